This is an optimization exercise on Yosys and OpenROAD, whose aim is small area, a short achievable clock period and few clock cycles, not a production implementation. In this exercise RTL edits were held to simulation tests only and were not proved equivalent to the original. Order is by start time. A run may have started before the one above it ended, and the first run may already hold edits. The series may have gaps, and a smaller design here may also do less where the tests do not look. Power is estimated from default activity; no workload was simulated.

<file path="run.sh">
#!/bin/bash
# synth_recipe.tcl (not shown) runs the flow's synth.tcl, then flattens the netlist and writes it again
# the make line also repeats each setting of config.mk as NAME=value (left out here)
make -C /OpenROAD-flow-scripts/flow DESIGN_CONFIG=/design/flow/config.mk WORK_HOME=/design/flow/orfs CLKGATE_MAP_FILE= SYNTH_SCRIPT=/design/flow/synth_recipe.tcl finish
</file>
<file path="config.mk">
export PLATFORM = sky130hd
export DESIGN_NAME = fxp_unit
export DESIGN_NICKNAME = fxp_unit
export VERILOG_FILES = /design/flow/design.v
export SDC_FILE = /design/flow/constraint.sdc
export NUM_CORES = 4
export LEC_CHECK = 0
export CAP_MARGIN = 20
export CORE_MARGIN = 2
export CORE_UTILIZATION = 40
export SLEW_MARGIN = 20
</file>
<file path="constraint.sdc">
create_clock -name core_clock -period 14.0 [get_ports {clk}]
set_input_delay 2.8000 -clock core_clock [delete_from_list [all_inputs] [get_ports {clk}]]
set_output_delay 2.8000 -clock core_clock [all_outputs]
set_load 0.01 [all_outputs]
</file>
<file path="design.v">
module fxp_unit (
    input  wire        clk,
    input  wire        rst,
    input  wire        in_valid,
    output wire        in_ready,
    input  wire [31:0] in_cmd,
    input  wire [31:0] in_opa,
    input  wire [31:0] in_opb,
    output reg         out_valid,
    output reg  [31:0] out_res,
    output reg  [7:0]  out_code,
    output reg         out_defaulted
);
    localparam [7:0] C_OK        = 8'h00;
    localparam [7:0] C_ILL_CMD   = 8'h10;
    localparam [7:0] C_ILL_FMT   = 8'h11;
    localparam [7:0] C_DIV_ZERO  = 8'h12;
    localparam [7:0] C_BAD_FLOAT = 8'h13;
    localparam [5:0] OP_INIT = 6'h01;
    localparam [5:0] OP_F2Q  = 6'h02;
    localparam [5:0] OP_Q2F  = 6'h03;
    localparam [5:0] OP_I2Q  = 6'h04;
    localparam [5:0] OP_Q2I  = 6'h05;
    localparam [5:0] OP_ADD  = 6'h06;
    localparam [5:0] OP_SUB  = 6'h07;
    localparam [5:0] OP_MUL  = 6'h08;
    localparam [5:0] OP_DIV  = 6'h09;
    localparam [5:0] OP_ONE  = 6'h0A;
    localparam [1:0] S_IDLE = 2'd0;
    localparam [1:0] S_EXEC = 2'd1;
    localparam [1:0] S_DIV  = 2'd2;
    localparam [1:0] S_DONE = 2'd3;
    localparam signed [63:0] MAX32 = 64'sh000000007FFFFFFF;
    localparam signed [63:0] MIN32 = -64'sh0000000080000000;
    reg [1:0]  state;
    reg [31:0] cmd, opa, opb;
    assign in_ready = (state == S_IDLE);
    wire [5:0] opc = cmd[31:26];
    wire [4:0] fp  = cmd[25:21];
    wire [4:0] fi  = cmd[20:16];
    wire [7:0] sel = cmd[15:8];
    wire [7:0] rsv = cmd[7:0];
    reg takes_fmt, known;
    always @(*) begin
        known = 1'b1;
        takes_fmt = 1'b0;
        case (opc)
            OP_INIT, OP_ADD, OP_SUB: takes_fmt = 1'b0;
            OP_F2Q, OP_Q2F, OP_I2Q, OP_Q2I, OP_MUL, OP_DIV, OP_ONE: takes_fmt = 1'b1;
            default: known = 1'b0;
        endcase
    end
    wire [5:0] fmt_sum = {1'b0, fp} + {1'b0, fi};
    wire ill_cmd = !known || (rsv != 8'd0) || (sel != 8'd0) ||
                   (!takes_fmt && (fp != 5'd0 || fi != 5'd0));
    wire ill_fmt = takes_fmt && (fmt_sum > 6'd31);
    wire signed [31:0] a = opa;
    wire signed [31:0] b = opb;
    function [31:0] sat32;
        input signed [63:0] v;
        begin
            if (v > MAX32)      sat32 = 32'h7FFFFFFF;
            else if (v < MIN32) sat32 = 32'h80000000;
            else                sat32 = v[31:0];
        end
    endfunction
    reg [31:0] init_res;
    reg        init_dflt;
    reg [4:0]  init_p, init_i;
    wire [33:0] init_sum = {2'b00, opa} + {2'b00, opb} + 34'd1;
    always @(*) begin
        init_dflt = 1'b0;
        init_p = 5'd16;
        init_i = 5'd15;
        if (opa == 32'd0 && opb == 32'd0) begin
            init_p = 5'd16; init_i = 5'd15;
        end else if (init_sum > 34'd32) begin
            init_p = 5'd16; init_i = 5'd15; init_dflt = 1'b1;
        end else if (opa == 32'd0) begin
            init_p = 5'd31 - opb[4:0]; init_i = opb[4:0];
        end else if (opb == 32'd0) begin
            init_p = opa[4:0]; init_i = 5'd31 - opa[4:0];
        end else begin
            init_p = opa[4:0]; init_i = opb[4:0];
        end
        init_res = {6'd0, init_p, init_i, 16'd0};
    end
    wire        f_sign = opa[31];
    wire [7:0]  f_exp  = opa[30:23];
    wire [22:0] f_frac = opa[22:0];
    wire        f_nan  = (f_exp == 8'hFF) && (f_frac != 23'd0);
    wire        f_inf  = (f_exp == 8'hFF) && (f_frac == 23'd0);
    wire [23:0] f_mant = (f_exp == 8'd0) ? {1'b0, f_frac} : {1'b1, f_frac};
    wire [7:0]  f_eeff = (f_exp == 8'd0) ? 8'd1 : f_exp;
    wire signed [9:0] f_sh = $signed({2'b00, f_eeff}) - 10'sd150 + $signed({5'd0, fp});
    reg  [32:0] f_mag;       
    reg  [31:0] f_lim;       
    reg  [31:0] f2q_res;
    reg  [55:0] f_shl;
    reg  [23:0] f_shr;
    always @(*) begin
        f_shl = 56'd0;
        f_shr = 24'd0;
        if (f_inf) begin
            f_mag = {1'b1, 32'd0};
        end else if (f_sh >= 10'sd32) begin
            f_mag = (f_mant != 24'd0) ? {1'b1, 32'd0} : 33'd0;
        end else if (f_sh >= 10'sd0) begin
            f_shl = {32'd0, f_mant} << f_sh[4:0];
            f_mag = (f_shl[55:32] != 24'd0) ? {1'b1, 32'd0} : {1'b0, f_shl[31:0]};
        end else if (f_sh > -10'sd24) begin
            f_shr = f_mant >> (-f_sh);
            f_mag = {9'd0, f_shr};
        end else begin
            f_mag = 33'd0;
        end
        if (f_sign)
            f_lim = 32'd1 << fmt_sum[4:0];
        else
            f_lim = (32'd1 << fmt_sum[4:0]) - (32'd1 << fp);
        if (fmt_sum[5]) f_lim = 32'd0;  
        if (f_mag > {1'b0, f_lim})
            f2q_res = f_sign ? (32'd0 - f_lim) : f_lim;
        else
            f2q_res = f_sign ? (32'd0 - f_mag[31:0]) : f_mag[31:0];
    end
    wire        q_sign = opa[31];
    wire [31:0] q_mag  = q_sign ? (32'd0 - opa) : opa;
    reg  [5:0]  q_lz;
    reg  [31:0] q_norm;
    reg  [24:0] q_sig;
    reg  [7:0]  q_exp;
    reg         q_guard, q_sticky;
    reg  [31:0] q2f_res;
    integer k;
    always @(*) begin
        q_lz = 6'd32;
        for (k = 0; k < 32; k = k + 1)
            if (q_mag[k]) q_lz = 6'd31 - k[5:0];
        q_norm   = q_mag << q_lz[4:0];
        q_guard  = q_norm[7];
        q_sticky = (q_norm[6:0] != 7'd0);
        q_sig    = {1'b0, q_norm[31:8]};
        if (q_guard && (q_sticky || q_norm[8]))
            q_sig = q_sig + 25'd1;
        q_exp = 8'd158 - {2'b00, q_lz} - {3'b000, fp};
        if (q_sig[24]) begin
            q_exp = q_exp + 8'd1;
            q_sig = q_sig >> 1;
        end
        if (q_mag == 32'd0)
            q2f_res = 32'd0;
        else
            q2f_res = {q_sign, q_exp, q_sig[22:0]};
    end
    wire signed [63:0] a64 = a;
    wire signed [63:0] b64 = b;
    wire signed [63:0] i2q_full = a64 <<< fp;
    wire [31:0] i2q_res = sat32(i2q_full);
    wire [31:0] q2i_res = a >>> fp;
    wire [31:0] add_res = sat32(a64 + b64);
    wire [31:0] sub_res = sat32(a64 - b64);
    wire signed [63:0] mul_prod = a64 * b64;
    wire signed [63:0] mul_shr  = mul_prod >>> fp;
    wire [31:0] mul_res = sat32(mul_shr);
    wire [31:0] one_res = (fp == 5'd31) ? 32'h7FFFFFFF : (32'd1 << fp);
    reg  [62:0] div_num;     
    reg  [31:0] div_den;
    reg  [31:0] div_rem;
    reg  [62:0] div_quo;
    reg  [5:0]  div_cnt;
    reg         div_neg;
    wire [31:0] a_mag = a[31] ? (32'd0 - opa) : opa;
    wire [31:0] b_mag = b[31] ? (32'd0 - opb) : opb;
    wire [33:0] div_trial = {1'b0, div_rem, div_num[62]} - {2'b00, div_den};
    wire        div_ge    = !div_trial[33];
    wire [31:0] div_res = div_neg ?
        ((div_quo > 63'h80000000) ? 32'h80000000 : (32'd0 - div_quo[31:0])) :
        ((div_quo > 63'h7FFFFFFF) ? 32'h7FFFFFFF : div_quo[31:0]);
    reg [31:0] ex_res;
    reg [7:0]  ex_code;
    reg        ex_dflt;
    always @(*) begin
        ex_res  = 32'd0;
        ex_code = C_OK;
        ex_dflt = 1'b0;
        if (ill_cmd) begin
            ex_code = C_ILL_CMD;
        end else if (ill_fmt) begin
            ex_code = C_ILL_FMT;
        end else begin
            case (opc)
                OP_INIT: begin ex_res = init_res; ex_dflt = init_dflt; end
                OP_F2Q:  begin
                    if (f_nan) ex_code = C_BAD_FLOAT;
                    else       ex_res  = f2q_res;
                end
                OP_Q2F:  ex_res = q2f_res;
                OP_I2Q:  ex_res = i2q_res;
                OP_Q2I:  ex_res = q2i_res;
                OP_ADD:  ex_res = add_res;
                OP_SUB:  ex_res = sub_res;
                OP_MUL:  ex_res = mul_res;
                OP_DIV:  if (opb == 32'd0) ex_code = C_DIV_ZERO;
                OP_ONE:  ex_res = one_res;
                default: ex_code = C_ILL_CMD;
            endcase
        end
    end
    wire start_div = !ill_cmd && !ill_fmt && (opc == OP_DIV) && (opb != 32'd0);
    always @(posedge clk) begin
        if (rst) begin
            state     <= S_IDLE;
            out_valid <= 1'b0;
        end else begin
            out_valid <= 1'b0;
            case (state)
                S_IDLE: begin
                    if (in_valid) begin
                        cmd   <= in_cmd;
                        opa   <= in_opa;
                        opb   <= in_opb;
                        state <= S_EXEC;
                    end
                end
                S_EXEC: begin
                    if (start_div) begin
                        div_num <= {a_mag, 31'd0} >> (5'd31 - fp);
                        div_den <= b_mag;
                        div_rem <= 32'd0;
                        div_quo <= 63'd0;
                        div_cnt <= 6'd62;
                        div_neg <= a[31] ^ b[31];
                        state   <= S_DIV;
                    end else begin
                        out_valid     <= 1'b1;
                        out_res       <= ex_res;
                        out_code      <= ex_code;
                        out_defaulted <= ex_dflt;
                        state         <= S_IDLE;
                    end
                end
                S_DIV: begin
                    div_num <= {div_num[61:0], 1'b0};
                    div_quo <= {div_quo[61:0], div_ge};
                    div_rem <= div_ge ? div_trial[31:0] : {div_rem[30:0], div_num[62]};
                    div_cnt <= div_cnt - 6'd1;
                    if (div_cnt == 6'd0)
                        state <= S_DONE;
                end
                default: begin  
                    out_valid     <= 1'b1;
                    out_res       <= div_res;
                    out_code      <= C_OK;
                    out_defaulted <= 1'b0;
                    state         <= S_IDLE;
                end
            endcase
        end
    end
endmodule
</file>
==> results_dict.tcl, run 1 <==
set metrics [dict create \
    wl_per_cell_um 32.63 \
    yosysWarningCount 1 \
    synthesis.area_um2 84360 \
    grt_first_pass_wirelength_um 599500 \
    port_buffers 136 \
    row_count 168 \
    die_w_um 463.2 \
    grt_use_total_pct 38.45 \
    root_buffer "clkbuf_16" \
    cts_hold_buf 0 \
    skew_ns 0.02647 \
    whs_path_depth 2 \
    ctsResizeCount 0 \
    antenna_found_initial 46 \
    area_growth_pct 6.955 \
    fin_setup_tns_ns 0 \
    clk_pin_slew_ns 0.06 \
    routabilityCongestion 1.059 \
    critPathArrivalTime_ns 13.72 \
    min_period_ns 13.25 \
    drive_above_1_share_pct 7.198 \
    cp_max_fo 23 \
    ys_seq_elements 334 \
    postRouteAntennaNets 0 \
    initial_utilization_pct 40.25 \
    die_y_um 463.2 \
    finalSetupViolCount 0 \
    grt_overflow 0 \
    vias 81520 \
    worstMarginPinSlew_ns 1.265 \
    die_area_um2 214600 \
    cts_tree "built" \
    hold_viol 0 \
    status "finished clean" \
    drt_iter0_drc 10600 \
    cts_made_buffers 42 \
    rr_worst_depth 33 \
    hold_path_class "flip-flop to flip-flop" \
    fin_crit_sh_pct 94.65 \
    relSlewSlack_pct 14.36 \
    cp_common_cell "fa_1" \
    cts.sinks 334 \
    grt_pass1_vias 80310 \
    grt_max_degree 141 \
    cts_max_level 2 \
    clk_latency_ns 0.65 \
    pin_count 142 \
    avgSynthCellArea_um2 8.249 \
    async_flop_share_pct 0 \
    max_freq_ghz 0.07547 \
    nets 11560 \
    maxCapViolCount 0 \
    core_area_um2 209600 \
    grt_setup_unrepaired "no" \
    worstSetupPathType "flip-flop to flip-flop" \
    max_stage_delay_ns 1.04 \
    detail_route.drc_violations 0 \
    maxSlewViolCount 0 \
    crit_path_start_kind "flip-flop" \
    place_hpwl_um 338300 \
    worstSetupEndpointType "flip-flop" \
    synth-seq-area-share_pct 11.83 \
    yosysUniqueCellTypes 128 \
    clk_path_buf_depth 3 \
    detail_route.vias_per_cell 6.352 \
    dr.pass1.iters 8 \
    cp_slowest_cell "edfxtp_1" \
    synth-main-ff-cell "edfxtp_1" \
    synth_edf_count 329 \
    postCtsSetupBuffers 0 \
    syn_inst 10230 \
    required_ns 14.47 \
    finalWirelength_um 418800 \
]
cells by family after synthesis:
logic type	share of synthesized area, %
other	0.004445
and+or+nand+nor	19.70
buffers and inverters	9.086
AOI/OAI and AO/OA	17.24
xor gates and xnor gates	3.312
DFF	11.83
muxes	7.331
adders and majority gates	31.50
layout make-up:
type	count	area [µm²]
well taps	2805	3510
repair buffers	426	3664
inverters	1290	4861
fillers	21160	119300
flip-flops and latches	334	9980
diodes	13	32.53
clock buffers	49	1097
clock inverters	23	215.2
multi-input cells	7894	66870
sequential cells by signal (all words and copies together), names as in the netlist, 6 cells and up, named ones only:
register,cells
div_quo,63
opa,32
div_den,32
cmd,32
div_cnt,6
out_res,32
div_rem,32
opb,32
div_num,63
worst paths after layout:
kind | from | endpoint | slack (ns)
max reg2reg | opa[20] | out_res[0] | 0.75
min reg2reg | div_num[39] | div_num[40] | 0.53
min | div_num[39] | div_num[40] | 0.53
max | opa[20] | out_res[0] | 0.75
placed cells by master (no fill, tap or decap), types with 117 or more instances in the layout:
cell type and instances:
ha_1 378, buf_4 280, inv_1 1256, fa_1 1088, a211oi_1 117, nand2_1 1009
mux2i_1 294, a21oi_1 518, nand3_1 171, clkdlybuf4s50_1 136, xnor2_1 230, a21o_1 118
nor3_1 210, and2_1 500, nor2_1 926, o21ai_0 467, edfxtp_1 329
worst max-delay path, delay by kind of cell (launching register included):
| kind | cells | cell delay [ns] |
|---|---|---|
| adder cells (fa/ha/maj) | 9 | 4.76 |
| buffers and inverters | 6 | 1.02 |
| AO/OA/AOI/OAI | 7 | 2.18 |
| multiplexers | 1 | 0.42 |
| XOR/XNOR | 1 | 0.44 |
| flip-flops | 1 | 1.04 |
| AND/OR/NAND/NOR | 9 | 3.16 |
metal layers:
metal  GRT usage (%)  share of wire [%]  vias up
met3           8.951                 10      973
met2           57.14                 43     4803
met5               0              0.030        -
met1           51.59                 40    41340
li1                -                  -    34380
met4           20.97                6.6       18
stage by stage:
step | instances | util [%] | hold WS [ns] | area, µm² | setup WS (ns)
final | 12830 | 43.05 | 0.5252 | 90230 | 0.7494
after detailed placement | 12750 | 42.40 | 0.5124 | 88870 | 1.053
after global placement | 12750 | 42.40 | 0.5079 | 88860 | 1.164
after CTS | 12820 | 43.03 | 0.5255 | 90180 | 0.9826
after floorplan | 10230 | - | 0.4927 | 84390 | 0.08857
after global routing | 12820 | 43.04 | 0.5474 | 90200 | 0.3296
synthesized netlist by cell type (90+ instances only):
cell | number | share of area, %
and2_1 | 500 | 3.7
ha_1 | 380 | 5.6
xnor2_1 | 232 | 2.4
nand2_1 | 1009 | 4.5
buf_1 | 106 | 0.47
a21o_1 | 118 | 1.1
nor3_1 | 212 | 1.3
nor2_1 | 928 | 4.1
nand3_1 | 171 | 1.0
a211oi_1 | 117 | 1.0
mux2_2 | 101 | 1.3
o211ai_1 | 93 | 0.83
mux4_2 | 93 | 2.5
mux2i_1 | 295 | 3.5
clkbuf_1 | 556 | 2.5
o21ai_0 | 471 | 2.8
inv_1 | 1262 | 5.6
a21oi_1 | 519 | 3.1
nor4_1 | 92 | 0.68
edfxtp_1 | 329 | 12
fa_1 | 1090 | 26
a31oi_1 | 90 | 0.67
Testbench counts, summed over its fixed seeds: cycles 168,648.
Power of run 1 is left out: the tool's default activity adds up to more than one toggle a clock period on the data nets, which glitch-free logic cannot reach.
## Run 2: large edit since run 1, in outline
design.v: 261 -> 1941 lines; modules unchanged: 0
  fxp_unit: edited, 261 -> 254 lines
  fxp_mul_cs: new, 1687 lines, shown in part
==> module fxp_unit as of run 2 <==
module fxp_unit (
    input  wire        clk,
    input  wire        rst,
    input  wire        in_valid,
    output wire        in_ready,
    input  wire [31:0] in_cmd,
    input  wire [31:0] in_opa,
    input  wire [31:0] in_opb,
    output reg         out_valid,
    output reg  [31:0] out_res,
    output reg  [7:0]  out_code,
    output reg         out_defaulted
);
    localparam [5:0] OP_INIT = 6'h01;
    localparam [5:0] OP_F2Q  = 6'h02;
    localparam [5:0] OP_Q2F  = 6'h03;
    localparam [5:0] OP_I2Q  = 6'h04;
    localparam [5:0] OP_Q2I  = 6'h05;
    localparam [5:0] OP_ADD  = 6'h06;
    localparam [5:0] OP_SUB  = 6'h07;
    localparam [5:0] OP_MUL  = 6'h08;
    localparam [5:0] OP_DIV  = 6'h09;
    localparam [5:0] OP_ONE  = 6'h0A;
    reg        rdy;
    reg        v0;
    reg [31:0] c0, a0, b0;
    assign in_ready = rdy;
    wire acc = in_valid && rdy;
    always @(posedge clk) begin
        c0 <= in_cmd;
        a0 <= in_opa;
        b0 <= in_opb;
        v0 <= acc && !rst;
    end
    wire [5:0] opc = c0[31:26];
    wire [4:0] fp  = c0[25:21];
    wire [4:0] fi  = c0[20:16];
    reg takes_fmt, known;
    always @(*) begin
        known = 1'b1;
        takes_fmt = 1'b0;
        case (opc)
            OP_INIT, OP_ADD, OP_SUB: takes_fmt = 1'b0;
            OP_F2Q, OP_Q2F, OP_I2Q, OP_Q2I, OP_MUL, OP_DIV, OP_ONE: takes_fmt = 1'b1;
            default: known = 1'b0;
        endcase
    end
    wire [5:0] fmt_sum = {1'b0, fp} + {1'b0, fi};
    wire ill_cmd = !known || (c0[15:0] != 16'd0) ||
                   (!takes_fmt && (c0[25:16] != 10'd0));
    wire ill_fmt = takes_fmt && fmt_sum[5];
    wire ok      = !ill_cmd && !ill_fmt;
    function [31:0] dec32;
        input [4:0] k;
        begin
            dec32 = 32'd1 << k;
        end
    endfunction
    wire [31:0] p_dec = dec32(fp);
    wire [31:0] mb = opc[3] ? b0 : (opc[0] ? 32'd1 : p_dec);
    wire [63:0] m_r1, m_r2;
    fxp_mul_cs u_mul (.a(a0), .b(mb), .r1(m_r1), .r2(m_r2));
    wire i2q_big = (fp == 5'd31);    
    wire sel_m   = ok && (opc == OP_MUL || opc == OP_Q2I || (opc == OP_I2Q && !i2q_big));
    wire [4:0] m_sh = (opc == OP_I2Q) ? 5'd0 : fp;
    wire [31:0] a_mag = a0[31] ? (32'd0 - a0) : a0;
    wire [31:0] b_mag = b0[31] ? (32'd0 - b0) : b0;
    function [4:0] lzc32;
        input [31:0] x;
        integer k;
        begin
            lzc32 = 5'd31;
            for (k = 0; k < 32; k = k + 1)
                if (x[k]) lzc32 = 5'd31 - k[4:0];
        end
    endfunction
    wire [4:0]  a_lz = lzc32(a_mag);
    wire [4:0]  b_lz = lzc32(b_mag);
    wire [31:0] a_nrm = a_mag << a_lz;
    wire [31:0] b_nrm = b_mag << b_lz;
    wire        a_zero = (a0 == 32'd0);
    wire        b_zero = (b0 == 32'd0);
    wire [7:0]  q_exp   = 8'd158 - {3'b000, a_lz} - {3'b000, fp};
    wire        q_round = a_nrm[7] && (a_nrm[8] || (a_nrm[6:0] != 7'd0));
    wire [31:0] q2f_pre = a_zero ? 32'd0 : {a0[31], q_exp, a_nrm[30:8]};
    wire        f_sign = a0[31];
    wire [7:0]  f_exp  = a0[30:23];
    wire        f_nan  = (f_exp == 8'hFF) && (a0[22:0] != 23'd0);
    wire [23:0] f_mant = {(f_exp != 8'd0), a0[22:0]};
    wire [7:0]  f_eeff = (f_exp == 8'd0) ? 8'd1 : f_exp;
    wire [8:0]  f_i127 = {4'd0, fi} + 9'd127;
    wire        f_geI  = ({1'b0, f_eeff} >= f_i127);
    wire        f_eqI1 = ({1'b0, f_eeff} == f_i127 - 9'd1);
    reg  [23:0] f_tmask;
    integer kk;
    always @(*) begin
        for (kk = 0; kk < 24; kk = kk + 1)
            f_tmask[kk] = ({1'b0, fi} + kk[5:0] >= 6'd24);
    end
    wire        f_top1 = (fi <= 5'd24) && ((f_mant | ~f_tmask) == 24'hFFFFFF);
    wire        f_clamp = f_geI || (!f_sign && (fi == 5'd0 || (f_eqI1 && f_top1)));
    wire [9:0]  f_r    = 10'd157 - {2'b00, f_eeff} - {5'd0, fp};
    wire [30:0] f_shr  = {f_mant, 7'd0} >> f_r[4:0];
    wire [30:0] f_m    = (f_r[9:5] == 5'd0) ? f_shr : 31'd0;
    wire [31:0] t_ip   = dec32(fmt_sum[4:0]);
    wire [31:0] lim_p  = (t_ip - 32'd1) & ~(p_dec - 32'd1);
    wire [31:0] f2q_mag = f_clamp ? (f_sign ? t_ip : lim_p) : {1'b0, f_m};
    wire [32:0] as_b   = opc[0] ? ~{b0[31], b0} : {b0[31], b0};
    wire [32:0] as_sum = {a0[31], a0} + as_b + {32'd0, opc[0]};
    wire [31:0] as_res = (as_sum[32] != as_sum[31]) ?
                         (as_sum[32] ? 32'h80000000 : 32'h7FFFFFFF) : as_sum[31:0];
    reg        init_dflt;
    reg [4:0]  init_p, init_i;
    wire       init_hi  = (a0[31:5] != 27'd0) || (b0[31:5] != 27'd0);
    wire [5:0] init_s5  = {1'b0, a0[4:0]} + {1'b0, b0[4:0]};
    always @(*) begin
        init_dflt = 1'b0;
        init_p = 5'd16;
        init_i = 5'd15;
        if (a_zero && b_zero) begin
            init_p = 5'd16; init_i = 5'd15;
        end else if (init_hi || init_s5[5]) begin
            init_dflt = 1'b1;
        end else if (a_zero) begin
            init_p = 5'd31 - b0[4:0]; init_i = b0[4:0];
        end else if (b_zero) begin
            init_p = a0[4:0]; init_i = 5'd31 - a0[4:0];
        end else begin
            init_p = a0[4:0]; init_i = b0[4:0];
        end
    end
    wire [31:0] one_res = (fp == 5'd31) ? 32'h7FFFFFFF : p_dec;
    wire [31:0] i2q_big_res = a_zero ? 32'd0 : (a0[31] ? 32'h80000000 : 32'h7FFFFFFF);
    wire [6:0]  d_e     = {2'b00, b_lz} - {2'b00, a_lz} + {2'b00, fp};
    wire        d_neg   = a0[31] ^ b0[31];
    wire        d_zero  = a_zero || d_e[6];
    wire        d_sat   = !d_zero && (d_e[5]);
    wire        d_long  = !d_zero && !d_sat;
    wire [3:0]  d_ncyc  = d_e[4:1];           
    wire [33:0] d_r0    = d_e[0] ? {1'b0, a_nrm, 1'b0} : {2'b00, a_nrm};
    wire        is_div  = (opc == OP_DIV);
    wire        div_go  = v0 && ok && is_div && !b_zero && d_long;
    reg [31:0] x_pre;
    reg        x_inv, x_cin, x_dflt;
    reg [2:0]  x_code;    
    always @(*) begin
        x_pre  = 32'd0;
        x_inv  = 1'b0;
        x_cin  = 1'b0;
        x_dflt = 1'b0;
        x_code = 3'b000;
        if (ill_cmd) begin
            x_code = 3'b100;
        end else if (ill_fmt) begin
            x_code = 3'b101;
        end else begin
            case (opc)
                OP_INIT: begin x_pre = {6'd0, init_p, init_i, 16'd0}; x_dflt = init_dflt; end
                OP_F2Q: begin
                    if (f_nan) x_code = 3'b111;
                    else begin x_pre = f2q_mag; x_inv = f_sign; x_cin = f_sign; end
                end
                OP_Q2F:  begin x_pre = q2f_pre; x_cin = q_round; end
                OP_I2Q:  x_pre = i2q_big_res;
                OP_ADD, OP_SUB: x_pre = as_res;
                OP_DIV: begin
                    if (b_zero) x_code = 3'b110;
                    else if (d_sat) x_pre = d_neg ? 32'h80000000 : 32'h7FFFFFFF;
                end
                OP_ONE:  x_pre = one_res;
                default: x_pre = 32'd0;
            endcase
        end
    end
    reg        v1, m1, inv1, cin1, dflt1;
    reg [63:0] r1, r2;
    reg [4:0]  sh1;
    reg [31:0] x1;
    reg [2:0]  code1;
    always @(posedge clk) begin
        v1    <= v0 && !div_go && !rst;
        m1    <= sel_m;
        r1    <= m_r1;
        r2    <= m_r2;
        sh1   <= m_sh;
        x1    <= x_pre;
        inv1  <= x_inv;
        cin1  <= x_cin;
        dflt1 <= x_dflt;
        code1 <= x_code;
    end
    reg        dbusy, ddone, dneg;
    reg [3:0]  dcnt;
    reg [33:0] drem;     
    reg [31:0] dden;
    reg [31:0] dquo;
    wire [33:0] t1 = {1'b0, drem[33:1]} - {2'b00, dden};
    wire        q1 = !t1[33];
    wire [32:0] i1 = q1 ? t1[32:0] : drem[33:1];
    wire [33:0] rem1 = {i1[31:0], drem[0], 1'b0};
    wire [33:0] t2 = {1'b0, rem1[33:1]} - {2'b00, dden};
    wire        q2 = !t2[33];
    wire [32:0] i2 = q2 ? t2[32:0] : rem1[33:1];
    wire [33:0] rem2 = {i2[31:0], rem1[0], 1'b0};
    always @(posedge clk) begin
        if (div_go) begin
            drem <= d_r0;
            dden <= b_nrm;
            dquo <= 32'd0;
            dcnt <= d_ncyc;
            dneg <= d_neg;
        end else begin
            drem <= rem2;
            dquo <= {dquo[29:0], q1, q2};
            dcnt <= dcnt - 4'd1;
        end
        if (rst) begin
            dbusy <= 1'b0;
            ddone <= 1'b0;
        end else begin
            ddone <= dbusy && (dcnt == 4'd0);
            if (div_go)
                dbusy <= 1'b1;
            else if (dcnt == 4'd0)
                dbusy <= 1'b0;
        end
    end
    always @(posedge clk) begin
        if (rst)
            rdy <= 1'b1;
        else if (acc && in_cmd[31:26] == OP_DIV)
            rdy <= 1'b0;
        else if (v0 && is_div)
            rdy <= !div_go || (d_ncyc == 4'd0);
        else if (dbusy && dcnt == 4'd1)
            rdy <= 1'b1;
    end
    wire [63:0] m_sum = r1 + r2;
    wire [63:0] m_shr = m_sum >> sh1;
    wire [31:0] m_ovu = m_sum[62:31] ^ {32{m_sum[63]}};
    wire        m_ovf = (m_ovu & (32'hFFFFFFFF << sh1)) != 32'd0;
    wire [31:0] m_res = m_ovf ? (m_sum[63] ? 32'h80000000 : 32'h7FFFFFFF) : m_shr[31:0];
    wire [31:0] q_sat = dquo[31] ? (dneg ? 32'h80000000 : 32'h7FFFFFFF) : dquo;
    wire [31:0] x_in  = ddone ? q_sat : x1;
    wire        x_iv  = ddone ? dneg  : inv1;
    wire        x_ci  = ddone ? dneg  : cin1;
    wire [31:0] x_res = (x_in ^ {32{x_iv}}) + {31'd0, x_ci};
    always @(posedge clk) begin
        out_valid     <= !rst && (v1 || ddone);
        out_res       <= (m1 && !ddone) ? m_res : x_res;
        out_code      <= ddone ? 8'h00 : {3'b000, code1[2], 2'b00, code1[1:0]};
        out_defaulted <= !ddone && dflt1;
    end
endmodule
==> module fxp_mul_cs as of run 2, first 35 of 1687 lines <==
module fxp_mul_cs (
    input  wire [31:0] a,
    input  wire [31:0] b,
    output wire [63:0] r1,
    output wire [63:0] r2
);
    wire one0 = b[0] ^ 1'b0;
    wire two0 = (b[1] & ~b[0] & ~1'b0) | (~b[1] & b[0] & 1'b0);
    wire neg0 = b[1];
    wire pp0_0 = ((one0 & a[0])) ^ neg0;
    wire pp0_1 = ((one0 & a[1]) | (two0 & a[0])) ^ neg0;
    wire pp0_2 = ((one0 & a[2]) | (two0 & a[1])) ^ neg0;
    wire pp0_3 = ((one0 & a[3]) | (two0 & a[2])) ^ neg0;
    wire pp0_4 = ((one0 & a[4]) | (two0 & a[3])) ^ neg0;
    wire pp0_5 = ((one0 & a[5]) | (two0 & a[4])) ^ neg0;
    wire pp0_6 = ((one0 & a[6]) | (two0 & a[5])) ^ neg0;
    wire pp0_7 = ((one0 & a[7]) | (two0 & a[6])) ^ neg0;
    wire pp0_8 = ((one0 & a[8]) | (two0 & a[7])) ^ neg0;
    wire pp0_9 = ((one0 & a[9]) | (two0 & a[8])) ^ neg0;
    wire pp0_10 = ((one0 & a[10]) | (two0 & a[9])) ^ neg0;
    wire pp0_11 = ((one0 & a[11]) | (two0 & a[10])) ^ neg0;
    wire pp0_12 = ((one0 & a[12]) | (two0 & a[11])) ^ neg0;
    wire pp0_13 = ((one0 & a[13]) | (two0 & a[12])) ^ neg0;
    wire pp0_14 = ((one0 & a[14]) | (two0 & a[13])) ^ neg0;
    wire pp0_15 = ((one0 & a[15]) | (two0 & a[14])) ^ neg0;
    wire pp0_16 = ((one0 & a[16]) | (two0 & a[15])) ^ neg0;
    wire pp0_17 = ((one0 & a[17]) | (two0 & a[16])) ^ neg0;
    wire pp0_18 = ((one0 & a[18]) | (two0 & a[17])) ^ neg0;
    wire pp0_19 = ((one0 & a[19]) | (two0 & a[18])) ^ neg0;
    wire pp0_20 = ((one0 & a[20]) | (two0 & a[19])) ^ neg0;
    wire pp0_21 = ((one0 & a[21]) | (two0 & a[20])) ^ neg0;
    wire pp0_22 = ((one0 & a[22]) | (two0 & a[21])) ^ neg0;
    wire pp0_23 = ((one0 & a[23]) | (two0 & a[22])) ^ neg0;
    wire pp0_24 = ((one0 & a[24]) | (two0 & a[23])) ^ neg0;
    wire pp0_25 = ((one0 & a[25]) | (two0 & a[24])) ^ neg0;
==> run 2 against run 1 <==
Against the previous run:
- worst hold slack got worse by 0.090 ns
- die area decreased by 23%
- maximum frequency increased by 51%
- still clean
- highest routed layer unchanged
- utilization is 0.19 points higher
- routed wire length shrank 27%
- final cell count fell by 16%
- critical path type unchanged
- critical path depth decreased by 4
- via count down 14%
==> results_dict.tcl, run 2 <==
set metrics [dict create \
    relSlewSlack_pct 17.38 \
    synth-main-ff-cell "dfxtp_1" \
    yosysMostFrequentCell "nor2_1" \
    async_flop_share_pct 0 \
    grt_overflow 0 \
    clk_latency_ns 0.70 \
    fin_ws_ns 5.222 \
    port_buffers 136 \
    cts_max_level 2 \
    fin_area_um2 69590 \
    avgSynthCellArea_um2 7.183 \
    grt_max_degree 75 \
    cts_made_buffers 54 \
    cp_max_fo 53 \
    drive_above_1_share_pct 6.437 \
    nets 9370 \
    clk_path_buf_depth 3 \
    max_stage_delay_ns 0.61 \
    synthesis.area_um2 64970 \
    crit_path_start_kind "flip-flop" \
    post-route-util_pct 43.24 \
    fin_crit_sh_pct 62.70 \
    syn_inst 9045 \
    skew_ns 0.07219 \
    die_area_um2 165700 \
    core_area_um2 160900 \
    worstSetupPathType "flip-flop to flip-flop" \
    finalWirelength_um 306000 \
    grt_use_total_pct 35.73 \
    routabilityCongestion 1.056 \
    dr.pass1.iters 7 \
    antenna_found_initial 10 \
    vdd_drop_max_uv 160.5 \
    fin_cells 10770 \
    cts_tree "built" \
    critPathArrivalTime_ns 9.32 \
    detail_route.drc_violations 0 \
    ys_top_cells_by_area "fa_1 (13%), dfxtp_1 (12%), nor2_1 (5.7%), ha_1 (5.4%), nand2_1 (5.3%)" \
    cts.sinks 412 \
    dpl.cell_count 10670 \
    place_hpwl_um 224300 \
    pin_count 142 \
    die_w_um 407.0 \
    power_density_nw_per_um2 205.8 \
    drt_iter0_drc 10220 \
    worstSetupEndpointType "flip-flop" \
    synth-seq-area-share_pct 13.20 \
    synth_edf_count 33 \
    required_ns 14.54 \
    grt_pass1_vias 63670 \
    maxSlewViolCount 0 \
    wl_per_cell_um 28.41 \
    finalSetupViolCount 0 \
    max_freq_ghz 0.1139 \
    ys_top_cells_by_count "nor2_1 (987), nand2_1 (918), clkbuf_1 (737)" \
    hold_path_class "flip-flop to flip-flop" \
    initial_utilization_pct 40.37 \
    row_count 147 \
    fin_setup_tns_ns 0 \
    hold_viol 0 \
    grt_setup_unrepaired "no" \
    cts_hold_buf 0 \
    min_period_ns 8.778 \
    detail_route.vias_per_cell 6.528 \
    dp_slack_ns 5.416 \
    clk_pin_slew_ns 0.06 \
    vias 70310 \
    postPlaceCellArea_um2 67640 \
    reg_top3 "r1 x63, r2 x62, drem x34" \
    regMostFlops "r1" \
    cp_slowest_cell "nand2_2" \
    total_power_mw 14.32 \
    fill_cells 16450 \
    synth_top_cell_area_share_pct 13.06 \
    ctsResizeCount 0 \
    maxCapViolCount 0 \
    grt_first_pass_wirelength_um 443600 \
    final_cell_mix "nor2_1 (967), nand2_1 (915), a21oi_1 (675)" \
    final_common_cell "nor2_1" \
    worstMarginPinSlew_ns 1.235 \
    total_leakage_power_nw 27.96 \
    yosysUniqueCellTypes 116 \
    area_growth_pct 7.102 \
    yosysWarningCount 1 \
    synth_top_area_cell "fa_1" \
    postRouteAntennaNets 0 \
    largest_register_ff_count 63 \
    die_y_um 407.0 \
    postCtsSetupBuffers 0 \
    root_buffer "clkbuf_16" \
    hold_slack_ns 0.4351 \
    ys_seq_elements 412 \
    status "finished clean" \
]
==> run 2: changes by cell type after synthesis, sizes merged, moves of 97 or more <==
cell | previous run | this run
a22oi | 25 | 293
a21oi | 519 | 676
clkbuf | 556 | 737
o21ai | 489 | 677
inv | 1273 | 648
a221oi | 45 | 217
a211oi | 118 | 373
edfxtp | 329 | 33
dfxtp | 5 | 379
xor2 | 80 | 199
and2 | 500 | 63
ha | 380 | 283
fa | 1090 | 424
==> run 2: worst paths after layout <==
kind	start	endpoint	slack (ns)	cells past startpoint
min	v1	out_valid	0.44	2
max reg2reg	a0[1]	drem[4]	5.22	29
min reg2reg	v1	out_valid	0.44	2
max	a0[1]	drem[4]	5.22	29
==> run 2: worst max-delay path, delay by kind of cell, from the launching register on <==
family,cells,cell delay (ns)
fa+ha+maj,4,1.49
flops,1,0.31
simple gates,6,2.11
xor+xnor,3,0.89
buf+inv,7,2.25
compound gates,9,1.47
==> run 2: logic make-up (layout without fill, tap and decap cells) <==
| group | Yosys count | count (layout) | synth area share, % |
|---|---|---|---|
| DFF | 412 | 412 | 13.20 |
| and+or+nand+nor | 2627 | 2627 | 17.66 |
| muxes | 296 | 296 | 4.945 |
| xor gates and xnor gates | 444 | 444 | 6.008 |
| AOI/OAI and AO/OA | 3012 | 3012 | 30.50 |
| other | 1 | 11 | 0.005772 |
| adders and majority gates | 715 | 715 | 18.64 |
| buffers and inverters | 1538 | 1094 | 9.039 |
==> run 2: cell type report <==
| class | count | area [µm²] | share of cell area (%) |
|---|---|---|---|
| Multi-Input combinational cell | 7101 | 50980 | 73.25 |
| Sequential cell | 412 | 8658 | 12.44 |
| Timing Repair Buffer | 332 | 2833 | 4.071 |
| Tap cell | 2160 | 2703 | 3.884 |
| Inverter | 663 | 2491 | 3.580 |
| Clock buffer | 77 | 1612 | 2.316 |
| Clock inverter | 22 | 306.5 | 0.4405 |
| Antenna cell | 4 | 10.01 | 0.01438 |
==> run 2: power by group <==
part	leakage [nW]	total, mW	switching [mW]	internal [mW]
Sequential	3.46	1.79	0.220	1.57
Combinational	23.6	11.0	7.05	3.98
Clock	0.931	1.49	0.623	0.869
==> run 2: per-layer routing <==
metal,vias up,part of all wire [%],GRT usage (%)
li1,31090,-,-
met1,33910,43,51.43
met2,4614,39,49.25
met3,700,13,9.924
met4,2,5.0,15.17
met5,-,0.048,0
Testbench counts for the RTL of run 2, summed over its fixed seeds: cycles 36,176.
==> run 3, diff against run 2 <==
--- a/design.v
+++ b/design.v
@@ -203,7 +203,7 @@
     wire [32:0] i2 = q2 ? t2[32:0] : rem1[33:1];
     wire [33:0] rem2 = {i2[31:0], rem1[0], 1'b0};
     always @(posedge clk) begin
-        if (div_go) begin
+        if (!dbusy) begin
             drem <= d_r0;
             dden <= b_nrm;
             dquo <= 32'd0;
==> flow/run.sh (new file) <==
#!/bin/bash
export SETUP_SLACK_MARGIN=9
bash standard.sh > standard.log 2>&1
==> standard.sh (new file) <==
#!/bin/bash
# synth_recipe.tcl (not shown) runs the flow's synth.tcl, then flattens the netlist and writes it again
# the make line also repeats each setting of config.mk as NAME=value (left out here)
make -C /OpenROAD-flow-scripts/flow DESIGN_CONFIG=/design/flow/config.mk WORK_HOME=/design/flow/orfs CLKGATE_MAP_FILE= SYNTH_SCRIPT=/design/flow/synth_recipe.tcl "${@:-finish}"
--- a/config.mk
+++ b/config.mk
@@ -7,5 +7,5 @@
 export LEC_CHECK = 0
 export CAP_MARGIN = 20
 export CORE_MARGIN = 2
-export CORE_UTILIZATION = 40
+export CORE_UTILIZATION = 60
 export SLEW_MARGIN = 20
removed: run.sh
==> run 3 against run 2 <==
Against the previous run:
- the flow now stops in global routing (5_1_grt)
- synthesized cell count grew 0.75%
- area after synthesis grew 1.5%
==> results_dict.tcl, run 3 <==
set metrics [dict create \
    avgSynthCellArea_um2 7.233 \
    row_count 121 \
    routabilityCongestion 1.089 \
    grt_max_degree 72 \
    synth_top_area_cell "fa_1" \
    initial_utilization_pct 60.56 \
    cts_made_buffers 49 \
    root_buffer "clkbuf_16" \
    die_y_um 335.5 \
    ys_top_cells_by_count "nand2_1 (975), nor2_1 (952), clkbuf_1 (750)" \
    yosysWarningCount 1 \
    ys_top_cells_by_area "fa_1 (13%), dfxtp_1 (12%), nand2_1 (5.6%), nor2_1 (5.4%), ha_1 (5.4%)" \
    synth_edf_count 33 \
    cts.sinks 412 \
    cts_max_level 2 \
    clk_path_buf_depth 3 \
    async_flop_share_pct 0 \
    yosysMostFrequentCell "nand2_1" \
    grt_overflow 29 \
    status "stopped before the end" \
    grt_use_total_pct 72.90 \
    ys_seq_elements 412 \
    die_w_um 335.5 \
    cts_hold_buf 0 \
    synth_top_cell_area_share_pct 12.88 \
    synth-seq-area-share_pct 13.01 \
    yosysUniqueCellTypes 121 \
    lastStage "global routing (5_1_grt)" \
    place_hpwl_um 217400 \
    run.stop_error "[ERROR GRT-0232] Routing congestion too high. Check the congestion heatmap in the GUI." \
    pin_count 142 \
    syn_inst 9113 \
    synth-main-ff-cell "dfxtp_1" \
    synthesis.area_um2 65920 \
    port_buffers 136 \
]
-- run 3: changes by cell type after synthesis, sizes merged, moves of 17 or more --
cell | previous run | this run
nand2 | 919 | 976
o21ai | 677 | 656
a211oi | 373 | 316
o211ai | 51 | 74
nor2 | 990 | 956
nor3 | 138 | 116
nor2b | 77 | 60
o22ai | 137 | 115
and2 | 63 | 88
a221oi | 217 | 272
-- run 3: kinds of logic after synthesis --
logic type      share of synthesized area [%]
xor+xnor                                5.842
mux                                     5.469
fa+ha+maj                               18.37
flops                                   13.01
buf+inv                                 9.153
other cells                          0.005689
simple gates                            17.70
compound gates                          30.45
-- run 3: layer usage --
layer  GRT overflow  global-route usage [%]
met3              6                   60.97
met2              3                   85.88
met5              1                   42.29
met1              8                   77.07
met4             11                   60.31
-- run 3: what timing repair did --
item / in CTS
endpoints found under the setup margin: 246
resized for setup: 1071
gates cloned: 63
setup buffers: 384
pin swaps: 340
-- run 3: how the worst min path moves through the flow --
stage,start,endpoint,slack [ns],depth (start not counted)
2_1_floorplan,v1,out_valid,0.41,2
3_5_place_dp,dflt1,out_defaulted,0.44,1
4_1_cts,dflt1,out_defaulted,0.46,1
3_3_place_gp,dflt1,out_defaulted,0.43,1
-- run 3: through the flow --
step / instance area [µm²] / cells / setup slack [ns] / hold slack [ns] / util (%)
floorplan: 67450 / 9119 / 8.094 / 0.4114 / -
CTS: 78990 / 10510 / 7.625 / 0.4579 / 72.56
global placement: 68350 / 9966 / 5.528 / 0.4281 / 62.79
detailed placement: 68360 / 9969 / 5.516 / 0.4442 / 62.80
Testbench counts for the RTL of run 3, summed over its fixed seeds: cycles 36,176.
==> run 4, diff against run 3 <==
--- a/design.v
+++ b/design.v
@@ -24,12 +24,17 @@
     reg        rdy;
     reg        v0;
     reg [31:0] c0, a0, b0;
+    reg [31:0] am0, bm0;     
     assign in_ready = rdy;
     wire acc = in_valid && rdy;
+    wire [5:0]  in_opc = in_cmd[31:26];
+    wire [31:0] in_p2  = 32'd1 << in_cmd[25:21];
     always @(posedge clk) begin
         c0 <= in_cmd;
         a0 <= in_opa;
-        b0 <= in_opb;
+        b0 <= (in_opc == OP_Q2I) ? 32'd1 : (in_opc == OP_I2Q) ? in_p2 : in_opb;
+        am0 <= in_opa[31] ? (32'd0 - in_opa) : in_opa;
+        bm0 <= in_opb[31] ? (32'd0 - in_opb) : in_opb;
         v0 <= acc && !rst;
     end
     wire [5:0] opc = c0[31:26];
@@ -57,14 +62,14 @@
         end
     endfunction
     wire [31:0] p_dec = dec32(fp);
-    wire [31:0] mb = opc[3] ? b0 : (opc[0] ? 32'd1 : p_dec);
+    wire [31:0] mb = b0;
     wire [63:0] m_r1, m_r2;
     fxp_mul_cs u_mul (.a(a0), .b(mb), .r1(m_r1), .r2(m_r2));
     wire i2q_big = (fp == 5'd31);    
     wire sel_m   = ok && (opc == OP_MUL || opc == OP_Q2I || (opc == OP_I2Q && !i2q_big));
     wire [4:0] m_sh = (opc == OP_I2Q) ? 5'd0 : fp;
-    wire [31:0] a_mag = a0[31] ? (32'd0 - a0) : a0;
-    wire [31:0] b_mag = b0[31] ? (32'd0 - b0) : b0;
+    wire [31:0] a_mag = am0;
+    wire [31:0] b_mag = bm0;
     function [4:0] lzc32;
         input [31:0] x;
         integer k;
@@ -78,6 +83,8 @@
     wire [4:0]  b_lz = lzc32(b_mag);
     wire [31:0] a_nrm = a_mag << a_lz;
     wire [31:0] b_nrm = b_mag << b_lz;
+    wire [33:0] b3_mag = {2'b00, b_mag} + {1'b0, b_mag, 1'b0};
+    wire [33:0] b3_nrm = b3_mag << b_lz;      
     wire        a_zero = (a0 == 32'd0);
     wire        b_zero = (b0 == 32'd0);
     wire [7:0]  q_exp   = 8'd158 - {3'b000, a_lz} - {3'b000, fp};
@@ -139,7 +146,8 @@
     wire [3:0]  d_ncyc  = d_e[4:1];           
     wire [33:0] d_r0    = d_e[0] ? {1'b0, a_nrm, 1'b0} : {2'b00, a_nrm};
     wire        is_div  = (opc == OP_DIV);
-    wire        div_go  = v0 && ok && is_div && !b_zero && d_long;
+    wire        div_any = v0 && ok && is_div && !b_zero;   
+    wire        div_go  = div_any && d_long;
     reg [31:0] x_pre;
     reg        x_inv, x_cin, x_dflt;
     reg [2:0]  x_code;    
@@ -165,7 +173,6 @@
                 OP_ADD, OP_SUB: x_pre = as_res;
                 OP_DIV: begin
                     if (b_zero) x_code = 3'b110;
-                    else if (d_sat) x_pre = d_neg ? 32'h80000000 : 32'h7FFFFFFF;
                 end
                 OP_ONE:  x_pre = one_res;
                 default: x_pre = 32'd0;
@@ -178,7 +185,7 @@
     reg [31:0] x1;
     reg [2:0]  code1;
     always @(posedge clk) begin
-        v1    <= v0 && !div_go && !rst;
+        v1    <= v0 && !div_any && !rst;
         m1    <= sel_m;
         r1    <= m_r1;
         r2    <= m_r2;
@@ -193,20 +200,24 @@
     reg [3:0]  dcnt;
     reg [33:0] drem;     
     reg [31:0] dden;
+    reg [33:0] dden3;    
     reg [31:0] dquo;
-    wire [33:0] t1 = {1'b0, drem[33:1]} - {2'b00, dden};
-    wire        q1 = !t1[33];
-    wire [32:0] i1 = q1 ? t1[32:0] : drem[33:1];
-    wire [33:0] rem1 = {i1[31:0], drem[0], 1'b0};
-    wire [33:0] t2 = {1'b0, rem1[33:1]} - {2'b00, dden};
-    wire        q2 = !t2[33];
-    wire [32:0] i2 = q2 ? t2[32:0] : rem1[33:1];
-    wire [33:0] rem2 = {i2[31:0], rem1[0], 1'b0};
+    wire [32:0] dint = drem[33:1];
+    wire        dfr  = drem[0];
+    wire [34:0] x2   = {1'b0, dint, dfr};                  
+    wire [34:0] t1   = {2'b00, dint} - {3'b000, dden};     
+    wire [34:0] u0   = x2 - {3'b000, dden};                
+    wire [34:0] u1   = x2 - {1'b0, dden3};                 
+    wire        q1   = !t1[34];
+    wire        q2   = q1 ? !u1[34] : !u0[34];
+    wire [31:0] y    = q1 ? (q2 ? u1[31:0] : {t1[30:0], dfr}) : (q2 ? u0[31:0] : x2[31:0]);
+    wire [33:0] rem2 = {y, 2'b00};
     always @(posedge clk) begin
         if (!dbusy) begin
             drem <= d_r0;
             dden <= b_nrm;
-            dquo <= 32'd0;
+            dden3 <= b3_nrm;
+            dquo <= {32{d_sat}};     
             dcnt <= d_ncyc;
             dneg <= d_neg;
         end else begin
@@ -218,7 +229,7 @@
             dbusy <= 1'b0;
             ddone <= 1'b0;
         end else begin
-            ddone <= dbusy && (dcnt == 4'd0);
+            ddone <= (dbusy && (dcnt == 4'd0)) || (div_any && !d_long);
             if (div_go)
                 dbusy <= 1'b1;
             else if (dcnt == 4'd0)
--- a/config.mk
+++ b/config.mk
@@ -7,5 +7,5 @@
 export LEC_CHECK = 0
 export CAP_MARGIN = 20
 export CORE_MARGIN = 2
-export CORE_UTILIZATION = 60
+export CORE_UTILIZATION = 45
 export SLEW_MARGIN = 20
==> run 4 against run 3 <==
Against the previous run:
- now clean on timing, DRC and antenna
- area after synthesis is 3.9% higher
- synthesized cell count is 3.7% lower
==> results_dict.tcl, run 4 <==
set metrics [dict create \
    status "finished clean" \
    rr_worst_depth 15 \
    wl_per_cell_um 27.92 \
    synthesis.area_um2 68510 \
    detail_route.vias_per_cell 6.450 \
    seq_power_share_pct 13.0 \
    avgSynthCellArea_um2 7.803 \
    worstMarginPinSlew_ns 1.160 \
    grt_setup_unrepaired "yes" \
    grt_pass1_vias 64420 \
    ys_seq_elements 508 \
    antenna_found_initial 18 \
    grt_max_degree 81 \
    reg_top3 "r1 x63, r2 x62, drem x34" \
    root_buffer "clkbuf_16" \
    final_common_cell "inv_1" \
    p_sw_share_pct 54.10 \
    fin_setup_tns_ns 0 \
    r2r-start "r2[40]" \
    routabilityCongestion 1.004 \
    row_count 143 \
    detail_route.drc_violations 0 \
    rrSetupSlack_ns 9.07 \
    dp_slack_ns 7.508 \
    final_cell_mix "inv_1 (728), nand2_1 (698), xnor2_1 (660)" \
    nets 9500 \
    intPower_mw 8.390 \
    pin_count 142 \
    yosysUniqueCellTypes 106 \
    die_y_um 394.2 \
    clk_latency_ns 0.69 \
    fin_ws_ns 8.624 \
    total_power_mw 18.28 \
    critPathArrivalTime_ns 5.92 \
    cts_made_buffers 66 \
    worstSetupPathType "input port to flip-flop" \
    ys_top_cells_by_area "dfxtp_1 (13%), fa_1 (12%), xnor2_1 (8.5%), ha_1 (6.7%), a22oi_1 (5.0%)" \
    wl_met3_um 35950 \
    async_flop_share_pct 0 \
    fill_cells 14760 \
    skew_ns 0.03664 \
    dr.pass1.iters 7 \
    cts_tree "built" \
    port_buffers 136 \
    maxCapViolCount 0 \
    drt_iter0_drc 9251 \
    fin_crit_sh_pct 38.40 \
    crit_path_start_kind "input port" \
    cts.sinks 508 \
    required_ns 14.54 \
    synth_top_area_cell "dfxtp_1" \
    ff_latch_area_um2 10920 \
    core_area_um2 151500 \
    cts_max_level 3 \
    vias 68930 \
    pwr-share-comb_pct 77.6 \
    power_density_nw_per_um2 238.6 \
    finalSetupViolCount 0 \
    min_to "out_defaulted" \
    maxSlewViolCount 0 \
    clk_path_buf_depth 3 \
    switching_power_mw 9.888 \
    whs_path_depth 1 \
    synth-main-ff-cell "dfxtp_1" \
    regMostFlops "r1" \
    ys_top_cells_by_count "inv_1 (741), nand2_1 (703), xnor2_1 (662)" \
    m1WireLength_um 125700 \
    clk_pin_slew_ns 0.06 \
    yosysMostFrequentCell "inv_1" \
    worstSetupEndpointType "flip-flop" \
    area_growth_pct 11.84 \
    largest_register_ff_count 63 \
    worstHoldStart "dflt1" \
    r2r_end "out_res[0]" \
    syn_inst 8780 \
    top_layer "met5" \
    wl_met2_um 122200 \
    grt_use_total_pct 36.42 \
    hold_path_class "flip-flop to flip-flop" \
    synth_edf_count 66 \
    min_period_ns 5.376 \
    synth-seq-area-share_pct 15.81 \
    place_hpwl_um 212000 \
    die_w_um 394.2 \
    grt_first_pass_wirelength_um 429400 \
    initial_utilization_pct 45.21 \
    drive_above_1_share_pct 9.500 \
    max_freq_ghz 0.1860 \
    multi_input_area_um2 53160 \
    synth_top_cell_area_share_pct 12.92 \
    finalWirelength_um 298400 \
    vdd_drop_max_uv 170.8 \
    grt_overflow 0 \
    yosysWarningCount 1 \
    die_area_um2 155400 \
    postRouteAntennaNets 0 \
    hold_viol 0 \
    relSlewSlack_pct 22.63 \
    total_leakage_power_nw 31.82 \
    cp_max_fo 3 \
    pwr-share-clk_pct 9.3 \
]
==> run 4: worst max-delay path by stage <==
stage / start / end / slack, ns / cells after the start
after detailed placement: in_opa[7] / am0[28] / 7.51 / 10
after global placement: in_opa[7] / am0[28] / 7.51 / 10
final: in_opa[8] / am0[27] / 8.62 / 12
after floorplan: in_opb[6] / bm0[29] / 8.31 / 8
after global routing: in_opa[8] / am0[27] / 8.55 / 12
after CTS: in_opa[8] / am0[28] / 8.60 / 10
==> run 4: layer usage <==
metal,global-route usage (%),vias up
li1,-,30600
met1,50.90,33350
met2,52.57,4221
met3,9.466,749
met4,15.74,12
met5,0,-
==> run 4: power by group through the flow <==
| stage | clock network [mW] | logic, mW | registers (mW) |
|---|---|---|---|
| 2_1_floorplan | 0 | 9.35 | 2.20 |
| 3_3_place_gp | 0 | 13.3 | 2.39 |
| 3_5_place_dp | 0 | 13.5 | 2.39 |
| 4_1_cts | 1.74 | 13.6 | 2.36 |
| 5_1_grt | 1.79 | 15.6 | 2.41 |
| 6_report | 1.70 | 14.2 | 2.38 |
==> run 4: through the flow <==
stage               hold slack [ns]  std cells  utilization, %  cell area [µm²]
floorplan                    0.3529       8784               -            68700
detailed placement           0.4318      10420           47.16            71470
global placement             0.4146      10410           47.14            71430
CTS                          0.4451      10570           49.35            74800
finish                       0.4403      10690           50.56            76620
global route                 0.4549      10680           50.55            76610
==> run 4: layout make-up <==
cell class / count / share of cell area (%)
multi-input combinational: 6806 / 69.38
sequential: 508 / 14.26
timing repair buffer: 460 / 6.410
inverter: 765 / 3.856
tap: 2030 / 3.315
clock buffer: 80 / 2.317
clock inverter: 33 / 0.4393
antenna: 5 / 0.01633
timing repair inverter: 1 / 0.006532
==> run 4: kinds of logic after synthesis <==
| logic type | count (synthesis) | share of synthesized area, % |
|---|---|---|
| AO/OA/AOI/OAI | 2642 | 24.93 |
| flip-flops | 508 | 15.81 |
| AND/OR/NAND/NOR | 2060 | 13.86 |
| XOR/XNOR | 885 | 11.34 |
| adder cells (fa/ha/maj) | 853 | 20.03 |
| buffers and inverters | 1473 | 8.200 |
| other | 1 | 0.005474 |
| multiplexers | 358 | 5.828 |
==> run 4: worst max-delay path, cell delays in order <==
cell     delay, ns
buf_8         0.10
or4_4         0.55
nor4_4        0.26
inv_2         0.08
buf_6         0.12
buf_6         0.10
or3_4         0.33
or3_4         0.39
or4_4         0.42
or4_4         0.48
o31ai_4       0.19
xnor2_1       0.10
==> run 4: repair_timing <==
action,4_1_cts,5_1_grt
setup buffers,37,91
resized for setup,242,186
cloned,6,18
pin swaps,32,46
endpoints found under the setup margin,204,181
hold buffers,0,0
Testbench counts for the RTL of run 4, summed over its fixed seeds: cycles 36,176.
==> run 5, diff against run 4 <==
--- a/design.v
+++ b/design.v
@@ -23,23 +23,26 @@
     localparam [5:0] OP_ONE  = 6'h0A;
     reg        rdy;
     reg        v0;
-    reg [31:0] c0, a0, b0;
+    reg [15:0] c0;           
+    reg        c0_low;       
+    reg [31:0] a0, b0;
     reg [31:0] am0, bm0;     
     assign in_ready = rdy;
     wire acc = in_valid && rdy;
     wire [5:0]  in_opc = in_cmd[31:26];
     wire [31:0] in_p2  = 32'd1 << in_cmd[25:21];
     always @(posedge clk) begin
-        c0 <= in_cmd;
+        c0 <= in_cmd[31:16];
+        c0_low <= (in_cmd[15:0] != 16'd0);
         a0 <= in_opa;
         b0 <= (in_opc == OP_Q2I) ? 32'd1 : (in_opc == OP_I2Q) ? in_p2 : in_opb;
         am0 <= in_opa[31] ? (32'd0 - in_opa) : in_opa;
         bm0 <= in_opb[31] ? (32'd0 - in_opb) : in_opb;
         v0 <= acc && !rst;
     end
-    wire [5:0] opc = c0[31:26];
-    wire [4:0] fp  = c0[25:21];
-    wire [4:0] fi  = c0[20:16];
+    wire [5:0] opc = c0[15:10];
+    wire [4:0] fp  = c0[9:5];
+    wire [4:0] fi  = c0[4:0];
     reg takes_fmt, known;
     always @(*) begin
         known = 1'b1;
@@ -51,8 +54,8 @@
         endcase
     end
     wire [5:0] fmt_sum = {1'b0, fp} + {1'b0, fi};
-    wire ill_cmd = !known || (c0[15:0] != 16'd0) ||
-                   (!takes_fmt && (c0[25:16] != 10'd0));
+    wire ill_cmd = !known || c0_low ||
+                   (!takes_fmt && (c0[9:0] != 10'd0));
     wire ill_fmt = takes_fmt && fmt_sum[5];
     wire ok      = !ill_cmd && !ill_fmt;
     function [31:0] dec32;
@@ -62,6 +65,14 @@
         end
     endfunction
     wire [31:0] p_dec = dec32(fp);
+    function [31:0] thermo32;
+        input [4:0] k;
+        integer i;
+        begin
+            for (i = 0; i < 32; i = i + 1)
+                thermo32[i] = (i < k);
+        end
+    endfunction
     wire [31:0] mb = b0;
     wire [63:0] m_r1, m_r2;
     fxp_mul_cs u_mul (.a(a0), .b(mb), .r1(m_r1), .r2(m_r2));
@@ -110,7 +121,7 @@
     wire [30:0] f_shr  = {f_mant, 7'd0} >> f_r[4:0];
     wire [30:0] f_m    = (f_r[9:5] == 5'd0) ? f_shr : 31'd0;
     wire [31:0] t_ip   = dec32(fmt_sum[4:0]);
-    wire [31:0] lim_p  = (t_ip - 32'd1) & ~(p_dec - 32'd1);
+    wire [31:0] lim_p  = thermo32(fmt_sum[4:0]) & ~thermo32(fp);
     wire [31:0] f2q_mag = f_clamp ? (f_sign ? t_ip : lim_p) : {1'b0, f_m};
     wire [32:0] as_b   = opc[0] ? ~{b0[31], b0} : {b0[31], b0};
     wire [32:0] as_sum = {a0[31], a0} + as_b + {32'd0, opc[0]};
==> flow/run.sh (replaced) <==
#!/bin/bash
export SETUP_SLACK_MARGIN=9.5
bash standard.sh > standard.log 2>&1
==> run 5 against run 4 <==
Against the previous run:
- flip-flop and latch count decreased by 15
- area after synthesis decreased by 1.2%
- synthesized cell count decreased by 1.6%
- clock power decreased by 2%
- sequential share of layout area decreased by 0.89 points
- maximum frequency increased by 16%
- non-clock buffer count increased by 155
- largest cell class unchanged
- design area increased by 4.5%
- count of clock-buffer cells in the layout decreased by 12
==> results_dict.tcl, run 5 <==
set metrics [dict create \
    status "finished clean" \
    yosysUniqueCellTypes 118 \
    switching_power_mw 10.17 \
    largest_register_ff_count 63 \
    place_hpwl_um 206200 \
    total_leakage_power_nw 33.09 \
    fin_cells 10730 \
    grt_setup_unrepaired "yes" \
    postPlaceCellArea_um2 70740 \
    detail_route.drc_violations 0 \
    initial_utilization_pct 45.27 \
    dr.pass1.iters 6 \
    pwr-share-clk_pct 8.6 \
    cts_hold_buf 0 \
    fin_crit_sh_pct 32.98 \
    skew_ns 0.03706 \
    finalWirelength_um 301900 \
    clk_pin_slew_ns 0.07 \
    die_area_um2 153600 \
    clk_latency_ns 0.71 \
    maxSlewViolCount 0 \
    row_count 142 \
    hold_viol 0 \
    die_y_um 391.9 \
    area_growth_pct 18.28 \
    avgSynthCellArea_um2 7.838 \
    required_ns 14.55 \
    yosysWarningCount 1 \
    pin_count 142 \
    synth-seq-area-share_pct 15.55 \
    grt_overflow 0 \
    vias 69530 \
    ys_seq_elements 493 \
    min_period_ns 4.617 \
    intPower_mw 9.110 \
    cts.sinks 493 \
    vdd_drop_max_uv 155.0 \
    grt_pass1_vias 64110 \
    antenna_found_initial 9 \
    root_buffer "clkbuf_16" \
    cts_tree "built" \
    synth_top_area_cell "dfxtp_1" \
    wl_per_cell_um 28.14 \
    cp_max_fo 10 \
    grt_use_total_pct 36.96 \
    grt_max_degree 73 \
    post-route-util_pct 53.54 \
    fin_setup_tns_ns 0 \
    ys_top_cells_by_area "dfxtp_1 (13%), fa_1 (13%), xnor2_1 (8.5%), ha_1 (6.8%), a22oi_1 (4.9%)" \
    ys_top_cells_by_count "inv_1 (740), nand2_1 (733), xnor2_1 (654)" \
    routabilityCongestion 0.9979 \
    hold_path_class "flip-flop to flip-flop" \
    final_common_cell "inv_1" \
    syn_inst 8640 \
    final_cell_mix "inv_1 (710), nand2_1 (707), xnor2_1 (621)" \
    synth_top_cell_area_share_pct 12.62 \
    synth_edf_count 66 \
    relSlewSlack_pct 27.53 \
    port_buffers 136 \
    fin_area_um2 80100 \
    max_freq_ghz 0.2166 \
    yosysMostFrequentCell "inv_1" \
    regMostFlops "r1" \
    async_flop_share_pct 0 \
    reg_top3 "r1 x63, r2 x62, drem x34" \
    seq_power_share_pct 12.6 \
    die_w_um 391.9 \
    worstMarginPinSlew_ns 1.083 \
    fin_ws_ns 9.383 \
    worstSetupPathType "flip-flop to flip-flop" \
    cts_max_level 2 \
    total_power_mw 19.28 \
    pwr-share-comb_pct 78.8 \
    postRouteAntennaNets 0 \
    crit_path_start_kind "flip-flop" \
    dpl.cell_count 10260 \
    p_sw_share_pct 52.75 \
    nets 9543 \
    clk_path_buf_depth 3 \
    grt_first_pass_wirelength_um 427900 \
    cts_made_buffers 61 \
    power_density_nw_per_um2 240.7 \
    core_area_um2 149600 \
    multi_input_area_um2 54670 \
    drt_iter0_drc 8147 \
    synth-main-ff-cell "dfxtp_1" \
    drive_above_1_share_pct 16.16 \
    ff_latch_area_um2 10710 \
    worstSetupEndpointType "flip-flop" \
    fill_cells 13930 \
    maxCapViolCount 0 \
    hold_slack_ns 0.4382 \
    synthesis.area_um2 67720 \
    detail_route.vias_per_cell 6.481 \
    dp_slack_ns 8.223 \
    finalSetupViolCount 0 \
    critPathArrivalTime_ns 5.16 \
]
run 5: cell types whose count changed in the layout (fill, tap and decap cells not counted), sizes merged, moves of 14 or more:
cell / delta
a21oi: -37
a22oi: -14
buf: +136
clkbuf: -15
dfxtp: -15
mux4: +14
nand2: +30
o21ai: -35
xor2: -16
run 5: path summary, 6_finish.rpt:
path,start,end,slack (ns),depth (start not counted)
worst max-delay path,r2[33],out_res[17],9.38,16
worst min-delay path,code1[2],out_code[4],0.44,1
worst max register to register,r2[33],out_res[17],9.38,16
worst min register to register,code1[2],out_code[4],0.44,1
run 5: kinds of logic after synthesis:
kind of cell / synth area share, %
flip-flops: 15.55
buffers and inverters: 8.280
other: 0.005538
AND/OR/NAND/NOR: 14.01
XOR/XNOR: 11.15
AO/OA/AOI/OAI: 24.38
multiplexers: 6.349
adder cells (fa/ha/maj): 20.28
run 5: metal layers:
layer	GRT usage (%)	routed length (µm)	up-vias
met5	0	30	-
met4	17.67	17490	4
met3	10.15	38740	936
met2	51.94	120300	4402
met1	51.80	125400	33770
li1	-	-	30420
run 5: timing repair:
action / in CTS / in global routing
pin swaps: 69 / 161
endpoints found under the setup margin: 265 / 239
setup buffers: 170 / 125
gates cloned: 25 / 22
gates resized for setup: 440 / 434
run 5: power groups by stage:
stage | combinational (mW) | sequential [mW] | clock (mW)
final | 15.2 | 2.43 | 1.66
after global placement | 13.2 | 2.40 | 0
after global routing | 16.6 | 2.45 | 1.74
after floorplan | 9.72 | 2.18 | 0
after detailed placement | 13.4 | 2.40 | 0
after CTS | 14.1 | 2.38 | 1.69
run 5: area by class of cell:
cell class / count / area share [%]
Antenna cell: 8 / 0.02499
Multi-Input combinational cell: 6704 / 68.25
Timing Repair inverter: 12 / 0.1328
Timing Repair Buffer: 615 / 8.623
Sequential cell: 493 / 13.37
Tap cell: 2016 / 3.149
Clock buffer: 68 / 1.976
Inverter: 764 / 3.866
Clock inverter: 48 / 0.6061
run 5: critical path: stages, from the launching register on:
cell       delay [ns]
dfxtp_1          0.56
ha_4             0.31
a21oi_2          0.26
o21ai_0          0.14
a22oi_1          0.21
or2b_1           0.31
a221oi_1         0.34
o211a_1          0.34
a21oi_1          0.06
a2111oi_0        0.42
o21a_1           0.19
o32ai_1          0.09
or4_4            0.63
buf_12           0.17
nor2_4           0.16
clkbuf_16        0.20
a211oi_2         0.06
Testbench counts for the RTL of run 5, summed over its fixed seeds: cycles 36,176.
==> run 6, diff against run 5 <==
--- a/config.mk
+++ b/config.mk
@@ -7,5 +7,5 @@
 export LEC_CHECK = 0
 export CAP_MARGIN = 20
 export CORE_MARGIN = 2
-export CORE_UTILIZATION = 45
+export CORE_UTILIZATION = 52
 export SLEW_MARGIN = 20
==> run 6 against run 5 <==
Against the previous run:
- clock skew down 0.0059 ns
- worst hold slack better by 0.0073 ns
- sequential power about the same
- flip-flop and latch count unchanged
- via count up 1.6%
- first-iteration DRC count up 26%
- global-route usage up 6.1 points
- combinational power up 3%
- register-to-register slack worse by 0.04 ns
- sequential share of layout area down 0.14 points
- count of clock-buffer cells in the layout up 8
- non-clock buffer count up 31
==> results_dict.tcl, run 6 <==
set metrics [dict create \
    clk_pin_slew_ns 0.06 \
    total_leakage_power_nw 33.50 \
    fin_area_um2 81020 \
    synthesis.area_um2 67720 \
    root_buffer "clkbuf_16" \
    die_area_um2 133100 \
    syn_inst 8640 \
    skew_ns 0.03113 \
    grt_first_pass_wirelength_um 430800 \
    detail_route.vias_per_cell 6.735 \
    routabilityCongestion 1.028 \
    synth_edf_count 66 \
    clk_latency_ns 0.72 \
    cts_tree "built" \
    yosysMostFrequentCell "inv_1" \
    place_hpwl_um 205300 \
    relSlewSlack_pct 18.07 \
    critPathArrivalTime_ns 5.30 \
    avgSynthCellArea_um2 7.838 \
    pin_count 142 \
    vdd_drop_max_uv 203.5 \
    largest_register_ff_count 63 \
    hold_slack_ns 0.4456 \
    cts_made_buffers 60 \
    drt_iter0_drc 10280 \
    fin_crit_sh_pct 33.28 \
    die_y_um 364.9 \
    drive_above_1_share_pct 17.26 \
    antenna_found_initial 15 \
    detail_route.drc_violations 0 \
    postRouteAntennaNets 0 \
    wl_per_cell_um 29.23 \
    crit_path_start_kind "flip-flop" \
    nets 9577 \
    die_w_um 364.9 \
    worstMarginPinSlew_ns 1.229 \
    async_flop_share_pct 0 \
    synth-main-ff-cell "dfxtp_1" \
    grt_use_total_pct 43.11 \
    ys_top_cells_by_area "dfxtp_1 (13%), fa_1 (13%), xnor2_1 (8.5%), ha_1 (6.8%), a22oi_1 (4.9%)" \
    post-route-util_pct 62.65 \
    power_density_nw_per_um2 244.3 \
    max_freq_ghz 0.2146 \
    finalWirelength_um 306600 \
    cts_hold_buf 0 \
    synth-seq-area-share_pct 15.55 \
    fin_setup_tns_ns 0 \
    cts.sinks 493 \
    initial_utilization_pct 52.36 \
    status "finished clean" \
    worstSetupPathType "flip-flop to flip-flop" \
    regMostFlops "r1" \
    final_common_cell "nand2_1" \
    grt_setup_unrepaired "yes" \
    synth_top_cell_area_share_pct 12.62 \
    yosysUniqueCellTypes 118 \
    grt_overflow 0 \
    grt_pass1_vias 65270 \
    min_period_ns 4.659 \
    cts_max_level 2 \
    postPlaceCellArea_um2 70360 \
    reg_top3 "r1 x63, r2 x62, drem x34" \
    ys_top_cells_by_count "inv_1 (740), nand2_1 (733), xnor2_1 (654)" \
    row_count 132 \
    worstSetupEndpointType "flip-flop" \
    clk_path_buf_depth 3 \
    area_growth_pct 19.65 \
    final_cell_mix "nand2_1 (704), inv_1 (694), xnor2_1 (620)" \
    fill_cells 11360 \
    finalSetupViolCount 0 \
    required_ns 14.64 \
    synth_top_area_cell "dfxtp_1" \
    hold_path_class "flip-flop to flip-flop" \
    dr.pass1.iters 9 \
    yosysWarningCount 1 \
    cp_max_fo 7 \
    hold_viol 0 \
    core_area_um2 129300 \
    maxSlewViolCount 0 \
    maxCapViolCount 0 \
    grt_max_degree 71 \
    vias 70640 \
    port_buffers 136 \
    ys_seq_elements 493 \
]
[run 6: cell counts after synthesis]
No cell type changed its count.
[run 6: final timing paths]
path	startpoint	end	slack, ns	cells after the start
worst min-delay path	code1[0]	out_code[0]	0.45	1
worst max-delay path	b0[10]	r2[36]	9.34	16
worst max register to register	b0[10]	r2[36]	9.34	16
worst min register to register	code1[0]	out_code[0]	0.45	1
[run 6: logic make-up (layout without fill, tap and decap cells)]
group                    after synthesis  in the layout  share of synthesized area (%)
AO/OA/AOI/OAI                       2539           2543                          24.38
AND/OR/NAND/NOR                     2075           2079                          14.01
buffers and inverters               1449           1534                          8.280
XOR/XNOR                             860            860                          11.15
adder cells (fa/ha/maj)              854            854                          20.28
flip-flops                           493            493                          15.55
multiplexers                         369            369                          6.349
other                                  1             15                       0.005538
[run 6: what timing repair did]
item                                   4_1_cts  5_1_grt
resized for setup                          519      479
setup endpoints to repair                  294      209
endpoints found under the hold margin        0        0
pin swaps                                   85      189
cloned                                      41       28
setup buffers                              147      167
[run 6: area by class of cell]
cell class                 count  area (µm²)  share of cell area [%]
timing repair inverter        10       102.6                  0.1266
multi-input combinational   6710       55140                   68.05
clock buffer                  76        1663                   2.052
sequential                   493       10720                   13.23
inverter                     764        3148                   3.885
clock inverter                38       521.8                  0.6439
tap                         1742        2180                   2.690
timing repair buffer         646        7526                   9.289
antenna                       10       25.02                 0.03088
[run 6: critical path, stage by stage (launching register included)]
cell	delay (ns)
dfxtp_4	0.36
inv_1	0.16
nand2_1	0.13
o21ai_4	0.29
clkbuf_16	0.23
buf_4	0.11
a22oi_2	0.06
xnor2_2	0.21
fa_1	0.47
fa_1	0.54
inv_2	0.05
fa_2	0.35
fa_1	0.49
inv_1	0.06
fa_1	0.51
inv_1	0.05
fa_2	0.51
[run 6: stage by stage]
stage / worst slack [ns] / cells / total power, mW
global placement: 7.932 / 9982 / 15.61
detailed placement: 7.792 / 9982 / 15.86
global route: 9.243 / 10480 / 21.23
CTS: 9.464 / 10280 / 18.42
floorplan: 9.348 / 8644 / 11.89
finish: 9.341 / 10490 / 19.79
[run 6: metal layers]
layer,wire [µm],track usage (%)
met5,539,0
met3,42110,13.70
met2,122600,60.90
met1,121900,58.56
met4,19480,22.07
[run 6: power by group]
part	switching [mW]	internal (mW)	leakage (nW)
Combinational	9.23	6.35	28.2
Sequential	0.453	2.01	4.29
Clock	0.735	1.02	1.05
==> run 7, diff against run 6 <==
--- a/design.v
+++ b/design.v
@@ -31,11 +31,23 @@
     wire acc = in_valid && rdy;
     wire [5:0]  in_opc = in_cmd[31:26];
     wire [31:0] in_p2  = 32'd1 << in_cmd[25:21];
+    wire [31:0] in_mb = (in_opc == OP_Q2I) ? 32'd1 : (in_opc == OP_I2Q) ? in_p2 : in_opb;
+    wire [32:0] in_mbx = {in_mb, 1'b0};
+    reg  [15:0] bone0, btwo0, bneg0;
+    integer bj;
+    always @(posedge clk) begin
+        for (bj = 0; bj < 16; bj = bj + 1) begin
+            bone0[bj] <= in_mbx[2*bj+1] ^ in_mbx[2*bj];
+            btwo0[bj] <= (in_mbx[2*bj+2] & ~in_mbx[2*bj+1] & ~in_mbx[2*bj]) |
+                         (~in_mbx[2*bj+2] & in_mbx[2*bj+1] & in_mbx[2*bj]);
+            bneg0[bj] <= in_mbx[2*bj+2];
+        end
+    end
     always @(posedge clk) begin
         c0 <= in_cmd[31:16];
         c0_low <= (in_cmd[15:0] != 16'd0);
         a0 <= in_opa;
-        b0 <= (in_opc == OP_Q2I) ? 32'd1 : (in_opc == OP_I2Q) ? in_p2 : in_opb;
+        b0 <= in_mb;
         am0 <= in_opa[31] ? (32'd0 - in_opa) : in_opa;
         bm0 <= in_opb[31] ? (32'd0 - in_opb) : in_opb;
         v0 <= acc && !rst;
@@ -75,7 +87,7 @@
     endfunction
     wire [31:0] mb = b0;
     wire [63:0] m_r1, m_r2;
-    fxp_mul_cs u_mul (.a(a0), .b(mb), .r1(m_r1), .r2(m_r2));
+    fxp_mul_cs u_mul (.a(a0), .bone(bone0), .btwo(btwo0), .bneg(bneg0), .r1(m_r1), .r2(m_r2));
     wire i2q_big = (fp == 5'd31);    
     wire sel_m   = ok && (opc == OP_MUL || opc == OP_Q2I || (opc == OP_I2Q && !i2q_big));
     wire [4:0] m_sh = (opc == OP_I2Q) ? 5'd0 : fp;
@@ -276,13 +288,15 @@
 endmodule
 module fxp_mul_cs (
     input  wire [31:0] a,
-    input  wire [31:0] b,
+    input  wire [15:0] bone,
+    input  wire [15:0] btwo,
+    input  wire [15:0] bneg,
     output wire [63:0] r1,
     output wire [63:0] r2
 );
-    wire one0 = b[0] ^ 1'b0;
-    wire two0 = (b[1] & ~b[0] & ~1'b0) | (~b[1] & b[0] & 1'b0);
-    wire neg0 = b[1];
+    wire one0 = bone[0];
+    wire two0 = btwo[0];
+    wire neg0 = bneg[0];
     wire pp0_0 = ((one0 & a[0])) ^ neg0;
     wire pp0_1 = ((one0 & a[1]) | (two0 & a[0])) ^ neg0;
     wire pp0_2 = ((one0 & a[2]) | (two0 & a[1])) ^ neg0;
@@ -317,9 +331,9 @@
     wire pp0_31 = ((one0 & a[31]) | (two0 & a[30])) ^ neg0;
     wire pp0_32 = ((one0 & a[31]) | (two0 & a[31])) ^ neg0;
     wire ppn0 = ~pp0_32;
-    wire one1 = b[2] ^ b[1];
-    wire two1 = (b[3] & ~b[2] & ~b[1]) | (~b[3] & b[2] & b[1]);
-    wire neg1 = b[3];
+    wire one1 = bone[1];
+    wire two1 = btwo[1];
+    wire neg1 = bneg[1];
     wire pp1_0 = ((one1 & a[0])) ^ neg1;
     wire pp1_1 = ((one1 & a[1]) | (two1 & a[0])) ^ neg1;
     wire pp1_2 = ((one1 & a[2]) | (two1 & a[1])) ^ neg1;
@@ -354,9 +368,9 @@
     wire pp1_31 = ((one1 & a[31]) | (two1 & a[30])) ^ neg1;
     wire pp1_32 = ((one1 & a[31]) | (two1 & a[31])) ^ neg1;
     wire ppn1 = ~pp1_32;
-    wire one2 = b[4] ^ b[3];
-    wire two2 = (b[5] & ~b[4] & ~b[3]) | (~b[5] & b[4] & b[3]);
-    wire neg2 = b[5];
+    wire one2 = bone[2];
+    wire two2 = btwo[2];
+    wire neg2 = bneg[2];
     wire pp2_0 = ((one2 & a[0])) ^ neg2;
     wire pp2_1 = ((one2 & a[1]) | (two2 & a[0])) ^ neg2;
     wire pp2_2 = ((one2 & a[2]) | (two2 & a[1])) ^ neg2;
@@ -391,9 +405,9 @@
     wire pp2_31 = ((one2 & a[31]) | (two2 & a[30])) ^ neg2;
     wire pp2_32 = ((one2 & a[31]) | (two2 & a[31])) ^ neg2;
     wire ppn2 = ~pp2_32;
-    wire one3 = b[6] ^ b[5];
-    wire two3 = (b[7] & ~b[6] & ~b[5]) | (~b[7] & b[6] & b[5]);
-    wire neg3 = b[7];
+    wire one3 = bone[3];
+    wire two3 = btwo[3];
+    wire neg3 = bneg[3];
     wire pp3_0 = ((one3 & a[0])) ^ neg3;
     wire pp3_1 = ((one3 & a[1]) | (two3 & a[0])) ^ neg3;
     wire pp3_2 = ((one3 & a[2]) | (two3 & a[1])) ^ neg3;
@@ -428,9 +442,9 @@
     wire pp3_31 = ((one3 & a[31]) | (two3 & a[30])) ^ neg3;
     wire pp3_32 = ((one3 & a[31]) | (two3 & a[31])) ^ neg3;
     wire ppn3 = ~pp3_32;
-    wire one4 = b[8] ^ b[7];
-    wire two4 = (b[9] & ~b[8] & ~b[7]) | (~b[9] & b[8] & b[7]);
-    wire neg4 = b[9];
+    wire one4 = bone[4];
+    wire two4 = btwo[4];
+    wire neg4 = bneg[4];
     wire pp4_0 = ((one4 & a[0])) ^ neg4;
     wire pp4_1 = ((one4 & a[1]) | (two4 & a[0])) ^ neg4;
     wire pp4_2 = ((one4 & a[2]) | (two4 & a[1])) ^ neg4;
@@ -465,9 +479,9 @@
     wire pp4_31 = ((one4 & a[31]) | (two4 & a[30])) ^ neg4;
     wire pp4_32 = ((one4 & a[31]) | (two4 & a[31])) ^ neg4;
     wire ppn4 = ~pp4_32;
-    wire one5 = b[10] ^ b[9];
-    wire two5 = (b[11] & ~b[10] & ~b[9]) | (~b[11] & b[10] & b[9]);
-    wire neg5 = b[11];
+    wire one5 = bone[5];
+    wire two5 = btwo[5];
+    wire neg5 = bneg[5];
     wire pp5_0 = ((one5 & a[0])) ^ neg5;
     wire pp5_1 = ((one5 & a[1]) | (two5 & a[0])) ^ neg5;
     wire pp5_2 = ((one5 & a[2]) | (two5 & a[1])) ^ neg5;
@@ -502,9 +516,9 @@
     wire pp5_31 = ((one5 & a[31]) | (two5 & a[30])) ^ neg5;
     wire pp5_32 = ((one5 & a[31]) | (two5 & a[31])) ^ neg5;
     wire ppn5 = ~pp5_32;
-    wire one6 = b[12] ^ b[11];
-    wire two6 = (b[13] & ~b[12] & ~b[11]) | (~b[13] & b[12] & b[11]);
-    wire neg6 = b[13];
+    wire one6 = bone[6];
+    wire two6 = btwo[6];
+    wire neg6 = bneg[6];
     wire pp6_0 = ((one6 & a[0])) ^ neg6;
     wire pp6_1 = ((one6 & a[1]) | (two6 & a[0])) ^ neg6;
     wire pp6_2 = ((one6 & a[2]) | (two6 & a[1])) ^ neg6;
@@ -539,9 +553,9 @@
     wire pp6_31 = ((one6 & a[31]) | (two6 & a[30])) ^ neg6;
     wire pp6_32 = ((one6 & a[31]) | (two6 & a[31])) ^ neg6;
     wire ppn6 = ~pp6_32;
-    wire one7 = b[14] ^ b[13];
-    wire two7 = (b[15] & ~b[14] & ~b[13]) | (~b[15] & b[14] & b[13]);
-    wire neg7 = b[15];
+    wire one7 = bone[7];
+    wire two7 = btwo[7];
+    wire neg7 = bneg[7];
     wire pp7_0 = ((one7 & a[0])) ^ neg7;
     wire pp7_1 = ((one7 & a[1]) | (two7 & a[0])) ^ neg7;
     wire pp7_2 = ((one7 & a[2]) | (two7 & a[1])) ^ neg7;
@@ -576,9 +590,9 @@
     wire pp7_31 = ((one7 & a[31]) | (two7 & a[30])) ^ neg7;
     wire pp7_32 = ((one7 & a[31]) | (two7 & a[31])) ^ neg7;
     wire ppn7 = ~pp7_32;
-    wire one8 = b[16] ^ b[15];
-    wire two8 = (b[17] & ~b[16] & ~b[15]) | (~b[17] & b[16] & b[15]);
-    wire neg8 = b[17];
+    wire one8 = bone[8];
+    wire two8 = btwo[8];
+    wire neg8 = bneg[8];
     wire pp8_0 = ((one8 & a[0])) ^ neg8;
     wire pp8_1 = ((one8 & a[1]) | (two8 & a[0])) ^ neg8;
     wire pp8_2 = ((one8 & a[2]) | (two8 & a[1])) ^ neg8;
@@ -613,9 +627,9 @@
     wire pp8_31 = ((one8 & a[31]) | (two8 & a[30])) ^ neg8;
     wire pp8_32 = ((one8 & a[31]) | (two8 & a[31])) ^ neg8;
     wire ppn8 = ~pp8_32;
-    wire one9 = b[18] ^ b[17];
-    wire two9 = (b[19] & ~b[18] & ~b[17]) | (~b[19] & b[18] & b[17]);
-    wire neg9 = b[19];
+    wire one9 = bone[9];
+    wire two9 = btwo[9];
+    wire neg9 = bneg[9];
     wire pp9_0 = ((one9 & a[0])) ^ neg9;
     wire pp9_1 = ((one9 & a[1]) | (two9 & a[0])) ^ neg9;
     wire pp9_2 = ((one9 & a[2]) | (two9 & a[1])) ^ neg9;
@@ -650,9 +664,9 @@
     wire pp9_31 = ((one9 & a[31]) | (two9 & a[30])) ^ neg9;
     wire pp9_32 = ((one9 & a[31]) | (two9 & a[31])) ^ neg9;
     wire ppn9 = ~pp9_32;
-    wire one10 = b[20] ^ b[19];
-    wire two10 = (b[21] & ~b[20] & ~b[19]) | (~b[21] & b[20] & b[19]);
-    wire neg10 = b[21];
+    wire one10 = bone[10];
+    wire two10 = btwo[10];
+    wire neg10 = bneg[10];
     wire pp10_0 = ((one10 & a[0])) ^ neg10;
     wire pp10_1 = ((one10 & a[1]) | (two10 & a[0])) ^ neg10;
     wire pp10_2 = ((one10 & a[2]) | (two10 & a[1])) ^ neg10;
@@ -687,9 +701,9 @@
     wire pp10_31 = ((one10 & a[31]) | (two10 & a[30])) ^ neg10;
     wire pp10_32 = ((one10 & a[31]) | (two10 & a[31])) ^ neg10;
     wire ppn10 = ~pp10_32;
-    wire one11 = b[22] ^ b[21];
-    wire two11 = (b[23] & ~b[22] & ~b[21]) | (~b[23] & b[22] & b[21]);
-    wire neg11 = b[23];
+    wire one11 = bone[11];
+    wire two11 = btwo[11];
+    wire neg11 = bneg[11];
     wire pp11_0 = ((one11 & a[0])) ^ neg11;
     wire pp11_1 = ((one11 & a[1]) | (two11 & a[0])) ^ neg11;
     wire pp11_2 = ((one11 & a[2]) | (two11 & a[1])) ^ neg11;
@@ -724,9 +738,9 @@
     wire pp11_31 = ((one11 & a[31]) | (two11 & a[30])) ^ neg11;
     wire pp11_32 = ((one11 & a[31]) | (two11 & a[31])) ^ neg11;
     wire ppn11 = ~pp11_32;
-    wire one12 = b[24] ^ b[23];
-    wire two12 = (b[25] & ~b[24] & ~b[23]) | (~b[25] & b[24] & b[23]);
-    wire neg12 = b[25];
+    wire one12 = bone[12];
+    wire two12 = btwo[12];
+    wire neg12 = bneg[12];
     wire pp12_0 = ((one12 & a[0])) ^ neg12;
     wire pp12_1 = ((one12 & a[1]) | (two12 & a[0])) ^ neg12;
     wire pp12_2 = ((one12 & a[2]) | (two12 & a[1])) ^ neg12;
@@ -761,9 +775,9 @@
     wire pp12_31 = ((one12 & a[31]) | (two12 & a[30])) ^ neg12;
     wire pp12_32 = ((one12 & a[31]) | (two12 & a[31])) ^ neg12;
     wire ppn12 = ~pp12_32;
-    wire one13 = b[26] ^ b[25];
-    wire two13 = (b[27] & ~b[26] & ~b[25]) | (~b[27] & b[26] & b[25]);
-    wire neg13 = b[27];
+    wire one13 = bone[13];
+    wire two13 = btwo[13];
+    wire neg13 = bneg[13];
     wire pp13_0 = ((one13 & a[0])) ^ neg13;
     wire pp13_1 = ((one13 & a[1]) | (two13 & a[0])) ^ neg13;
     wire pp13_2 = ((one13 & a[2]) | (two13 & a[1])) ^ neg13;
@@ -798,9 +812,9 @@
     wire pp13_31 = ((one13 & a[31]) | (two13 & a[30])) ^ neg13;
     wire pp13_32 = ((one13 & a[31]) | (two13 & a[31])) ^ neg13;
     wire ppn13 = ~pp13_32;
-    wire one14 = b[28] ^ b[27];
-    wire two14 = (b[29] & ~b[28] & ~b[27]) | (~b[29] & b[28] & b[27]);
-    wire neg14 = b[29];
+    wire one14 = bone[14];
+    wire two14 = btwo[14];
+    wire neg14 = bneg[14];
     wire pp14_0 = ((one14 & a[0])) ^ neg14;
     wire pp14_1 = ((one14 & a[1]) | (two14 & a[0])) ^ neg14;
     wire pp14_2 = ((one14 & a[2]) | (two14 & a[1])) ^ neg14;
@@ -835,9 +849,9 @@
     wire pp14_31 = ((one14 & a[31]) | (two14 & a[30])) ^ neg14;
     wire pp14_32 = ((one14 & a[31]) | (two14 & a[31])) ^ neg14;
     wire ppn14 = ~pp14_32;
-    wire one15 = b[30] ^ b[29];
-    wire two15 = (b[31] & ~b[30] & ~b[29]) | (~b[31] & b[30] & b[29]);
-    wire neg15 = b[31];
+    wire one15 = bone[15];
+    wire two15 = btwo[15];
+    wire neg15 = bneg[15];
     wire pp15_0 = ((one15 & a[0])) ^ neg15;
     wire pp15_1 = ((one15 & a[1]) | (two15 & a[0])) ^ neg15;
     wire pp15_2 = ((one15 & a[2]) | (two15 & a[1])) ^ neg15;
--- a/config.mk
+++ b/config.mk
@@ -7,5 +7,5 @@
 export LEC_CHECK = 0
 export CAP_MARGIN = 20
 export CORE_MARGIN = 2
-export CORE_UTILIZATION = 52
+export CORE_UTILIZATION = 45
 export SLEW_MARGIN = 20
==> run 7 against run 6 <==
Against the previous run:
- count of clock-buffer cells in the layout increased by 13
- first-iteration DRC count decreased by 22%
- die area increased by 12%
- highest routed layer unchanged
==> results_dict.tcl, run 7 <==
set metrics [dict create \
    cts_max_level 3 \
    die_w_um 386.3 \
    r2r-start "a0[7]" \
    cts_made_buffers 66 \
    cts_tree "built" \
    cp_common_cell "or4_4" \
    yosysMostFrequentCell "inv_1" \
    pin_count 142 \
    cp_slowest_cell "or4_4" \
    synth_comb_area_leader "compound AO/OA/AOI/OAI gates" \
    grt_first_pass_wirelength_um 394600 \
    ys_top_cells_by_area "dfxtp_1 (14%), fa_1 (13%), ha_1 (6.7%), xnor2_1 (6.7%), xor2_1 (6.0%)" \
    die_y_um 386.3 \
    worstMarginPinSlew_ns 1.036 \
    ys_seq_elements 524 \
    grt_pass1_vias 60240 \
    synth_top_area_cell "dfxtp_1" \
    largest_register_ff_count 63 \
    row_count 140 \
    fin_crit_sh_pct 33.41 \
    hold_slack_ns 0.4351 \
    critPathArrivalTime_ns 5.24 \
    grt_use_total_pct 35.07 \
    synth-compound-area-share_pct 23.55 \
    hold_viol 0 \
    worstSetupPathType "input port to flip-flop" \
    postPlaceCellArea_um2 68320 \
    skew_ns 0.04664 \
    final_cell_mix "inv_1 (696), nor2_1 (543), nand2_1 (518)" \
    cts_hold_buf 0 \
    dr.pass1.iters 8 \
    area_growth_pct 13.20 \
    postRouteAntennaNets 0 \
    worstHoldStart "v1" \
    avgSynthCellArea_um2 8.136 \
    rr_worst_depth 9 \
    cp_max_fo 3 \
    antenna_found_initial 10 \
    synth-main-ff-cell "dfxtp_1" \
    max_freq_ghz 0.2138 \
    final_common_cell "inv_1" \
    clk_latency_ns 0.70 \
    vias 63300 \
    hold_path_class "flip-flop to flip-flop" \
    max_stage_delay_ns 0.50 \
    maxSlewViolCount 0 \
    synth_xor_area_share_pct 12.72 \
    drt_iter0_drc 8059 \
    whs_path_depth 2 \
    synth_top_cell_area_share_pct 13.94 \
    clk_pin_slew_ns 0.05 \
    finalWirelength_um 273600 \
    async_flop_share_pct 0 \
    status "finished clean" \
    place_hpwl_um 189700 \
    rrSetupSlack_ns 9.53 \
    detail_route.vias_per_cell 6.402 \
    min_period_ns 4.677 \
    min_to "out_valid" \
    syn_inst 8082 \
    fill_cells 13750 \
    initial_utilization_pct 45.23 \
    muxShareOfSynthArea_pct 6.467 \
    clk_path_buf_depth 3 \
    fin_setup_tns_ns 0 \
    synth-seq-area-share_pct 16.96 \
    relSlewSlack_pct 30.88 \
    wl_per_cell_um 27.67 \
    grt_max_degree 67 \
    regMostFlops "r1" \
    post-route-util_pct 51.20 \
    required_ns 14.56 \
    maxCapViolCount 0 \
    drive_above_1_share_pct 11.08 \
    synthesis.area_um2 65760 \
    die_area_um2 149200 \
    grt_setup_unrepaired "yes" \
    r2r_end "x1[31]" \
    grt_overflow 0 \
    finalSetupViolCount 0 \
    yosysWarningCount 1 \
    synthSimpleGateAreaFrac_pct 12.65 \
    yosys.area_share.adder_pct 19.69 \
    routabilityCongestion 0.9772 \
    reg_top3 "r1 x63, r2 x62, drem x34" \
    root_buffer "clkbuf_16" \
    core_area_um2 145400 \
    nets 8795 \
    yosysUniqueCellTypes 111 \
    worstPathCellList "buf_8 > or3_4 > nor3_4 > nand3_2 > or4_4 > or3b_4 > or4_4 > o21ai_2 > xnor2_1" \
    port_buffers 136 \
    ys_top_cells_by_count "inv_1 (702), nor2_1 (551), nand2_1 (524)" \
    crit_path_start_kind "input port" \
    fin_area_um2 74440 \
    worstSetupEndpointType "flip-flop" \
    cts.sinks 524 \
    detail_route.drc_violations 0 \
    synth_edf_count 66 \
]
-- run 7: worst max-delay path, delay by kind of cell --
family	cells	cell delay (ns)
compound gates	1	0.17
simple gates	6	2.09
xor+xnor	1	0.09
buf+inv	1	0.10
-- run 7: through the flow --
step,cells,worst slack [ns]
final,9887,9.323
after global routing,9885,9.244
after CTS,9803,9.223
after detailed placement,9637,7.915
after global placement,9636,7.885
after floorplan,8086,8.851
-- run 7: final cells by class --
class	count	area, µm²	share of cell area, %
antenna	2	5.005	0.006724
clock inverter	30	447.9	0.6018
timing repair buffer	394	4627	6.216
multi-input combinational	6216	51140	68.70
sequential	524	11300	15.19
inverter	715	2709	3.639
clock buffer	89	1808	2.429
tap	1917	2399	3.222
-- run 7: cell families after synthesis --
family	after synthesis
XOR/XNOR	954
adder cells (fa/ha/maj)	779
other	1
multiplexers	381
flip-flops	524
buffers and inverters	1349
AND/OR/NAND/NOR	1782
AO/OA/AOI/OAI	2312
-- run 7: how the worst max path moves through the flow --
stage                           from  endpoint  slack [ns]  cells after the start
final                      in_opa[3]   am0[26]        9.32                      9
after global routing       in_opa[3]   am0[26]        9.24                      9
after CTS                  in_opa[3]   am0[26]        9.22                      9
after detailed placement  in_opa[15]   am0[26]        7.92                      7
after global placement    in_opa[15]   am0[26]        7.88                      7
after floorplan            in_opa[4]   am0[26]        8.85                      8
-- run 7: per-layer routing --
metal  share of wire, %  global-route usage (%)  up-vias
met4                4.2                   12.74        8
met5              0.016                       0        -
met1                 43                   50.04    30870
met2                 41                   50.40     3657
met3                 12                   9.301      664
li1                   -                       -    28100
-- run 7: what timing repair did --
action | 4_1_cts | 5_1_grt
gates cloned | 11 | 15
endpoints found under the hold margin | 0 | 0
gates resized for setup | 264 | 322
pin swaps | 33 | 71
setup buffers | 36 | 67
setup endpoints to repair | 223 | 168
Testbench counts for the RTL of run 7, summed over its fixed seeds: cycles 36,176.
Power of run 7 is not shown: the default activity estimate is doubtful for this run.
==> run 8, diff against run 7 <==
==> flow/run.sh (replaced) <==
#!/bin/bash
export SETUP_SLACK_MARGIN=9.2
bash standard.sh > standard.log 2>&1
==> run 8 against run 7 <==
Against the previous run:
- non-clock buffer count is 84 lower
- setup slack worse by 0.10 ns
- count of clock-buffer cells in the layout is 4 lower
- first-iteration DRC count is 8.6% lower
- critical endpoint is now am0[30]
- clock skew is 0.013 ns lower
- critical path type unchanged
- register-to-register slack worse by 0.30 ns
- flip-flop and latch count stayed put
- routed wire length is 2.8% lower
- via count is 0.90% lower
- highest routed layer unchanged
==> results_dict.tcl, run 8 <==
set metrics [dict create \
    initial_utilization_pct 45.23 \
    root_buffer "clkbuf_16" \
    port_buffers 136 \
    status "finished clean" \
    ys_top_cells_by_area "dfxtp_1 (14%), fa_1 (13%), ha_1 (6.7%), xnor2_1 (6.7%), xor2_1 (6.0%)" \
    fin_crit_sh_pct 34.15 \
    cts_tree "built" \
    dr.pass1.iters 6 \
    row_count 140 \
    cp_max_fo 3 \
    fin_setup_tns_ns 0 \
    yosys.area_share.adder_pct 19.69 \
    regMostFlops "r1" \
    largest_register_ff_count 63 \
    clk_path_buf_depth 3 \
    final_common_cell "inv_1" \
    routabilityCongestion 0.9956 \
    fin_cells 9801 \
    grt_setup_unrepaired "yes" \
    synthesis.area_um2 65760 \
    ys_seq_elements 524 \
    synthSimpleGateAreaFrac_pct 12.65 \
    grt_use_total_pct 34.56 \
    grt-busiest-layer "met2" \
    drive_above_1_share_pct 8.110 \
    synth-seq-area-share_pct 16.96 \
    final_cell_mix "inv_1 (697), nor2_1 (545), nand2_1 (523)" \
    worstSetupPathType "input port to flip-flop" \
    finalWirelength_um 265800 \
    finalSetupViolCount 0 \
    synth_xor_area_share_pct 12.72 \
    rr_worst_depth 12 \
    synth-compound-area-share_pct 23.55 \
    dpl.cell_count 9640 \
    grt_overflow 0 \
    drt_iter0_drc 7366 \
    detail_route.drc_violations 0 \
    required_ns 14.54 \
    clk_pin_slew_ns 0.06 \
    critPathArrivalTime_ns 5.32 \
    detail_route.vias_per_cell 6.400 \
    area_growth_pct 9.032 \
    dp_slack_ns 8.103 \
    synth-main-ff-cell "dfxtp_1" \
    cts.sinks 524 \
    core_area_um2 145400 \
    gr-usage-met1_pct 49.12 \
    fill_cells 14100 \
    fin_ws_ns 9.219 \
    synth_top_cell_area_share_pct 13.94 \
    cts_made_buffers 66 \
    async_flop_share_pct 0 \
    relSlewSlack_pct 26.27 \
    grt_max_degree 81 \
    min_period_ns 4.781 \
    pin_count 142 \
    cts_hold_buf 0 \
    max_freq_ghz 0.2092 \
    die_area_um2 149200 \
    crit_path_start_kind "input port" \
    maxSlewViolCount 0 \
    die_y_um 386.3 \
    vias 62730 \
    reg_top3 "r1 x63, r2 x62, drem x34" \
    grt_first_pass_wirelength_um 389200 \
    grt_pass1_vias 59730 \
    avgSynthCellArea_um2 8.136 \
    hold_viol 0 \
    skew_ns 0.03399 \
    clk_latency_ns 0.69 \
    syn_inst 8082 \
    yosysWarningCount 1 \
    die_w_um 386.3 \
    place_hpwl_um 189400 \
    nets 8708 \
    synth_top_area_cell "dfxtp_1" \
    hold_path_class "flip-flop to flip-flop" \
    synth_comb_area_leader "compound AO/OA/AOI/OAI gates" \
    wl_per_cell_um 27.12 \
    ys_top_cells_by_count "inv_1 (702), nor2_1 (551), nand2_1 (524)" \
    use_met2_pct 49.23 \
    postRouteAntennaNets 0 \
    synth_edf_count 66 \
    maxCapViolCount 0 \
    use_met3_pct 8.843 \
    yosysMostFrequentCell "inv_1" \
    yosysUniqueCellTypes 111 \
    muxShareOfSynthArea_pct 6.467 \
    antenna_found_initial 12 \
    worstSetupEndpointType "flip-flop" \
    cts_max_level 3 \
    worstMarginPinSlew_ns 1.102 \
    whs_path_depth 2 \
]
## run 8: cells by family (layout without fill, tap and decap cells)
kind of cell,Yosys count,in the layout
xor gates and xnor gates,954,954
adders and majority gates,779,779
other,1,10
buffers and inverters,1349,1142
DFF,524,524
muxes,381,381
AOI/OAI and AO/OA,2312,2312
and+or+nand+nor,1782,1782
## run 8: area by class of cell
class	count	area, µm²	share of cell area (%)
repair buffers	310	2968	4.139
multi-input cells	6213	50100	69.87
flip-flops and latches	524	11270	15.73
clock buffers	85	1848	2.578
diodes	5	12.51	0.01745
inverters	715	2699	3.764
well taps	1917	2399	3.345
clock inverters	32	399.1	0.5567
## run 8: final timing paths
kind / from / endpoint / slack (ns)
worst min register to register: v1 / out_valid / 0.44
worst max-delay path: in_opa[3] / am0[30] / 9.22
worst max register to register: a0[9] / r2[34] / 9.23
worst min-delay path: v1 / out_valid / 0.44
## run 8: worst max-delay path: stages
cell	delay [ns]
buf_8	0.10
or3_4	0.40
nor3_4	0.16
nand3_2	0.11
or4_4	0.58
or3b_4	0.40
or4_4	0.52
o21ai_2	0.17
xnor2_1	0.08
## run 8: timing repair
| item | 4_1_cts | 5_1_grt |
|---|---|---|
| pin swaps | 11 | 16 |
| setup buffers | 9 | 26 |
| gates cloned | 1 | 3 |
| gates resized for setup | 86 | 149 |
| endpoints found under the setup margin | 131 | 140 |
## run 8: per-stage QoR
stage / instance area, µm² / util [%] / hold slack (ns)
3_3_place_gp: 68250 / 46.94 / 0.4189
4_1_cts: 70830 / 48.72 / 0.4387
3_5_place_dp: 68260 / 46.95 / 0.4234
6_report: 71700 / 49.31 / 0.4434
2_1_floorplan: 65840 / - / 0.3529
5_1_grt: 71690 / 49.31 / 0.4545
## run 8: layer usage
layer	vias to the layer above	part of all wire, %
met5	-	0.073
met4	10	4.4
met3	670	11
met2	3570	41
met1	30570	43
li1	27910	-
Power of run 8 is not shown: the default activity estimate is doubtful for this run.
==> run 9, diff against run 8 <==
==> flow/run.sh (replaced) <==
#!/bin/bash
export SETUP_SLACK_MARGIN=9.0
bash standard.sh > standard.log 2>&1
==> run 9 against run 8 <==
Against the previous run:
- maximum frequency is 2.3% lower
- synthesized cell count is the same
- via count shrank 0.55%
- worst hold slack worse by 0.011 ns
- design area decreased by 0.81%
- still clean on timing, DRC and antenna
- utilization fell by 0.40 points
- die area unchanged
==> results_dict.tcl, run 9 <==
set metrics [dict create \
    grt_first_pass_wirelength_um 392100 \
    nets 8679 \
    yosysUniqueCellTypes 111 \
    fin_area_um2 71120 \
    required_ns 14.52 \
    postRouteAntennaNets 0 \
    fin_setup_tns_ns 0 \
    postPlaceCellArea_um2 68220 \
    initial_utilization_pct 45.23 \
    synth-seq-area-share_pct 16.96 \
    cts_hold_buf 0 \
    die_y_um 386.3 \
    ys_seq_elements 524 \
    grt_max_degree 79 \
    cts.sinks 524 \
    syn_inst 8082 \
    grt_setup_unrepaired "yes" \
    diodes 0 \
    status "finished clean" \
    finalSetupViolCount 0 \
    yosysWarningCount 1 \
    area_growth_pct 8.147 \
    fill_cells 14170 \
    synth_edf_count 66 \
    largest_register_ff_count 63 \
    reg_top3 "r1 x63, r2 x62, drem x34" \
    cts_tree "built" \
    min_period_ns 4.893 \
    worstSetupPathType "flip-flop to flip-flop" \
    regMostFlops "r1" \
    worstPathCellList "buf_4 > xnor2_1 > fa_1 > inv_1 > fa_1 > inv_1 > fa_1 > inv_1 > fa_1 > fa_1 > inv_1 > fa_1" \
    synth-main-ff-cell "dfxtp_1" \
    dp_slack_ns 8.100 \
    fin_crit_sh_pct 34.95 \
    cp_slowest_cell "buf_4" \
    routabilityCongestion 0.9950 \
    skew_ns 0.05390 \
    final_common_cell "inv_1" \
    maxSlewViolCount 0 \
    synthesis.area_um2 65760 \
    clk_latency_ns 0.71 \
    hold_viol 0 \
    async_flop_share_pct 0 \
    clk_pin_slew_ns 0.06 \
    row_count 140 \
    dr.pass1.iters 8 \
    crit_buf_inv 5 \
    grt_use_total_pct 34.77 \
    max_stage_delay_ns 0.65 \
    max_freq_ghz 0.2044 \
    relSlewSlack_pct 21.89 \
    ys_top_cells_by_area "dfxtp_1 (14%), fa_1 (13%), ha_1 (6.7%), xnor2_1 (6.7%), xor2_1 (6.0%)" \
    critPathArrivalTime_ns 5.41 \
    antenna_found_initial 5 \
    maxCapViolCount 0 \
    synth_top_cell_area_share_pct 13.94 \
    grt_pass1_vias 59930 \
    finalWirelength_um 265500 \
    cp_common_cell "fa_1" \
    core_area_um2 145400 \
    worstSetupEndpointType "flip-flop" \
    port_buffers 136 \
    die_w_um 386.3 \
    hold_path_class "flip-flop to flip-flop" \
    wl_per_cell_um 27.18 \
    drive_above_1_share_pct 7.297 \
    root_buffer "clkbuf_16" \
    final_cell_mix "inv_1 (698), nor2_1 (545), nand2_1 (524)" \
    vias 62380 \
    place_hpwl_um 190900 \
    cts_made_buffers 66 \
    cp_max_fo 33 \
    cts_max_level 3 \
    synth_top_area_cell "dfxtp_1" \
    drt_iter0_drc 7630 \
    pin_count 142 \
    worstMarginPinSlew_ns 1.172 \
    grt_overflow 0 \
    die_area_um2 149200 \
    crit_path_start_kind "flip-flop" \
    ys_top_cells_by_count "inv_1 (702), nor2_1 (551), nand2_1 (524)" \
    yosysMostFrequentCell "inv_1" \
    detail_route.vias_per_cell 6.385 \
    rrSetupSlack_ns 9.11 \
    detail_route.drc_violations 0 \
    clk_path_buf_depth 3 \
    fin_ws_ns 9.107 \
    avgSynthCellArea_um2 8.136 \
    path_delay_family "adder cells" \
]
[run 9: cell count changes in the layout (fill, tap and decap cells not counted), moves of 6 or more]
cell             delta
buf_6              -19
clkdlybuf4s50_1     +9
ha_1                +8
ha_2                -8
dfxtp_4             -7
a21oi_1             +6
a21oi_2             -6
clkbuf_1            -6
[run 9: area by class of cell]
class	count	area, µm²	area share, %
clock buffers	75	1768	2.486
clock inverters	45	555.5	0.7812
inverters	715	2695	3.790
multi-input cells	6213	49890	70.15
flip-flops and latches	524	11250	15.82
well taps	1917	2399	3.373
repair buffers	281	2557	3.596
[run 9: metal layers]
layer  global-route usage [%]  routed length, µm  part of all wire, %  vias to the layer above
met2                    49.94             108600                   41                     3429
met1                    49.72             117300                   44                    30430
met5                   0.5198                134                0.050                        -
met3                    8.533              28120                   11                      667
met4                    13.42              11290                  4.3                        6
li1                         -                  -                    -                    27850
[run 9: repair_timing]
item,4_1_cts,5_1_grt
gates resized for setup,21,95
cloned,0,1
pin swaps,3,7
endpoints found under the setup margin,65,137
setup buffers,3,11
[run 9: worst paths after layout]
kind | startpoint | to | cells after the start
setup / recovery | bneg0[1] | r2[30] | 12
hold / removal | code1[0] | out_code[0] | 1
setup reg to reg | bneg0[1] | r2[30] | 12
hold reg to reg | code1[0] | out_code[0] | 1
[run 9: cell families after synthesis]
kind of cell             after synthesis  share of synthesized area (%)
AND/OR/NAND/NOR                     1782                          12.65
adder cells (fa/ha/maj)              779                          19.69
multiplexers                         381                          6.467
other                                  1                       0.005703
AO/OA/AOI/OAI                       2312                          23.55
buffers and inverters               1349                          7.969
flip-flops                           524                          16.96
XOR/XNOR                             954                          12.72
[run 9: metrics by stage]
stage	std cells	hold WS [ns]	util [%]
after floorplan	8086	0.3529	-
after global placement	9634	0.4282	46.92
after detailed placement	9635	0.4269	46.92
after CTS	9758	0.4383	48.58
after global routing	9770	0.4573	48.91
final	9770	0.4325	48.91
Power of run 9 is not shown: the default activity estimate is doubtful for this run.
==> run 10, diff against run 9 <==
==> flow/run.sh (replaced) <==
#!/bin/bash
export SETUP_SLACK_MARGIN=9.35
bash standard.sh > standard.log 2>&1
==> run 10 against run 9 <==
Against the previous run:
- first-iteration DRC count up 3.0%
- non-clock buffer count increased by 61
- count of clock-buffer cells in the layout is 6 higher
- sequential share of layout area shrank 0.24 points
- maximum frequency increased by 5.3%
- final cell count up 0.55%
- critical path depth unchanged
- register-to-register slack better by 0.24 ns
- critical path type unchanged
- largest cell class unchanged
- highest routed layer unchanged
- global-route usage shrank 1.0 points
- flip-flop and latch count is the same
- routed wire length fell by 0.51%
- worst hold slack got worse by 0.00077 ns
==> results_dict.tcl, run 10 <==
set metrics [dict create \
    clk_path_buf_depth 3 \
    cts_tree "built" \
    avgSynthCellArea_um2 8.136 \
    finalSetupViolCount 0 \
    grt_overflow 0 \
    row_count 140 \
    critPathArrivalTime_ns 5.19 \
    fin_setup_tns_ns 0 \
    syn_inst 8082 \
    min_period_ns 4.648 \
    hold_path_class "flip-flop to flip-flop" \
    yosysUniqueCellTypes 111 \
    detail_route.vias_per_cell 6.402 \
    die_w_um 386.3 \
    synth_top_area_cell "dfxtp_1" \
    pin_count 142 \
    fin_area_um2 72470 \
    grt_setup_unrepaired "yes" \
    maxCapViolCount 0 \
    die_y_um 386.3 \
    final_cell_mix "inv_1 (695), nor2_1 (543), nand2_1 (524)" \
    max_freq_ghz 0.2151 \
    worstMarginPinSlew_ns 1.110 \
    nets 8735 \
    root_buffer "clkbuf_16" \
    finalWirelength_um 264100 \
    ys_seq_elements 524 \
    cts_max_level 2 \
    core_area_um2 145400 \
    reg_top3 "r1 x63, r2 x62, drem x34" \
    routabilityCongestion 1.009 \
    postRouteAntennaNets 0 \
    synthesis.area_um2 65760 \
    grt_first_pass_wirelength_um 383700 \
    hold_slack_ns 0.4317 \
    cts_made_buffers 60 \
    ys_top_cells_by_count "inv_1 (702), nor2_1 (551), nand2_1 (524)" \
    grt_use_total_pct 33.75 \
    hold_viol 0 \
    postPlaceCellArea_um2 68240 \
    detail_route.drc_violations 0 \
    fin_crit_sh_pct 33.20 \
    wl_per_cell_um 26.89 \
    cts.sinks 524 \
    grt_max_degree 81 \
    required_ns 14.54 \
    port_buffers 136 \
    relSlewSlack_pct 25.75 \
    cts_hold_buf 0 \
    skew_ns 0.06913 \
    grt_pass1_vias 60070 \
    synth-main-ff-cell "dfxtp_1" \
    async_flop_share_pct 0 \
    maxSlewViolCount 0 \
    crit_path_start_kind "flip-flop" \
    cp_max_fo 38 \
    fill_cells 14080 \
    place_hpwl_um 184400 \
    die_area_um2 149200 \
    antenna_found_initial 8 \
    synth_top_cell_area_share_pct 13.94 \
    clk_pin_slew_ns 0.06 \
    worstSetupEndpointType "flip-flop" \
    vias 62900 \
    area_growth_pct 10.20 \
    drt_iter0_drc 7856 \
    dr.pass1.iters 9 \
    ys_top_cells_by_area "dfxtp_1 (14%), fa_1 (13%), ha_1 (6.7%), xnor2_1 (6.7%), xor2_1 (6.0%)" \
    yosysMostFrequentCell "inv_1" \
    synth_edf_count 66 \
    final_common_cell "inv_1" \
    largest_register_ff_count 63 \
    drive_above_1_share_pct 8.883 \
    regMostFlops "r1" \
    status "finished clean" \
    synth-seq-area-share_pct 16.96 \
    initial_utilization_pct 45.23 \
    clk_latency_ns 0.71 \
    yosysWarningCount 1 \
    worstSetupPathType "flip-flop to flip-flop" \
]
==> run 10: metrics by stage <==
step,cells,utilization [%],setup slack (ns)
3_3_place_gp,9632,46.93,8.080
2_1_floorplan,8086,-,8.851
3_5_place_dp,9633,46.93,8.099
6_report,9824,49.84,9.352
4_1_cts,9753,48.75,9.249
5_1_grt,9821,49.84,9.308
==> run 10: timing repair <==
| action | 4_1_cts | 5_1_grt |
|---|---|---|
| setup buffers | 10 | 54 |
| gates cloned | 2 | 13 |
| setup endpoints to repair | 161 | 152 |
| gates resized for setup | 155 | 231 |
| pin swaps | 16 | 48 |
==> run 10: worst paths after layout <==
path | startpoint | end | slack (ns) | depth (start not counted)
max reg2reg | a0[22] | r2[31] | 9.35 | 12
max | a0[22] | r2[31] | 9.35 | 12
min reg2reg | v1 | out_valid | 0.43 | 2
min | v1 | out_valid | 0.43 | 2
==> run 10: area by class of cell <==
| type | instances | area (µm²) | area share, % |
|---|---|---|---|
| Clock buffer | 81 | 1625 | 2.243 |
| Antenna cell | 4 | 10.01 | 0.01381 |
| Timing Repair Buffer | 342 | 3725 | 5.140 |
| Tap cell | 1917 | 2399 | 3.310 |
| Clock inverter | 27 | 394.1 | 0.5439 |
| Sequential cell | 524 | 11290 | 15.58 |
| Inverter | 715 | 2716 | 3.748 |
| Multi-Input combinational cell | 6214 | 50310 | 69.42 |
==> run 10: critical path: stages, from the launching register on <==
cell,delay (ns)
dfxtp_1,0.33
clkbuf_8,0.39
a22oi_1,0.19
xor2_1,0.23
fa_1,0.51
fa_1,0.52
inv_1,0.07
fa_1,0.49
inv_1,0.07
fa_1,0.42
fa_1,0.52
inv_1,0.06
fa_1,0.64
==> run 10: logic make-up after synthesis <==
logic type / after synthesis / share of synthesized area [%]
simple gates: 1782 / 12.65
compound gates: 2312 / 23.55
xor+xnor: 954 / 12.72
buf+inv: 1349 / 7.969
fa+ha+maj: 779 / 19.69
flops: 524 / 16.96
other cells: 1 / 0.005703
mux: 381 / 6.467
==> run 10: layer usage <==
metal	up-vias	GRT usage, %	part of all wire, %
met3	792	8.581	12
li1	27980	-	-
met5	-	0	0.062
met4	10	12.85	4.5
met2	3703	49.16	41
met1	30420	47.61	42
Power of run 10 is not shown: the default activity estimate is doubtful for this run.

## separate check: timing with driven ports
No port has a modelled driver above. Below, the same layouts with a new extraction and two added sets of constraints.
Step 1, drivers: a clkbuf_16 drives clk and a buf_2 each remaining input, both assumed.
Step 2 adds t to the input delays and takes it off the output delays; t is the mean of the earliest and latest rising clock arrival at the registers after step 1. Input paths then give back, and output paths get back, about the clock's delay inside the block.
a / b / c = ideal ports / drivers / drivers and shift; a / b = the first two.
run	t, ns	slack for setup (ns)	clock arrival spread, ns	slew at the worst register clock pin (ns)
run 1	0.723	0.749 / 0.749 / 0.749	0.029 / 0.028	0.07 / 0.07
run 2	0.760	5.222 / 5.222 / 5.222	0.072 / 0.073	0.07 / 0.07
run 4	0.754	8.624 / 8.665 / 7.911	0.040 / 0.039	0.07 / 0.07
run 5	0.764	9.383 / 9.383 / 8.848	0.038 / 0.037	0.08 / 0.08
run 6	0.790	9.341 / 9.341 / 8.701	0.034 / 0.033	0.08 / 0.08
run 7	0.750	9.323 / 9.356 / 8.606	0.048 / 0.049	0.07 / 0.07
run 8	0.758	9.219 / 9.230 / 8.502	0.034 / 0.034	0.07 / 0.07
run 9	0.758	9.107 / 9.107 / 8.431	0.054 / 0.054	0.07 / 0.07
run 10	0.750	9.352 / 9.352 / 8.646	0.069 / 0.069	0.07 / 0.07
After both steps every run listed still meets setup and hold.
